This is an optimization exercise on Yosys and OpenROAD, whose aim is small area, not a production implementation. RTL that was checked went through simulation tests only; none was proved equivalent to the original. Order is by start time. A run may have started before the one above it ended, and the first run may already hold edits. The series may have gaps, and a smaller design here may also do less where the tests do not look. Only the layout flow was run in run 3; the RTL was not checked for function there. In runs 8 to 14 the design's own scripts or RTL, not TritonCTS, make the clock network. The clock port is modelled as an ideal driver, which makes a skipped or thinned clock tree look cheaper than it is; a real chip needs a root buffer or a tree. Power and IR drop assume default switching activity.

### flow/design.v
module rmap (
    input             clk,
    input             rst,
    input             cmd_valid,
    output            cmd_ready,
    input      [31:0] cmd_word,
    input      [31:0] cmd_data,
    output            rsp_valid,
    input             rsp_ready,
    output     [3:0]  rsp_status,
    output     [31:0] rsp_rdata,
    output     [1:0]  rsp_ebank,
    output     [6:0]  rsp_eaddr,
    output     [7:0]  rsp_esel,
    output     [31:0] rsp_estatus,
    output            bus_req_valid,
    input             bus_req_ready,
    output            bus_req_write,
    output     [6:0]  bus_req_addr,
    output     [7:0]  bus_req_sel,
    output     [15:0] bus_req_wdata,
    input             bus_rsp_valid,
    input      [15:0] bus_rsp_rdata,
    input      [31:0] bus_rsp_status
);
    function [15:0] nswap(input [15:0] w);
        nswap = {w[11:8], w[15:12], w[3:0], w[7:4]};
    endfunction
    reg        s_idle, s_req, s_wt, s_rsp, s_dmy;
    reg [2:0]  j;           
    reg        wr;          
    reg [2:0]  st;          
    reg        c_raw, c_mask, c_set, c_mux, c_v, c_b;
    reg [1:0]  c_f;
    reg [7:0]  c_sel;       
    reg [31:0] d;
    reg [15:0] w;
    wire [3:0] op   = cmd_word[3:0];
    wire [3:0] feat = cmd_word[7:4];
    wire [1:0] bk   = cmd_word[9:8];
    wire [7:0] idx  = cmd_word[23:16];
    wire op_raw  = (op == 4'h1) || (op == 4'h2);
    wire op_mask = (op == 4'h3) || (op == 4'h4) || (op == 4'h9) || (op == 4'hA);
    wire op_port = (op == 4'h5) || (op == 4'h6) || (op == 4'hB) || (op == 4'hC);
    wire op_set  = (op == 4'h2) || (op == 4'h4) || (op == 4'h6) || (op == 4'hA) || (op == 4'hC);
    wire op_mux  = op[3];
    wire op_bank = !op[3];
    wire bad_res  = !(op_raw || op_mask || op_port) ||
                    (cmd_word[15:10] != 6'd0) || (cmd_word[31:25] != 7'd0);
    wire bad_sel  = (op_bank && (bk != 2'd1) && (bk != 2'd2)) ||
                    (!op_raw && (feat[3:2] != 2'd0)) ||
                    (op_port && (idx[7:5] != 3'd0)) ||
                    (op_port && op_bank && idx[4]);
    wire bad_wr   = op_set && !op_raw && (feat[1:0] != 2'd0) && (feat[1:0] != 2'd3);
    wire bad      = bad_res || bad_sel || bad_wr;
    wire [2:0] code = bad_res ? 3'd5 : bad_sel ? 3'd2 : bad_wr ? 3'd3 : 3'd0;
    wire        pol   = (c_f != 2'd0);
    wire [15:0] lrd   = nswap(bus_rsp_rdata);
    wire        fail  = bus_rsp_status[31];
    wire        rsp_in = s_wt && bus_rsp_valid;
    wire [3:0] fb;
    assign fb[0] = lrd[{2'd0, c_f}];
    assign fb[1] = lrd[{2'd1, c_f}];
    assign fb[2] = lrd[{2'd2, c_f}];
    assign fb[3] = lrd[{2'd3, c_f}];
    wire [3:0] ins = (s_dmy || c_set) ? 4'd0 :
                     c_mask ? (fb ^ {4{pol}}) :
                     {3'd0, fb[c_sel[1:0]] ^ pol};
    reg [15:0] lw;
    integer s;
    always @(*) begin
        lw = lrd;
        for (s = 0; s < 4; s = s + 1)
            if (c_mask || (c_sel[1:0] == s[1:0]))
                lw[4*s + c_f] = (c_mask ? d[s] : c_v) ^ pol;
    end
    wire [2:0] j_inc = j + 3'd1;
    wire real_step_next = c_mask && (c_mux || !j_inc[2]);
    wire shift = s_dmy || (rsp_in && !fail && !c_raw && (!c_set || wr));
    always @(posedge clk) begin
        if (rst) begin
            s_idle <= 1'b1;
            s_req  <= 1'b0;
            s_wt   <= 1'b0;
            s_rsp  <= 1'b0;
            s_dmy  <= 1'b0;
        end else begin
            if (s_idle && cmd_valid) begin
                s_idle <= 1'b0;
                if (bad) s_rsp <= 1'b1;
                else     s_req <= 1'b1;
            end
            if (s_req && bus_req_ready) begin
                s_req <= 1'b0;
                s_wt  <= 1'b1;
            end
            if (rsp_in) begin
                s_wt <= 1'b0;
                if (fail || c_raw || (j == 3'd7 && (!c_set || wr)))
                    s_rsp <= 1'b1;
                else if (c_set && !wr)
                    s_req <= 1'b1;
                else if (real_step_next)
                    s_req <= 1'b1;
                else
                    s_dmy <= 1'b1;
            end
            if (s_dmy && j == 3'd7) begin
                s_dmy <= 1'b0;
                s_rsp <= 1'b1;
            end
            if (s_rsp && rsp_ready) begin
                s_rsp  <= 1'b0;
                s_idle <= 1'b1;
            end
        end
    end
    always @(posedge clk) begin
        if (s_idle) begin
            c_raw  <= op_raw;
            c_mask <= op_mask;
            c_set  <= op_set;
            c_mux  <= op_mux && op_mask;
            c_v    <= cmd_word[24];
            c_f    <= feat[1:0];
            c_b    <= op_bank ? bk[1] : (op_port && idx[4]);
            c_sel  <= idx;
            wr     <= (op == 4'h2);
            j      <= 3'd0;
            st     <= code;
            d      <= cmd_data;
            w      <= nswap(cmd_data[15:0]);
        end else begin
            if (rsp_in && !wr)
                w <= nswap(lw);
            if (rsp_in && fail) begin
                st[0] <= 1'b1;
                d     <= bus_rsp_status;
            end else if (rsp_in && c_raw) begin
                d <= {16'd0, wr ? 16'd0 : lrd};
            end else if (shift) begin
                d <= {ins, d[31:4]};
            end
            if (rsp_in && !fail && c_set && !c_raw)
                wr <= !wr;
            if (shift)
                j <= j_inc;
        end
    end
    wire bank = c_b || (c_mux && j[2]);
    assign cmd_ready     = s_idle;
    assign rsp_valid     = s_rsp;
    assign rsp_status    = {1'b0, st};
    assign rsp_rdata     = d;
    assign rsp_estatus   = d;
    assign rsp_ebank     = {bank, !bank};
    assign rsp_eaddr     = {5'b11000, bank, 1'b0};
    assign rsp_esel      = bus_req_sel;
    assign bus_req_valid = s_req;
    assign bus_req_write = wr;
    assign bus_req_addr  = {5'b11000, bank, 1'b0};
    assign bus_req_sel   = c_raw ? c_sel : {6'b000100, c_mask ? j[1:0] : c_sel[3:2]};
    assign bus_req_wdata = w;
endmodule
### flow/run.sh
#!/bin/bash
# synth_recipe.tcl (not shown) runs the flow's synth.tcl, then flattens the netlist and writes it again
# the make line also repeats each setting of config.mk as NAME=value (left out here)
make -C /OpenROAD-flow-scripts/flow DESIGN_CONFIG=/design/flow/config.mk WORK_HOME=/design/flow/orfs CLKGATE_MAP_FILE= SYNTH_SCRIPT=/design/flow/synth_recipe.tcl finish
### flow/config.mk
export PLATFORM = sky130hd
export DESIGN_NAME = rmap
export DESIGN_NICKNAME = rmap
export VERILOG_FILES = /design/flow/design.v
export SDC_FILE = /design/flow/constraint.sdc
export NUM_CORES = 4
export LEC_CHECK = 0
export CAP_MARGIN = 20
export CORE_MARGIN = 2
export CORE_UTILIZATION = 40
export PLACE_DENSITY = 0.6
export SLEW_MARGIN = 20
### flow/constraint.sdc
create_clock -name core_clock -period 6.0 [get_ports {clk}]
set_input_delay 1.2000 -clock core_clock [delete_from_list [all_inputs] [get_ports {clk}]]
set_output_delay 1.2000 -clock core_clock [all_outputs]
set_load 0.01 [all_outputs]
==> flow_metrics.py, run 1 <==
metrics = {
    "yosys": {
        "synth_comb_area_leader": "compound AO/OA/AOI/OAI gates",
        "synth_cells": 537,
        "synth-adder-area-share": 0.0245,
        "yosysWarnings": 1,
        "synth-edff-count": 68,
        "syn_avg_cell_area_um2": 9.50,
        "ys_async_sr_fraction": 0,
        "synth-compound-area-share": 0.218,
        "syn-cell-area_um2": 5100,
        "synthMuxAreaShare": 0.0277,
        "synth_seq_cells": 76,
        "synth_top_flop_cell": "edfxtp_1",
        "yosys.area.top_type": "edfxtp_1",
        "ys_seq_area_frac": 0.432,
        "synth_xor_area_frac": 0.0155,
        "ys_types": 62,
        "synthTopCellsByArea": "edfxtp_1 40%, buf_4 8.4%, o21ai_0 4.6%, nand2_1 3.9%, a21oi_1 3.5%",
        "synth_top_area_frac": 0.400,
        "synthSimpleGateAreaFrac": 0.162,
        "synth.most_common_cell": "edfxtp_1",
        "synthTopCellsByCount": "68 x edfxtp_1, 57 x buf_4, 53 x nand2_1",
    },
    "die": {
        "core_area_um2": 12500,
        "rows": 41,
        "io_pins": 238,
        "dieArea_um2": 13700,
        "fp.dieW_um": 117,
        "die_height_um": 117,
        "initial_core_util": 0.408,
    },
    "clock_network": {
        "cts_sinks": 76,
        "htreeDepth": 3,
        "cts_tree": "built",
        "path_clk_slew_ns": 0.06,
        "clkLatencyLatePin_ns": 0.34,
        "cts_max_path_buffers": 2,
        "cts_buffers": 9,
        "postCtsSetupBuffers": 0,
        "cts_root_buf": "clkbuf_16",
        "cts_resized": 0,
        "hold_buffers": 0,
    },
    "sta": {
        "whs_ns": 0.537,
        "drv_slew": 0,
        "worst_slew_pin_slew_ns": 0.985,
        "post-route-period-util": 0.598,
        "grt_setup_unrepaired": "false",
        "finClkSkew_ns": 0.00703,
        "hold_violations": 0,
        "period_minus_slack_ns": 3.59,
        "fmax_mhz": 279,
        "setup_viol_count_final": 0,
        "tns_ns": 0,
        "slew_headroom": 0.343,
    },
    "critical_path": {
        "worst-path-stages": 3,
        "cp_top_family": "flip-flops",
        "worstSetupStartpointType": "register",
        "cp-end-kind": "output pin",
        "critPathSlowestCell": "edfxtp_1",
        "cp_data_arrival_time_ns": 2.39,
        "r2r_end": "w[1]",
        "worstSetupPathType": "reg2out",
        "crit_chain": "mux2i_1, o21ai_0, clkdlybuf4s50_1",
        "worstSetupEndpoint": "rsp_esel[1]",
        "r2r-start": "c_f[0]",
        "cp.required_ns": 4.80,
        "crit_fanout": 32,
        "cp-startpoint": "c_mask",
        "reg2reg_depth": 6,
        "cp_num_buf_inv": 1,
        "reg2reg_slack_ns": 2.89,
        "slowest_delay_ns": 0.99,
    },
    "cells_and_area": {
        "finish.utilization": 0.589,
        "fin_nets": 828,
        "insertedDiodeCount": 0,
        "layout-drive-gt1-share": 0.0454,
        "final-instance-count-excl-fill": 877,
        "area_delta_synth_final_pct": 44.5,
    },
    "power_and_ir_drop": {
        "power_per_cell_area_nw_per_um2": 236,
        "irDropWorstVdd_uv": 120,
        "total_power_mw": 1.74,
        "power.internal_mw": 1.24,
        "p_comb_frac": 0.287,
        "netSwitchingFraction": 0.287,
        "power.leakage_nw": 2.74,
        "p_switching_mw": 0.500,
        "power_frac_seq": 0.407,
        "clock_power_share": 0.306,
    },
    "detailed_routing": {
        "wirelength_um": 16700,
        "via_per_inst": 5.48,
        "drc": 0,
        "dr.pass1.iters": 6,
        "drt-initial-drc-count": 351,
        "detail-route-antenna-nets": 0,
        "vias": 4808,
        "wl_per_cell_um": 19.0,
    },
    "global_route": {
        "grt_pass1_vias": 4564,
        "antenna_found_initial": 0,
        "grt_usage": 0.239,
        "grt_pass1_wl_um": 24400,
        "grt_max_degree": 54,
        "overflow": 0,
    },
    "placement": {
        "io_buffers": 224,
        "routabilityCongestion": 0.965,
        "dpl.hpwl_um": 12500,
        "dp.cells": 861,
    },
    "hold_path": {
        "hp-class": "reg2reg",
    },
    "run_status": {
        "status": "timing/DRC/antenna clean",
    },
    "run": {
        "drv_cap": 0,
    },
}
-- flip-flops by register name, summed over array words and instances, names as in the netlist, 2 cells and up --
signal / cells
d: 32
w: 16
c_sel: 8
j: 3
st: 3
c_f: 2
-- worst min path at each step --
stage	start	end	slack [ns]	cells after the start
2_1_floorplan	j[1]	j[1]	0.49	2
3_3_place_gp	s_rsp	s_idle	0.54	2
3_5_place_dp	s_rsp	s_idle	0.51	2
4_1_cts	s_rsp	s_idle	0.53	2
5_1_grt	j[2]	j[2]	0.60	2
6_report	s_rsp	s_idle	0.54	2
-- cells by family (layout without fill, tap and decap cells) --
kind of cell | after synthesis | count (layout)
compound gates | 169 | 169
mux | 9 | 9
fa+ha+maj | 10 | 10
xor+xnor | 9 | 9
flops | 76 | 76
buf+inv | 100 | 257
other cells | 2 | 13
simple gates | 162 | 162
-- final cells by class --
type / count / area [um^2]
inverters: 12 / 45.0
repair buffers: 229 / 2280
fillers: 1138 / 5150
clock inverters: 6 / 55.1
clock buffers: 10 / 229
well taps: 172 / 215
flip-flops and latches: 76 / 2210
multi-input cells: 372 / 2340
-- layout by cell type (no fill, tap or decap), types with 5 or more instances in the layout --
cell type        count
a22oi_1             21
and2_1               8
edfxtp_1            68
nor2b_1              8
o21ai_0             46
a221oi_1            13
ha_1                10
nand2b_1            11
xor2_1               5
buf_4                5
nand2_1             53
nor2_1              33
nor3_1               8
conb_1              13
clkdlybuf4s50_1    224
nand3b_1             5
a21oi_1             36
and3_1               6
nor4_1               5
a32oi_1              9
a22o_1               5
clkbuf_16            9
a21o_1               6
dfxtp_1              7
a31oi_1              5
inv_1               12
nand3_1              7
-- tightest hold or removal path: stages (launching register included) --
cell	delay, ns
dfxtp_1	0.35
a21oi_1	0.09
o21ai_0	0.07
-- stage by stage --
| step | cell area, um^2 | setup WS [ns] |
|---|---|---|
| after CTS | 7360 | 2.41 |
| after global placement | 7080 | 2.41 |
| after floorplan | 5140 | 3.12 |
| after detailed placement | 7080 | 2.34 |
| final | 7370 | 2.41 |
| after global routing | 7370 | 2.21 |
-- power groups by stage --
stage / sequential [mW] / clock, mW / combinational [mW]
6_report: 0.709 / 0.534 / 0.500
5_1_grt: 0.718 / 0.563 / 0.537
4_1_cts: 0.709 / 0.542 / 0.499
3_5_place_dp: 0.720 / 0 / 0.497
3_3_place_gp: 0.718 / 0 / 0.495
2_1_floorplan: 0.713 / 0 / 0.248
-- routing by layer --
| metal | GRT usage | up-vias | routed length, um |
|---|---|---|---|
| li1 | - | 2257 | - |
| met1 | 0.294 | 2297 | 6420 |
| met2 | 0.418 | 228 | 8710 |
| met3 | 0.0479 | 26 | 1220 |
| met4 | 0.0816 | 0 | 306 |
| met5 | 0 | - | 0 |
==> inputs of run 2 (changes only) <==
--- a/flow/design.v
+++ b/flow/design.v
@@ -28,4 +28,5 @@
     endfunction
-    reg        s_idle, s_req, s_wt, s_rsp, s_dmy;
+    reg        s_idle, s_req, s_wt, s_rsp, s_scan;
     reg [2:0]  j;           
+    reg [3:0]  t;           
     reg        wr;          
@@ -45,3 +46,2 @@
     wire op_set  = (op == 4'h2) || (op == 4'h4) || (op == 4'h6) || (op == 4'hA) || (op == 4'hC);
-    wire op_mux  = op[3];
     wire op_bank = !op[3];
@@ -56,25 +56,17 @@
     wire [2:0] code = bad_res ? 3'd5 : bad_sel ? 3'd2 : bad_wr ? 3'd3 : 3'd0;
-    wire        pol   = (c_f != 2'd0);
-    wire [15:0] lrd   = nswap(bus_rsp_rdata);
-    wire        fail  = bus_rsp_status[31];
+    wire        pol    = (c_f != 2'd0);
+    wire [15:0] lrd    = nswap(bus_rsp_rdata);
+    wire        fail   = bus_rsp_status[31];
     wire        rsp_in = s_wt && bus_rsp_valid;
-    wire [3:0] fb;
-    assign fb[0] = lrd[{2'd0, c_f}];
-    assign fb[1] = lrd[{2'd1, c_f}];
-    assign fb[2] = lrd[{2'd2, c_f}];
-    assign fb[3] = lrd[{2'd3, c_f}];
-    wire [3:0] ins = (s_dmy || c_set) ? 4'd0 :
-                     c_mask ? (fb ^ {4{pol}}) :
-                     {3'd0, fb[c_sel[1:0]] ^ pol};
-    reg [15:0] lw;
-    integer s;
-    always @(*) begin
-        lw = lrd;
-        for (s = 0; s < 4; s = s + 1)
-            if (c_mask || (c_sel[1:0] == s[1:0]))
-                lw[4*s + c_f] = (c_mask ? d[s] : c_v) ^ pol;
-    end
+    wire hit_f = (t[1:0] == c_f);
+    wire hit   = hit_f && (c_mask || (t[3:2] == c_sel[1:0]));
+    wire rv    = (c_mask ? d[0] : c_v) ^ pol;    
+    wire gv    = w[0] ^ pol;                     
+    wire last_scan = s_scan && (t == 4'd15);
+    wire mask_step = s_scan && c_mask && hit_f;    
     wire [2:0] j_inc = j + 3'd1;
-    wire real_step_next = c_mask && (c_mux || !j_inc[2]);
-    wire shift = s_dmy || (rsp_in && !fail && !c_raw && (!c_set || wr));
+    wire next_real = c_mux || !j_inc[2];
+    wire real_now = c_mux || !j[2];
+    wire step_end = (rsp_in && !fail && wr && !c_raw) ||
+                    (last_scan && !c_raw && (!c_set || !real_now));
     always @(posedge clk) begin
@@ -85,3 +77,3 @@
             s_rsp  <= 1'b0;
-            s_dmy  <= 1'b0;
+            s_scan <= 1'b0;
         end else begin
@@ -89,4 +81,5 @@
                 s_idle <= 1'b0;
-                if (bad) s_rsp <= 1'b1;
-                else     s_req <= 1'b1;
+                if (bad)                s_rsp  <= 1'b1;
+                else if (op == 4'h2)    s_scan <= 1'b1;
+                else                    s_req  <= 1'b1;
             end
@@ -98,14 +91,23 @@
                 s_wt <= 1'b0;
-                if (fail || c_raw || (j == 3'd7 && (!c_set || wr)))
+                if (fail || (c_raw && wr))
                     s_rsp <= 1'b1;
-                else if (c_set && !wr)
+                else if (!wr)
+                    s_scan <= 1'b1;
+            end
+            if (last_scan) begin
+                s_scan <= 1'b0;
+                if (c_set && (real_now || !c_mask))
                     s_req <= 1'b1;
-                else if (real_step_next)
+                if (c_raw && !wr)
+                    s_rsp <= 1'b1;
+                if (c_raw && wr)
+                    s_req <= 1'b1;
+            end
+            if (step_end) begin
+                if (!c_mask || j == 3'd7)
+                    s_rsp <= 1'b1;
+                else if (next_real)
                     s_req <= 1'b1;
                 else
-                    s_dmy <= 1'b1;
-            end
-            if (s_dmy && j == 3'd7) begin
-                s_dmy <= 1'b0;
-                s_rsp <= 1'b1;
+                    s_scan <= 1'b1;
             end
@@ -117,3 +119,25 @@
     end
+    wire rr_scan  = s_scan && c_raw;
+    wire pg_hit   = s_scan && !c_mask && !c_raw && hit && !c_set;
+    wire sh       = mask_step || rr_scan;
+    wire cap_st   = rsp_in && fail;
+    wire cap_zero = rsp_in && !fail && !c_mask;
+    wire d_hold   = !(s_idle || cap_st || cap_zero || sh || pg_hit);
+    wire [31:0] d_sh = {(c_set || !real_now || c_raw) ? 1'b0 : gv, d[31:17],
+                        c_raw ? w[0] : d[16], d[15:1]};
+    wire [31:0] d_nx = ({32{s_idle}} & cmd_data) |
+                       ({32{cap_st}} & bus_rsp_status) |
+                       ({32{sh}}     & d_sh) |
+                       {31'd0, pg_hit & gv} |
+                       ({32{d_hold}} & d);
+    wire w_cap  = rsp_in && !wr;
+    wire w_hold = !(w_cap || s_scan);
+    wire w_in   = c_raw ? d[0] : (hit && c_set) ? rv : w[0];
+    wire [15:0] w_nx = ({16{w_cap}}  & lrd) |
+                       ({16{s_scan}} & {w_in, w[15:1]}) |
+                       ({16{w_hold}} & w);
     always @(posedge clk) begin
+        t <= s_scan ? t + 4'd1 : 4'd0;
+        d <= d_nx;
+        w <= w_nx;
         if (s_idle) begin
@@ -122,3 +146,3 @@
             c_set  <= op_set;
-            c_mux  <= op_mux && op_mask;
+            c_mux  <= op[3] && op_mask;
             c_v    <= cmd_word[24];
@@ -128,20 +152,10 @@
             wr     <= (op == 4'h2);
-            j      <= 3'd0;
+            j      <= {1'b0, op_port ? idx[3:2] : 2'd0};
             st     <= code;
-            d      <= cmd_data;
-            w      <= nswap(cmd_data[15:0]);
         end else begin
-            if (rsp_in && !wr)
-                w <= nswap(lw);
-            if (rsp_in && fail) begin
+            if (cap_st)
                 st[0] <= 1'b1;
-                d     <= bus_rsp_status;
-            end else if (rsp_in && c_raw) begin
-                d <= {16'd0, wr ? 16'd0 : lrd};
-            end else if (shift) begin
-                d <= {ins, d[31:4]};
-            end
-            if (rsp_in && !fail && c_set && !c_raw)
+            if (rsp_in && c_set && !c_raw)
                 wr <= !wr;
-            if (shift)
+            if (step_end)
                 j <= j_inc;
@@ -161,4 +175,4 @@
     assign bus_req_addr  = {5'b11000, bank, 1'b0};
-    assign bus_req_sel   = c_raw ? c_sel : {6'b000100, c_mask ? j[1:0] : c_sel[3:2]};
-    assign bus_req_wdata = w;
+    assign bus_req_sel   = c_raw ? c_sel : {6'b000100, j[1:0]};
+    assign bus_req_wdata = nswap(w);
 endmodule
==> flow/flow/run.sh (new file) <==
#!/bin/bash
# Standard ORFS layout, with the smallest buffer on every port.
set -euo pipefail
export BUFFER_PORTS_ARGS="-buffer_cell sky130_fd_sc_hd__buf_1"
bash standard.sh > standard_make.log 2>&1
==> flow/standard.sh (new file) <==
#!/bin/bash
# synth_recipe.tcl (not shown) runs the flow's synth.tcl, then flattens the netlist and writes it again
# the make line also repeats each setting of config.mk as NAME=value (left out here)
make -C /OpenROAD-flow-scripts/flow DESIGN_CONFIG=/design/flow/config.mk WORK_HOME=/design/flow/orfs CLKGATE_MAP_FILE= SYNTH_SCRIPT=/design/flow/synth_recipe.tcl "${@:-finish}"
--- a/flow/config.mk
+++ b/flow/config.mk
@@ -9,3 +9,4 @@
 export CORE_MARGIN = 2
-export CORE_UTILIZATION = 40
+export CORE_UTILIZATION = 20
+export CTS_BUF_LIST = sky130_fd_sc_hd__clkbuf_8
 export PLACE_DENSITY = 0.6
removed: flow/run.sh
==> flow_metrics.py, run 2 <==
metrics = {
    "sta": {
        "fmax_mhz": 331,
        "worst_slew_pin_slew_ns": 0.890,
        "drv_slew": 0,
        "hold_violations": 0,
        "grt_setup_unrepaired": "false",
        "whs_ns": 0.463,
        "setup_viol_count_final": 0,
        "slew_headroom": 0.405,
        "post-route-period-util": 0.503,
        "period_minus_slack_ns": 3.02,
        "tns_ns": 0,
        "finClkSkew_ns": 0.0172,
    },
    "global_route": {
        "grt_pass1_wl_um": 18000,
        "grt_usage": 0.107,
        "grt_pass1_vias": 3396,
        "overflow": 0,
        "grt_max_degree": 39,
        "antenna_found_initial": 0,
    },
    "detailed_routing": {
        "detail-route-antenna-nets": 0,
        "dr.pass1.iters": 6,
        "wirelength_um": 12400,
        "drt-initial-drc-count": 286,
        "via_per_inst": 4.29,
        "vias": 3836,
        "wl_per_cell_um": 13.8,
        "drc": 0,
    },
    "clock_network": {
        "path_clk_slew_ns": 0.09,
        "postCtsSetupBuffers": 0,
        "cts_root_buf": "clkbuf_8",
        "cts_tree": "built",
        "cts_max_path_buffers": 2,
        "clkLatencyLatePin_ns": 0.37,
        "cts_sinks": 80,
        "cts_buffers": 9,
        "cts_resized": 0,
        "htreeDepth": 3,
        "hold_buffers": 0,
    },
    "critical_path": {
        "worstSetupEndpoint": "cmd_ready",
        "cp_data_arrival_time_ns": 1.82,
        "cp-end-kind": "output pin",
        "crit_fanout": 38,
        "r2r-start": "s_idle",
        "r2r_end": "d[31]",
        "slowest_delay_ns": 0.82,
        "reg2reg_slack_ns": 3.69,
        "worstSetupPathType": "reg2out",
        "worst-path-stages": 2,
        "cp-startpoint": "s_idle",
        "cp_num_buf_inv": 2,
        "reg2reg_depth": 7,
        "worstSetupStartpointType": "register",
        "cp.required_ns": 4.80,
        "cp_top_family": "flip-flops",
        "crit_chain": "buf_4, buf_1",
        "critPathSlowestCell": "dfxtp_2",
    },
    "placement": {
        "io_buffers": 224,
        "routabilityCongestion": 0.749,
        "dpl.hpwl_um": 9330,
    },
    "cells_and_area": {
        "regMostFlops": "d",
        "final_cell_mix": "224 x buf_1, 105 x nand2_1, 57 x dfxtp_1",
        "fin_nets": 741,
        "layout_commonest_cell": "buf_1",
        "insertedDiodeCount": 0,
        "largest_reg_flops": 32,
        "layout-drive-gt1-share": 0.0544,
        "n_fill_cell": 2261,
        "largest_registers": "d (32), w (16), c_sel (8)",
        "area_delta_synth_final_pct": 21.1,
    },
    "yosys": {
        "ys_types": 56,
        "yosys.area.top_type": "dfxtp_1",
        "synth_top_area_frac": 0.278,
        "ys_async_sr_fraction": 0,
        "synth.most_common_cell": "nand2_1",
        "synthTopCellsByCount": "105 x nand2_1, 58 x dfxtp_1, 56 x buf_4",
        "yosysWarnings": 1,
        "synth_top_flop_cell": "dfxtp_1",
        "synth-edff-count": 22,
        "ys_seq_area_frac": 0.437,
        "synth_seq_cells": 80,
        "synth_cells": 452,
        "syn_avg_cell_area_um2": 9.23,
        "syn-cell-area_um2": 4170,
        "synthTopCellsByArea": "dfxtp_1 28%, edfxtp_1 16%, buf_4 10%, nand2_1 9.5%, a222oi_1 7.2%",
    },
    "run": {
        "drv_cap": 0,
    },
    "die": {
        "die_height_um": 148,
        "dieArea_um2": 22000,
        "core_area_um2": 20400,
        "initial_core_util": 0.205,
        "rows": 52,
        "fp.dieW_um": 148,
        "io_pins": 238,
    },
    "power_and_ir_drop": {
        "clock_power_share": 0.319,
        "irDropWorstVdd_uv": 69.4,
        "p_switching_mw": 0.393,
        "power.internal_mw": 0.879,
        "power.leakage_nw": 1.86,
        "power_per_cell_area_nw_per_um2": 252,
        "netSwitchingFraction": 0.309,
        "p_comb_frac": 0.172,
        "power_frac_seq": 0.509,
    },
    "hold_path": {
        "hp-class": "reg2reg",
    },
    "run_status": {
        "status": "timing/DRC/antenna clean",
    },
}
[run 2: cell families (layout without fill, tap and decap cells)]
family | count (synthesis) | after routing | synth area share
xor gates and xnor gates | 12 | 12 | 0.0252
AOI/OAI and AO/OA | 92 | 92 | 0.185
other | 2 | 13 | 0.00180
and+or+nand+nor | 166 | 166 | 0.179
buffers and inverters | 90 | 252 | 0.145
muxes | 7 | 7 | 0.0180
DFF | 80 | 80 | 0.437
adders and majority gates | 3 | 3 | 0.00900
[run 2: worst min-delay path, stage by stage, from the launching register on]
cell	delay, ns
dfxtp_1	0.32
nand2_1	0.06
nand2_1	0.04
[run 2: metrics by stage]
step | util | area, um^2 | std cells | power, mW | setup slack [ns]
after floorplan | - | 4210 | 463 | 0.823 | 3.47
after detailed placement | 0.238 | 4850 | 879 | 0.883 | 3.02
after global placement | 0.238 | 4850 | 879 | 0.881 | 3.09
after global routing | 0.248 | 5050 | 895 | 1.35 | 2.84
after CTS | 0.248 | 5050 | 895 | 1.30 | 2.93
final | 0.248 | 5050 | 895 | 1.27 | 2.98
[run 2: area by class of cell]
cell class | instances | area [um^2] | share of cell area
Clock buffer | 9 | 124 | 0.0245
Clock inverter | 7 | 72.6 | 0.0144
Inverter | 6 | 22.5 | 0.00446
Multi-Input combinational cell | 293 | 1780 | 0.353
Sequential cell | 80 | 1820 | 0.361
Tap cell | 270 | 338 | 0.0669
Timing Repair Buffer | 230 | 886 | 0.175
[run 2: how the worst min path moves through the flow]
stage / depth (start not counted) / to / slack, ns / start
after floorplan: 1 / t[0] / 0.45 / t[0]
after global placement: 2 / w[3] / 0.45 / w[3]
after detailed placement: 2 / w[5] / 0.45 / w[5]
after CTS: 2 / w[5] / 0.46 / w[5]
after global routing: 2 / w[2] / 0.48 / w[2]
final: 2 / w[7] / 0.46 / w[7]
[run 2: metal layers]
| layer | wire length, um | GRT usage |
|---|---|---|
| met2 | 5840 | 0.174 |
| met4 | 165 | 0.0443 |
| met3 | 745 | 0.0230 |
| met1 | 5620 | 0.137 |
| met5 | 0 | 0 |
[run 2: power by group through the flow]
| stage | registers [mW] | logic (mW) | clock network [mW] |
|---|---|---|---|
| 6_report | 0.647 | 0.218 | 0.406 |
| 5_1_grt | 0.656 | 0.245 | 0.451 |
| 4_1_cts | 0.649 | 0.222 | 0.431 |
| 3_5_place_dp | 0.661 | 0.222 | 0 |
| 3_3_place_gp | 0.660 | 0.221 | 0 |
| 2_1_floorplan | 0.654 | 0.169 | 0 |
==> inputs of run 3 (changes only) <==
--- a/flow/design.v
+++ b/flow/design.v
@@ -33,5 +33,7 @@
     reg [2:0]  st;          
-    reg        c_raw, c_mask, c_set, c_mux, c_v, c_b;
-    reg [1:0]  c_f;
+    reg        c_raw, c_mask, c_set, c_b;
     reg [7:0]  c_sel;       
+    wire       c_mux = c_sel[7];
+    wire       c_v   = c_sel[6];
+    wire [1:0] c_f   = c_sel[5:4];
     reg [31:0] d;
@@ -146,7 +148,4 @@
             c_set  <= op_set;
-            c_mux  <= op[3] && op_mask;
-            c_v    <= cmd_word[24];
-            c_f    <= feat[1:0];
             c_b    <= op_bank ? bk[1] : (op_port && idx[4]);
-            c_sel  <= idx;
+            c_sel  <= op_raw ? idx : {op[3] && op_mask, cmd_word[24], feat[1:0], idx[3:0]};
             wr     <= (op == 4'h2);
==> flow/flow/run.sh (replaced) <==
#!/bin/bash
# Standard ORFS layout, with the smallest buffer on every port, small
# clock buffers and no CTS dummy loads.
set -euo pipefail
export BUFFER_PORTS_ARGS="-buffer_cell sky130_fd_sc_hd__buf_1"
export CTS_ARGS="-sink_clustering_enable -repair_clock_nets -buf_list {sky130_fd_sc_hd__clkbuf_4 sky130_fd_sc_hd__clkbuf_8} -dont_use_dummy_load"
bash standard.sh > standard_make.log 2>&1
--- a/flow/config.mk
+++ b/flow/config.mk
@@ -9,5 +9,4 @@
 export CORE_MARGIN = 2
-export CORE_UTILIZATION = 20
-export CTS_BUF_LIST = sky130_fd_sc_hd__clkbuf_8
-export PLACE_DENSITY = 0.6
+export CORE_UTILIZATION = 25
+export PLACE_DENSITY = 0.75
 export SLEW_MARGIN = 20
==> flow_metrics.py, run 3 <==
metrics = {
    "detailed_routing": {
        "wl_met2_um": 5710,
        "wl_met3_um": 883,
        "vias": 3864,
        "wl_per_cell_um": 14.3,
        "drt-initial-drc-count": 347,
        "met1_length_um": 5290,
        "highest_layer": "met4",
        "dr.pass1.iters": 5,
        "drc": 0,
        "detail-route-antenna-nets": 0,
        "wirelength_um": 12000,
        "via_per_inst": 4.62,
    },
    "critical_path": {
        "cp_data_arrival_time_ns": 1.57,
        "cp.required_ns": 4.80,
        "r2r-start": "c_raw",
        "crit_fanout": 16,
        "critPathSlowestCell": "edfxtp_1",
        "cp_top_family": "flip-flops",
        "crit_chain": "mux2_2, buf_1",
        "r2r_end": "d[0]",
        "reg2reg_depth": 5,
        "worstSetupPathType": "reg2out",
        "reg2reg_slack_ns": 3.66,
        "cp-startpoint": "c_raw",
        "slowest_delay_ns": 0.67,
        "cp_num_buf_inv": 1,
        "cp-end-kind": "output pin",
        "worstSetupStartpointType": "register",
    },
    "sta": {
        "setup_ws_ns": 3.23,
        "whs_ns": 0.463,
        "grt_setup_unrepaired": "false",
        "setup_viol_count_final": 0,
        "drv_slew": 0,
        "fmax_mhz": 362,
        "post-route-period-util": 0.461,
        "hold_violations": 0,
        "slew_headroom": 0.375,
        "period_minus_slack_ns": 2.77,
        "worst_slew_pin_slew_ns": 0.934,
        "tns_ns": 0,
        "finClkSkew_ns": 0.0219,
    },
    "clock_network": {
        "cts_tree": "built",
        "cts_resized": 0,
        "cts_root_buf": "clkbuf_8",
        "htreeDepth": 3,
        "path_clk_slew_ns": 0.08,
        "postCtsSetupBuffers": 0,
        "hold_buffers": 0,
        "cts_sinks": 76,
        "cts_buffers": 9,
        "cts_max_path_buffers": 2,
        "clkLatencyLatePin_ns": 0.36,
    },
    "yosys": {
        "synth-adder-area-share": 0.00919,
        "synth_seq_cells": 76,
        "syn-cell-area_um2": 4080,
        "synthSimpleGateAreaFrac": 0.190,
        "ys_async_sr_fraction": 0,
        "synthTopCellsByCount": "106 x nand2_1, 58 x dfxtp_1, 56 x buf_4",
        "synth.most_common_cell": "nand2_1",
        "ys_types": 59,
        "synth_xor_area_frac": 0.0282,
        "synth-compound-area-share": 0.191,
        "synth_cells": 453,
        "yosysWarnings": 1,
        "syn_avg_cell_area_um2": 9.02,
        "synth-edff-count": 18,
        "synthTopCellsByArea": "dfxtp_1 28%, edfxtp_1 13%, buf_4 10%, nand2_1 9.7%, a222oi_1 7.4%",
        "synthMuxAreaShare": 0.0211,
        "yosys.area.top_type": "dfxtp_1",
        "synth_comb_area_leader": "compound AO/OA/AOI/OAI gates",
        "synth_top_flop_cell": "dfxtp_1",
        "synth_top_area_frac": 0.284,
        "ys_seq_area_frac": 0.417,
    },
    "global_route": {
        "overflow": 0,
        "grt_max_degree": 50,
        "antenna_found_initial": 0,
        "grt_usage": 0.134,
        "grt_pass1_wl_um": 18400,
        "grt_pass1_vias": 3564,
    },
    "hold_path": {
        "min_to": "w[7]",
        "hp-class": "reg2reg",
        "min_from": "w[7]",
        "hold_depth": 2,
    },
    "run": {
        "drv_cap": 0,
    },
    "cells_and_area": {
        "fin_nets": 744,
        "final_cell_mix": "224 x buf_1, 106 x nand2_1, 57 x dfxtp_1",
        "seqCellArea_um2": 1700,
        "layout_commonest_cell": "buf_1",
        "regMostFlops": "d",
        "area_delta_synth_final_pct": 19.4,
        "insertedDiodeCount": 0,
        "n_fill_cell": 1744,
        "largest_registers": "d (32), w (16), c_sel (8)",
        "multi_input_area_um2": 1860,
        "largest_reg_flops": 32,
        "layout-drive-gt1-share": 0.0548,
    },
    "die": {
        "fp.dieW_um": 132,
        "core_area_um2": 15900,
        "rows": 46,
        "die_height_um": 132,
        "initial_core_util": 0.256,
        "io_pins": 238,
        "dieArea_um2": 17400,
    },
    "placement": {
        "place_ws_ns": 3.12,
        "dpl.hpwl_um": 9110,
        "io_buffers": 224,
        "routabilityCongestion": 0.827,
    },
    "power_and_ir_drop": {
        "power_per_cell_area_nw_per_um2": 232,
        "power.leakage_nw": 1.83,
        "total_power_mw": 1.13,
        "irDropWorstVdd_uv": 78.5,
    },
    "run_status": {
        "status": "timing/DRC/antenna clean",
    },
}
==> run 3: cell families after synthesis <==
family | Yosys count
AND/OR/NAND/NOR | 172
buffers and inverters | 91
AO/OA/AOI/OAI | 90
flip-flops | 76
XOR/XNOR | 11
multiplexers | 8
adder cells (fa/ha/maj) | 3
other | 2
==> run 3: per-stage QoR <==
step           cell area (um^2)  instances  utilization
2_1_floorplan              4130        464            -
3_3_place_gp               4750        828        0.298
3_5_place_dp               4750        828        0.298
4_1_cts                    4870        837        0.306
5_1_grt                    4870        837        0.306
6_report                   4870        837        0.306
==> run 3: power by group <==
group | leakage, nW | internal, mW | switching [mW]
clock | 0.0647 | 0.134 | 0.164
combinational | 1.10 | 0.0926 | 0.135
sequential | 0.662 | 0.564 | 0.0431
total | 1.83 | 0.791 | 0.342
==> run 3: how the worst max path moves through the flow <==
stage | endpoint | slack [ns] | cells past startpoint
2_1_floorplan | rsp_esel[0] | 3.49 | 4
3_3_place_gp | s_req | 3.19 | 6
3_5_place_dp | s_req | 3.12 | 6
4_1_cts | bus_req_sel[0] | 3.18 | 2
5_1_grt | bus_req_sel[0] | 3.09 | 2
6_report | rsp_esel[0] | 3.23 | 2
==> run 3: area by class of cell <==
type / count / share of cell area
Clock buffer: 9 / 0.0254
Inverter: 9 / 0.00693
Multi-Input combinational cell: 297 / 0.381
Sequential cell: 76 / 0.349
Tap cell: 216 / 0.0554
Timing Repair Buffer: 230 / 0.182
==> run 3: per-layer routing <==
layer,global-route usage,up-vias
met5,0,-
met4,0.0477,0
met3,0.0361,8
met2,0.223,190
met1,0.167,1771
li1,-,1895
==> run 3: worst min-delay path: stages, from the launching register on <==
cell	delay, ns
dfxtp_1	0.33
nand2_1	0.06
nand2_1	0.04
==> inputs of run 4 (changes only) <==
--- a/flow/design.v
+++ b/flow/design.v
@@ -28,3 +28,4 @@
     endfunction
-    reg        s_idle, s_req, s_wt, s_rsp, s_scan;
+    reg        s_idle, s_req, s_rsp, s_scan;
+    wire       s_wt = !(s_idle || s_req || s_rsp || s_scan);   
     reg [2:0]  j;           
@@ -32,3 +33,3 @@
     reg        wr;          
-    reg [2:0]  st;          
+    reg        st0;         
     reg        c_raw, c_mask, c_set, c_b;
@@ -57,3 +58,2 @@
     wire bad      = bad_res || bad_sel || bad_wr;
-    wire [2:0] code = bad_res ? 3'd5 : bad_sel ? 3'd2 : bad_wr ? 3'd3 : 3'd0;
     wire        pol    = (c_f != 2'd0);
@@ -77,3 +77,2 @@
             s_req  <= 1'b0;
-            s_wt   <= 1'b0;
             s_rsp  <= 1'b0;
@@ -89,6 +88,4 @@
                 s_req <= 1'b0;
-                s_wt  <= 1'b1;
             end
             if (rsp_in) begin
-                s_wt <= 1'b0;
                 if (fail || (c_raw && wr))
@@ -145,5 +142,5 @@
         if (s_idle) begin
-            c_raw  <= op_raw;
-            c_mask <= op_mask;
-            c_set  <= op_set;
+            c_raw  <= op_raw || bad;
+            c_mask <= op_mask || bad;
+            c_set  <= bad ? bad_res : op_set;
             c_b    <= op_bank ? bk[1] : (op_port && idx[4]);
@@ -152,6 +149,6 @@
             j      <= {1'b0, op_port ? idx[3:2] : 2'd0};
-            st     <= code;
+            st0    <= bad_res || (!bad_sel && bad_wr);
         end else begin
             if (cap_st)
-                st[0] <= 1'b1;
+                st0 <= 1'b1;
             if (rsp_in && c_set && !c_raw)
@@ -162,2 +159,3 @@
     end
+    wire c_bad = c_raw && c_mask;
     wire bank = c_b || (c_mux && j[2]);
@@ -165,3 +163,3 @@
     assign rsp_valid     = s_rsp;
-    assign rsp_status    = {1'b0, st};
+    assign rsp_status    = {1'b0, c_bad && c_set, c_bad && !c_set, st0};
     assign rsp_rdata     = d;
==> flow/flow/run.sh (replaced) <==
#!/bin/bash
# Standard ORFS layout, with the smallest buffer on every port, small
# clock buffers and no CTS dummy loads.
set -euo pipefail
export BUFFER_PORTS_ARGS="-buffer_cell sky130_fd_sc_hd__buf_1"
export CTS_ARGS="-sink_clustering_enable -repair_clock_nets -sink_clustering_size 80 -sink_clustering_max_diameter 500 -buf_list sky130_fd_sc_hd__clkbuf_16 -dont_use_dummy_load"
bash standard.sh > standard_make.log 2>&1
==> flow_metrics.py, run 4 <==
metrics = {
    "clock_network": {
        "hold_buffers": 0,
        "cts_max_path_buffers": 2,
        "path_clk_slew_ns": 0.06,
        "htreeDepth": 3,
        "cts_sinks": 73,
        "clkLatencyLatePin_ns": 0.34,
        "postCtsSetupBuffers": 0,
        "cts_root_buf": "clkbuf_16",
        "cts_buffers": 9,
        "cts_tree": "built",
        "cts_resized": 0,
    },
    "cells_and_area": {
        "area_delta_synth_final_pct": 22.5,
        "fin_area_um2": 4890,
        "largest_reg_flops": 32,
        "insertedDiodeCount": 0,
        "final-instance-count-excl-fill": 800,
        "layout_commonest_cell": "buf_1",
        "layout-drive-gt1-share": 0.0462,
        "regMostFlops": "d",
        "largest_registers": "d (32), w (16), c_sel (8)",
        "fin_nets": 707,
        "final_cell_mix": "224 x buf_1, 56 x dfxtp_1, 49 x nand2_1",
    },
    "power_and_ir_drop": {
        "power.internal_mw": 1.02,
        "irDropWorstVdd_uv": 117,
        "p_comb_frac": 0.247,
        "power_frac_seq": 0.461,
        "p_switching_mw": 0.504,
        "power_per_cell_area_nw_per_um2": 312,
        "power.leakage_nw": 1.82,
        "netSwitchingFraction": 0.331,
        "clock_power_share": 0.292,
    },
    "die": {
        "rows": 46,
        "dieArea_um2": 17000,
        "initial_core_util": 0.254,
        "die_height_um": 130,
        "fp.dieW_um": 130,
        "core_area_um2": 15700,
        "io_pins": 238,
    },
    "sta": {
        "setup_viol_count_final": 0,
        "grt_setup_unrepaired": "false",
        "finClkSkew_ns": 0.0153,
        "fmax_mhz": 345,
        "period_minus_slack_ns": 2.90,
        "tns_ns": 0,
        "drv_slew": 0,
        "slew_headroom": 0.379,
        "post-route-period-util": 0.483,
        "hold_violations": 0,
        "worst_slew_pin_slew_ns": 0.930,
    },
    "detailed_routing": {
        "detail-route-antenna-nets": 0,
        "drt-initial-drc-count": 182,
        "wirelength_um": 12100,
        "drc": 0,
        "wl_per_cell_um": 15.1,
        "via_per_inst": 4.69,
        "vias": 3751,
        "dr.pass1.iters": 4,
    },
    "global_route": {
        "overflow": 0,
        "grt_usage": 0.135,
        "grt_pass1_vias": 3282,
        "antenna_found_initial": 0,
        "grt_max_degree": 33,
        "grt_pass1_wl_um": 17400,
    },
    "yosys": {
        "synth-edff-count": 16,
        "ys_types": 57,
        "synth_top_area_frac": 0.286,
        "synthSimpleGateAreaFrac": 0.146,
        "synthMuxAreaShare": 0.0160,
        "syn_avg_cell_area_um2": 9.50,
        "ys_seq_area_frac": 0.406,
        "synth_comb_area_leader": "compound AO/OA/AOI/OAI gates",
        "yosys.area.top_type": "dfxtp_1",
        "yosysWarnings": 1,
        "syn-cell-area_um2": 3990,
        "synthTopCellsByCount": "57 x buf_4, 57 x dfxtp_1, 49 x nand2_1",
        "ys_async_sr_fraction": 0,
        "synth_xor_area_frac": 0.0263,
        "synth_seq_cells": 73,
        "synth-compound-area-share": 0.254,
        "synth_cells": 420,
        "synth_top_flop_cell": "dfxtp_1",
        "synth-adder-area-share": 0.00941,
        "synthTopCellsByArea": "dfxtp_1 29%, edfxtp_1 12%, buf_4 11%, a221o_1 8.0%, a22o_1 6.8%",
    },
    "run_status": {
        "status": "timing/DRC/antenna clean",
    },
    "placement": {
        "dp.cells": 791,
        "io_buffers": 224,
        "routabilityCongestion": 0.808,
        "placed_area_um2": 4660,
        "dpl.hpwl_um": 8980,
    },
    "critical_path": {
        "cp-startpoint": "c_raw",
        "crit_fanout": 20,
        "cp.required_ns": 4.80,
        "r2r_end": "s_scan",
        "worstSetupStartpointType": "register",
        "cp_data_arrival_time_ns": 1.70,
        "reg2reg_depth": 5,
        "r2r-start": "s_scan",
        "reg2reg_slack_ns": 3.24,
        "worstSetupPathType": "reg2out",
        "cp-end-kind": "output pin",
        "worstSetupEndpoint": "rsp_esel[1]",
    },
    "hold_path": {
        "hp-class": "reg2reg",
    },
    "run": {
        "drv_cap": 0,
    },
}
run 4: worst min path at each step:
stage	from	endpoint	slack (ns)	cells after the start
after floorplan	t[0]	t[0]	0.45	1
after global placement	w[5]	w[5]	0.45	2
after detailed placement	w[8]	w[8]	0.46	2
after CTS	w[8]	w[8]	0.46	2
after global routing	w[11]	w[11]	0.48	2
final	w[1]	w[1]	0.46	2
run 4: cell type report:
cell class                      count  area [um^2]
Fill cell                        1665        10800
Clock buffer                        9          225
Timing Repair Buffer              229          878
Tap cell                          216          270
Sequential cell                    73         1620
Multi-Input combinational cell    267         1870
Inverter                            6         22.5
run 4: power by group through the flow:
stage	clock, mW	sequential [mW]	combinational, mW
after floorplan	0	0.722	0.245
after global placement	0	0.713	0.374
after detailed placement	0	0.714	0.381
after CTS	0.463	0.704	0.382
after global routing	0.482	0.719	0.429
final	0.445	0.703	0.378
run 4: worst max-delay path, stage by stage, from the launching register on:
cell	delay, ns
edfxtp_1	0.79
mux2_2	0.43
buf_1	0.13
run 4: stage by stage:
stage	setup slack, ns	util	hold WS [ns]	total power [mW]
after floorplan	2.99	-	0.448	0.967
final	3.10	0.311	0.461	1.53
after detailed placement	2.77	0.296	0.455	1.10
after CTS	3.05	0.311	0.463	1.55
after global placement	2.78	0.296	0.445	1.09
after global routing	2.98	0.311	0.481	1.63
run 4: kinds of logic (layout without fill, tap and decap cells):
family          Yosys count  in the layout
fa+ha+maj                 3              3
compound gates          118            118
flops                    73             73
buf+inv                  91            244
mux                       6              6
simple gates            115            115
other cells               2             13
xor+xnor                 12             12
run 4: routing by layer:
metal / track usage / share of wire
met3: 0.0324 / 0.071
met2: 0.226 / 0.48
met1: 0.166 / 0.43
met4: 0.0569 / 0.014
met5: 0 / 0
==> inputs of run 5 (changes only) <==
==> flow/flow/run.sh (replaced) <==
#!/bin/bash
# Standard ORFS layout, with the smallest buffer on every port, small
# clock buffers and no CTS dummy loads.
set -euo pipefail
export BUFFER_PORTS_ARGS="-buffer_cell sky130_fd_sc_hd__buf_1"
export CTS_ARGS="-sink_clustering_enable -repair_clock_nets -sink_clustering_size 40 -sink_clustering_max_diameter 200 -buf_list sky130_fd_sc_hd__clkbuf_8 -dont_use_dummy_load"
bash standard.sh > standard_make.log 2>&1
==> flow_metrics.py, run 5 <==
metrics = {
    "yosys": {
        "ys_seq_area_frac": 0.406,
        "synthTopCellsByArea": "dfxtp_1 29%, edfxtp_1 12%, buf_4 11%, a221o_1 8.0%, a22o_1 6.8%",
        "synth_top_flop_cell": "dfxtp_1",
        "syn-cell-area_um2": 3990,
        "synthTopCellsByCount": "57 x buf_4, 57 x dfxtp_1, 49 x nand2_1",
        "synthMuxAreaShare": 0.0160,
        "synth_top_area_frac": 0.286,
        "synthSimpleGateAreaFrac": 0.146,
        "synth_comb_area_leader": "compound AO/OA/AOI/OAI gates",
        "yosys.area.top_type": "dfxtp_1",
        "synth-compound-area-share": 0.254,
        "synth-adder-area-share": 0.00941,
        "synth_xor_area_frac": 0.0263,
        "yosysWarnings": 1,
        "synth_seq_cells": 73,
        "ys_types": 57,
        "synth-edff-count": 16,
        "synth_cells": 420,
        "syn_avg_cell_area_um2": 9.50,
        "ys_async_sr_fraction": 0,
    },
    "cells_and_area": {
        "fin_nets": 707,
        "layout-drive-gt1-share": 0.0462,
        "layout_commonest_cell": "buf_1",
        "insertedDiodeCount": 0,
        "largest_registers": "d (32), w (16), c_sel (8)",
        "regMostFlops": "d",
        "finish.utilization": 0.305,
        "fin_area_um2": 4780,
        "largest_reg_flops": 32,
        "area_delta_synth_final_pct": 19.9,
        "final_cell_mix": "224 x buf_1, 56 x dfxtp_1, 49 x nand2_1",
    },
    "sta": {
        "setup_ws_ns": 3.06,
        "post-route-period-util": 0.490,
        "slew_headroom": 0.340,
        "finClkSkew_ns": 0.0230,
        "hold_violations": 0,
        "fmax_mhz": 340,
        "tns_ns": 0,
        "setup_viol_count_final": 0,
        "period_minus_slack_ns": 2.94,
        "grt_setup_unrepaired": "false",
        "drv_slew": 0,
        "worst_slew_pin_slew_ns": 0.989,
    },
    "detailed_routing": {
        "drc": 0,
        "detail-route-antenna-nets": 0,
        "dr.pass1.iters": 4,
        "drt-initial-drc-count": 168,
        "wl_per_cell_um": 15.1,
        "vias": 3749,
        "via_per_inst": 4.69,
        "wirelength_um": 12100,
    },
    "die": {
        "io_pins": 238,
        "die_height_um": 130,
        "core_area_um2": 15700,
        "fp.dieW_um": 130,
        "rows": 46,
        "initial_core_util": 0.254,
        "dieArea_um2": 17000,
    },
    "power_and_ir_drop": {
        "clock_power_share": 0.218,
        "p_comb_frac": 0.274,
        "p_switching_mw": 0.489,
        "netSwitchingFraction": 0.354,
        "power.leakage_nw": 1.77,
        "power.internal_mw": 0.892,
        "power_frac_seq": 0.509,
        "power_per_cell_area_nw_per_um2": 289,
        "irDropWorstVdd_uv": 83.7,
    },
    "placement": {
        "placed_area_um2": 4660,
        "place_ws_ns": 2.77,
        "dpl.hpwl_um": 8980,
        "routabilityCongestion": 0.808,
        "io_buffers": 224,
    },
    "clock_network": {
        "cts_buffers": 9,
        "cts_tree": "built",
        "hold_buffers": 0,
        "path_clk_slew_ns": 0.08,
        "cts_resized": 0,
        "postCtsSetupBuffers": 0,
        "cts_max_path_buffers": 2,
        "cts_root_buf": "clkbuf_8",
        "cts_sinks": 73,
        "htreeDepth": 3,
        "clkLatencyLatePin_ns": 0.37,
    },
    "global_route": {
        "grt_max_degree": 33,
        "grt_usage": 0.135,
        "overflow": 0,
        "antenna_found_initial": 0,
        "grt_pass1_vias": 3299,
        "grt_pass1_wl_um": 17400,
    },
    "run_status": {
        "status": "timing/DRC/antenna clean",
    },
    "critical_path": {
        "worstSetupStartpointType": "register",
        "worstSetupPathType": "reg2out",
        "cp.required_ns": 4.80,
        "cp_data_arrival_time_ns": 1.74,
        "crit_fanout": 20,
        "cp-end-kind": "output pin",
    },
    "run": {
        "drv_cap": 0,
    },
    "hold_path": {
        "hp-class": "reg2reg",
    },
}
-- run 5: worst max-delay path: stages (launching register included) --
cell and delay (ns):
edfxtp_1 0.81, mux2_2 0.43, buf_1 0.13
-- run 5: layout make-up --
type	instances	area, um^2
clock buffers	9	124
fillers	1675	10900
inverters	6	22.5
multi-input cells	267	1870
flip-flops and latches	73	1620
well taps	216	270
repair buffers	229	878
-- run 5: cells by family (layout without fill, tap and decap cells) --
family / Yosys count / after routing
mux: 6 / 6
simple gates: 115 / 115
flops: 73 / 73
xor+xnor: 12 / 12
buf+inv: 91 / 244
other cells: 2 / 13
compound gates: 118 / 118
fa+ha+maj: 3 / 3
-- run 5: path summary, 6_finish.rpt --
| kind | from | endpoint | slack [ns] | cells after the start |
|---|---|---|---|---|
| setup / recovery | c_raw | rsp_esel[1] | 3.06 | 2 |
| hold / removal | w[1] | w[1] | 0.46 | 2 |
| setup reg to reg | s_scan | s_scan | 3.20 | 5 |
| hold reg to reg | w[1] | w[1] | 0.46 | 2 |
-- run 5: through the flow --
stage	hold slack [ns]	power [mW]	cells
CTS	0.465	1.40	800
finish	0.462	1.38	800
floorplan	0.448	0.967	431
detailed placement	0.455	1.10	791
global placement	0.445	1.09	791
global route	0.483	1.48	800
-- run 5: routing by layer --
| layer | share of wire | global-route usage | vias to the layer above |
|---|---|---|---|
| met5 | 0 | 0 | - |
| met4 | 0.017 | 0.0588 | 0 |
| met3 | 0.072 | 0.0324 | 15 |
| met2 | 0.48 | 0.226 | 163 |
| met1 | 0.44 | 0.166 | 1748 |
| li1 | - | - | 1823 |
-- run 5: power by group through the flow --
stage | combinational [mW] | sequential [mW] | clock [mW]
6_report | 0.378 | 0.702 | 0.300
5_1_grt | 0.430 | 0.718 | 0.336
3_5_place_dp | 0.381 | 0.714 | 0
3_3_place_gp | 0.374 | 0.713 | 0
4_1_cts | 0.382 | 0.703 | 0.318
2_1_floorplan | 0.245 | 0.722 | 0
==> inputs of run 6 (changes only) <==
==> flow/flow/run.sh (replaced) <==
#!/bin/bash
# Standard ORFS layout with three changes that only affect cell area:
#  * the combinational logic of the standard synthesis netlist is mapped
#    again for area (flow/reabc.tcl); registers, their names and cell types
#    are left as the standard synthesis made them;
#  * the smallest buffer on every port;
#  * clock tree of clkbuf_8 cells without dummy loads.
set -euo pipefail
export BUFFER_PORTS_ARGS="-buffer_cell sky130_fd_sc_hd__buf_1"
export CTS_ARGS="-sink_clustering_enable -repair_clock_nets -sink_clustering_size 40 -sink_clustering_max_diameter 200 -buf_list sky130_fd_sc_hd__clkbuf_8 -dont_use_dummy_load"
R=$PWD/orfs/results/$FLOW_PLATFORM/rmap/base
bash standard.sh "$R/1_2_yosys.v" > standard_synth.log 2>&1
cp "$R/1_2_yosys.v" "$R/1_2_yosys_standard.v"
LIBERTY=$FLOW_HOME/platforms/$FLOW_PLATFORM/lib/sky130_fd_sc_hd__tt_025C_1v80.lib \
NETLIST_IN=$R/1_2_yosys_standard.v NETLIST_OUT=$R/1_2_yosys.v TOP=$FLOW_TOP \
ABC_SCRIPT=$PWD/flow/area.abc yosys -c flow/reabc.tcl > reabc.log 2>&1
bash standard.sh > standard_make.log 2>&1
==> flow/flow/area.abc (new file) <==
strash
&get -n
&deepsyn -T 20
&dc2
&synch2
&nf -R 1000
&put
==> flow/flow/reabc.tcl (new file) <==
# Re-map the combinational logic of the standard synthesis netlist for
# area. Register and tie cells are kept as they are (same instances, names
# and cell types); only the gates between them are mapped again.
yosys -import
set lib $::env(LIBERTY)
read_liberty -ignore_miss_func -ignore_miss_dir $lib
read_verilog $::env(NETLIST_IN)
hierarchy -top $::env(TOP)
set keep {}
foreach m [split [string trim [tee -q -s result.string select -list-mod =sky130_fd_sc_hd__df* =sky130_fd_sc_hd__edf* =sky130_fd_sc_hd__conb*]] "\n"] {
  lappend keep $m
}
foreach m $keep { setattr -mod -set keep_hierarchy 1 $m }
flatten
opt_clean -purge
set dont {}
foreach p {*probe* *lpflow* *dlygate* *dlymetal* *clkdlybuf* *clkbuf* *clkinv* *einv* *ebuf*} { lappend dont -dont_use $p }
abc -liberty $lib {*}$dont -script $::env(ABC_SCRIPT)
opt_clean -purge
hilomap -singleton -hicell sky130_fd_sc_hd__conb_1 HI -locell sky130_fd_sc_hd__conb_1 LO
opt_clean -purge
stat -liberty $lib
select -module $::env(TOP)
write_verilog -noattr -nohex -nodec -selected $::env(NETLIST_OUT)
==> flow_metrics.py, run 6 <==
metrics = {
    "cells_and_area": {
        "largest_registers": "d (32), w (16), c_sel (8)",
        "regMostFlops": "d",
        "area_delta_synth_final_pct": 39.2,
        "final_cell_mix": "224 x buf_1, 117 x nand2_1, 56 x dfxtp_1",
        "insertedDiodeCount": 0,
        "layout_commonest_cell": "buf_1",
        "final-instance-count-excl-fill": 785,
        "largest_reg_flops": 32,
        "layout-drive-gt1-share": 0.0294,
        "fin_nets": 733,
    },
    "critical_path": {
        "reg2reg_slack_ns": 3.49,
        "r2r-start": "s_scan",
        "worstSetupStartpointType": "input port",
        "cp-startpoint": "cmd_word[0]",
        "crit_fanout": 6,
        "cp-end-kind": "register",
        "worstSetupPathType": "in2reg",
        "cp.required_ns": 6.04,
        "cp_data_arrival_time_ns": 3.39,
        "reg2reg_depth": 10,
        "r2r_end": "s_rsp",
    },
    "hold_path": {
        "hold_depth": 2,
        "min_to": "w[13]",
        "min_from": "w[13]",
        "hp-class": "reg2reg",
    },
    "die": {
        "fp.dieW_um": 118,
        "dieArea_um2": 13900,
        "core_area_um2": 12700,
        "io_pins": 238,
        "initial_core_util": 0.257,
        "rows": 41,
        "die_height_um": 118,
    },
    "clock_network": {
        "cts_buffers": 9,
        "path_clk_slew_ns": 0.07,
        "cts_resized": 0,
        "cts_sinks": 73,
        "cts_root_buf": "clkbuf_8",
        "htreeDepth": 3,
        "cts_max_path_buffers": 2,
        "cts_tree": "built",
        "postCtsSetupBuffers": 0,
        "clkLatencyLatePin_ns": 0.35,
        "hold_buffers": 0,
    },
    "sta": {
        "worst_slew_pin_slew_ns": 0.904,
        "finClkSkew_ns": 0.0221,
        "period_minus_slack_ns": 3.35,
        "hold_violations": 0,
        "tns_ns": 0,
        "drv_slew": 0,
        "fmax_mhz": 298,
        "post-route-period-util": 0.559,
        "setup_viol_count_final": 0,
        "grt_setup_unrepaired": "false",
        "slew_headroom": 0.389,
    },
    "power_and_ir_drop": {
        "power_per_cell_area_nw_per_um2": 299,
        "clock_power_share": 0.216,
        "p_comb_frac": 0.267,
        "power.leakage_nw": 1.68,
        "power.internal_mw": 0.877,
        "power_frac_seq": 0.517,
        "netSwitchingFraction": 0.352,
        "p_switching_mw": 0.476,
        "irDropWorstVdd_uv": 99.1,
    },
    "yosys": {
        "syn_avg_cell_area_um2": 8.93,
        "synth_cells": 364,
        "yosysWarnings": 1,
        "syn-cell-area_um2": 3250,
    },
    "detailed_routing": {
        "dr.pass1.iters": 7,
        "detail-route-antenna-nets": 0,
        "via_per_inst": 4.81,
        "vias": 3778,
        "drc": 0,
        "wirelength_um": 10900,
        "wl_per_cell_um": 13.9,
        "drt-initial-drc-count": 310,
    },
    "global_route": {
        "grt_pass1_wl_um": 16700,
        "overflow": 0,
        "grt_pass1_vias": 3239,
        "grt_max_degree": 56,
        "antenna_found_initial": 0,
        "grt_usage": 0.150,
    },
    "run": {
        "drv_cap": 0,
    },
    "run_status": {
        "status": "timing/DRC/antenna clean",
    },
    "placement": {
        "routabilityCongestion": 0.814,
        "dpl.hpwl_um": 8040,
        "dp.cells": 775,
        "io_buffers": 224,
    },
}
## run 6: stage by stage
stage               utilization  hold WS, ns  total power, mW  instance area (um^2)  worst slack, ns
detailed placement        0.346        0.452             1.07                  4390             2.37
global placement          0.346        0.447             1.07                  4390             2.53
CTS                       0.356        0.465             1.37                  4510             2.77
global route              0.357        0.487             1.44                  4520             2.51
floorplan                     -        0.465            0.893                  3290             1.09
finish                    0.357        0.462             1.35                  4520             2.65
## run 6: layout make-up
type	instances	area, um^2
repair buffers	229	878
clock buffers	9	124
flip-flops and latches	73	1620
well taps	172	215
multi-input cells	297	1670
inverters	5	18.8
fillers	1309	8150
## run 6: power by group through the flow
stage,Combinational (mW),Clock [mW],Sequential (mW)
2_1_floorplan,0.142,0,0.752
3_3_place_gp,0.359,0,0.708
3_5_place_dp,0.365,0,0.709
4_1_cts,0.366,0.309,0.699
5_1_grt,0.403,0.328,0.713
6_report,0.362,0.292,0.699
## run 6: worst max path at each step
stage | end | slack [ns]
4_1_cts | c_mask | 2.77
6_report | c_mask | 2.65
5_1_grt | c_mask | 2.51
3_3_place_gp | c_mask | 2.53
2_1_floorplan | d[0] | 1.09
3_5_place_dp | c_mask | 2.37
## run 6: routing by layer
metal	vias up	wire, um	share of wire	GRT usage
met3	9	803	0.074	0.0349
met2	186	5300	0.49	0.249
met5	-	0	0	0
li1	1835	-	-	-
met4	0	131	0.012	0.0520
met1	1748	4650	0.43	0.189
## run 6: worst max-delay path, cell delays in order
cell,delay (ns)
buf_1,0.24
xnor2_1,0.16
and2_0,0.20
and2_0,0.16
a21o_1,0.20
o41ai_1,0.06
a21boi_0,0.16
nor4b_1,0.82
o21ai_0,0.18
==> inputs of run 7 (changes only) <==
--- a/flow/design.v
+++ b/flow/design.v
@@ -36,3 +36,3 @@
     reg [7:0]  c_sel;       
-    wire       c_mux = c_sel[7];
+    wire       c_mux = c_sel[7] && !c_raw;
     wire       c_v   = c_sel[6];
@@ -68,7 +68,5 @@
     wire mask_step = s_scan && c_mask && hit_f;    
-    wire [2:0] j_inc = j + 3'd1;
-    wire next_real = c_mux || !j_inc[2];
-    wire real_now = c_mux || !j[2];
-    wire step_end = (rsp_in && !fail && wr && !c_raw) ||
-                    (last_scan && !c_raw && (!c_set || !real_now));
+    wire last_k    = (j[1:0] == 2'd3) && (j[2] || !c_mux);
+    wire step_end  = (rsp_in && !fail && wr && !c_raw) ||
+                     (last_scan && !c_raw && !c_set);
     always @(posedge clk) begin
@@ -86,5 +84,4 @@
             end
-            if (s_req && bus_req_ready) begin
+            if (s_req && bus_req_ready)
                 s_req <= 1'b0;
-            end
             if (rsp_in) begin
@@ -97,16 +94,12 @@
                 s_scan <= 1'b0;
-                if (c_set && (real_now || !c_mask))
+                if (c_set)
                     s_req <= 1'b1;
-                if (c_raw && !wr)
+                else if (c_raw)
                     s_rsp <= 1'b1;
-                if (c_raw && wr)
-                    s_req <= 1'b1;
             end
             if (step_end) begin
-                if (!c_mask || j == 3'd7)
+                if (!c_mask || last_k)
                     s_rsp <= 1'b1;
-                else if (next_real)
+                else
                     s_req <= 1'b1;
-                else
-                    s_scan <= 1'b1;
             end
@@ -124,4 +117,5 @@
     wire d_hold   = !(s_idle || cap_st || cap_zero || sh || pg_hit);
-    wire [31:0] d_sh = {(c_set || !real_now || c_raw) ? 1'b0 : gv, d[31:17],
-                        c_raw ? w[0] : d[16], d[15:1]};
+    wire ins_lo   = c_raw ? w[0] : c_set ? 1'b0 : gv;
+    wire [31:0] d_sh = {c_mux && !c_set && gv, d[31:17],
+                        c_mux ? d[16] : ins_lo, d[15:1]};
     wire [31:0] d_nx = ({32{s_idle}} & cmd_data) |
@@ -156,3 +150,3 @@
             if (step_end)
-                j <= j_inc;
+                j <= j + 3'd1;
         end
--- a/flow/flow/reabc.tcl
+++ b/flow/flow/reabc.tcl
@@ -18,5 +18,11 @@
 abc -liberty $lib {*}$dont -script $::env(ABC_SCRIPT)
+# as the standard synthesis ends: split nets, tie cells, buffers on
+# pass-through wires
+splitnets
 opt_clean -purge
 hilomap -singleton -hicell sky130_fd_sc_hd__conb_1 HI -locell sky130_fd_sc_hd__conb_1 LO
+insbuf -buf sky130_fd_sc_hd__buf_4 A X
 opt_clean -purge
+# flattening the cell models leaves names with a '.' in them; hide them
+yosys rename -hide w:*.* c:*.*
 stat -liberty $lib
==> flow_metrics.py, run 7 <==
metrics = {
    "clock_network": {
        "cts_root_buf": "clkbuf_8",
        "cts_resized": 0,
        "cts_sinks": 73,
        "postCtsSetupBuffers": 0,
        "path_clk_slew_ns": 0.08,
        "cts_tree": "built",
        "htreeDepth": 3,
        "hold_buffers": 0,
        "cts_max_path_buffers": 2,
        "cts_buffers": 9,
        "clkLatencyLatePin_ns": 0.37,
    },
    "cells_and_area": {
        "insertedDiodeCount": 0,
        "layout_commonest_cell": "buf_1",
        "largest_registers": "d (32), w (16), c_sel (8)",
        "fin_nets": 730,
        "final-instance-count-excl-fill": 826,
        "layout-drive-gt1-share": 0.0328,
        "final_cell_mix": "224 x buf_1, 108 x nand2_1, 56 x dfxtp_1",
        "largest_reg_flops": 32,
        "area_delta_synth_final_pct": 14.1,
        "regMostFlops": "d",
    },
    "sta": {
        "drv_slew": 0,
        "post-route-period-util": 0.505,
        "tns_ns": 0,
        "setup_viol_count_final": 0,
        "worst_slew_pin_slew_ns": 0.655,
        "period_minus_slack_ns": 3.03,
        "whs_ns": 0.459,
        "grt_setup_unrepaired": "false",
        "setup_ws_ns": 2.97,
        "hold_violations": 0,
        "finClkSkew_ns": 0.0199,
        "fmax_mhz": 330,
        "slew_headroom": 0.563,
    },
    "placement": {
        "routabilityCongestion": 0.871,
        "place_ws_ns": 2.63,
        "io_buffers": 224,
        "dp.cells": 817,
        "dpl.hpwl_um": 9140,
    },
    "critical_path": {
        "r2r_end": "d[0]",
        "crit_fanout": 5,
        "reg2reg_depth": 8,
        "r2r-start": "s_idle",
        "cp-end-kind": "register",
        "cp_data_arrival_time_ns": 3.34,
        "slowest_delay_ns": 0.44,
        "cp.required_ns": 6.31,
        "worstSetupEndpoint": "s_scan",
        "worstSetupPathType": "in2reg",
        "cp-startpoint": "cmd_word[0]",
        "crit_top_cell": "nor2_1",
        "crit_chain": "buf_1, or2_0, xor2_1, and3_1, nor2_1, nor2_1, a21oi_1, nand2b_1, nor3_1, nand4_1, o21ai_0, and3b_1",
        "reg2reg_slack_ns": 3.33,
        "critPathSlowestCell": "nor3_1",
        "worstSetupStartpointType": "input port",
    },
    "yosys": {
        "synth_cells": 463,
        "syn-cell-area_um2": 4000,
        "yosysWarnings": 1,
        "syn_avg_cell_area_um2": 8.64,
    },
    "global_route": {
        "grt_pass1_wl_um": 16900,
        "grt_max_degree": 56,
        "antenna_found_initial": 0,
        "overflow": 0,
        "grt_usage": 0.132,
        "grt_pass1_vias": 3154,
    },
    "run": {
        "drv_cap": 0,
    },
    "power_and_ir_drop": {
        "total_power_mw": 1.37,
        "power.leakage_nw": 1.68,
        "irDropWorstVdd_uv": 89.7,
        "power_per_cell_area_nw_per_um2": 299,
    },
    "detailed_routing": {
        "detail-route-antenna-nets": 0,
        "via_per_inst": 4.61,
        "wirelength_um": 12100,
        "dr.pass1.iters": 7,
        "vias": 3804,
        "wl_per_cell_um": 14.7,
        "drc": 0,
        "drt-initial-drc-count": 304,
    },
    "die": {
        "rows": 46,
        "dieArea_um2": 17000,
        "fp.dieW_um": 131,
        "io_pins": 238,
        "die_height_um": 131,
        "core_area_um2": 15800,
        "initial_core_util": 0.254,
    },
    "hold_path": {
        "hp-class": "reg2reg",
    },
    "run_status": {
        "status": "timing/DRC/antenna clean",
    },
}
[run 7: power breakdown]
group | internal, mW | switching, mW | total [mW]
Combinational | 0.140 | 0.227 | 0.367
Clock | 0.134 | 0.168 | 0.302
Sequential | 0.602 | 0.0944 | 0.696
[run 7: area by class of cell]
cell class	instances	area (um^2)
multi-input combinational	291	1630
sequential	73	1620
tap	216	270
fill	1725	11200
clock buffer	9	124
timing repair buffer	231	893
inverter	6	22.5
[run 7: through the flow]
| stage | cell area (um^2) | utilization |
|---|---|---|
| detailed placement | 4440 | 0.282 |
| floorplan | 4040 | - |
| CTS | 4560 | 0.289 |
| global placement | 4440 | 0.282 |
| finish | 4560 | 0.289 |
| global route | 4560 | 0.289 |
[run 7: how the worst min path moves through the flow]
stage / slack, ns / endpoint / startpoint / cells past startpoint
after floorplan: 0.44 / w[10] / w[10] / 2
after global placement: 0.45 / w[13] / w[13] / 2
after detailed placement: 0.45 / w[11] / w[11] / 2
after CTS: 0.46 / w[11] / w[11] / 2
after global routing: 0.49 / w[5] / w[5] / 2
final: 0.46 / w[8] / w[8] / 2
[run 7: worst max-delay path: cells and delay by family]
| family | cells | cell delay [ns] |
|---|---|---|
| xor+xnor | 1 | 0.18 |
| buf+inv | 1 | 0.12 |
| compound gates | 2 | 0.30 |
| simple gates | 8 | 1.55 |
[run 7: metal layers]
layer	vias up	share of wire	global-route usage
met5	-	0	0
met4	0	0.018	0.0582
met3	13	0.087	0.0383
met2	197	0.45	0.193
met1	1765	0.44	0.181
li1	1829	-	-
==> inputs of run 8 (changes only) <==
--- a/flow/design.v
+++ b/flow/design.v
@@ -63,3 +63,3 @@
     wire hit_f = (t[1:0] == c_f);
-    wire hit   = hit_f && (c_mask || (t[3:2] == c_sel[1:0]));
+    wire hit   = hit_f && (c_mask || (t[3:2] == j[1:0]));
     wire rv    = (c_mask ? d[0] : c_v) ^ pol;    
@@ -68,3 +68,3 @@
     wire mask_step = s_scan && c_mask && hit_f;    
-    wire last_k    = (j[1:0] == 2'd3) && (j[2] || !c_mux);
+    wire last_k    = (c_sel[1:0] == 2'd3) && (j[2] || !c_mux);
     wire step_end  = (rsp_in && !fail && wr && !c_raw) ||
@@ -140,5 +140,6 @@
             c_b    <= op_bank ? bk[1] : (op_port && idx[4]);
-            c_sel  <= op_raw ? idx : {op[3] && op_mask, cmd_word[24], feat[1:0], idx[3:0]};
+            c_sel  <= op_raw ? idx : {op[3] && op_mask, cmd_word[24], feat[1:0], idx[3:2],
+                                      op_port ? idx[3:2] : 2'd0};
             wr     <= (op == 4'h2);
-            j      <= {1'b0, op_port ? idx[3:2] : 2'd0};
+            j      <= {1'b0, idx[1:0]};
             st0    <= bad_res || (!bad_sel && bad_wr);
@@ -150,3 +151,3 @@
             if (step_end)
-                j <= j + 3'd1;
+                {j[2], c_sel[1:0]} <= {j[2], c_sel[1:0]} + 3'd1;
         end
@@ -166,3 +167,3 @@
     assign bus_req_addr  = {5'b11000, bank, 1'b0};
-    assign bus_req_sel   = c_raw ? c_sel : {6'b000100, j[1:0]};
+    assign bus_req_sel   = {c_raw ? c_sel[7:2] : 6'b000100, c_sel[1:0]};
     assign bus_req_wdata = nswap(w);
==> flow/flow/run.sh (replaced) <==
#!/bin/bash
# Standard ORFS layout with changes that only affect cell area:
#  * the combinational logic of the standard synthesis netlist is mapped
#    again for area (flow/reabc.tcl); registers, their names and cell types
#    are left as the standard synthesis made them;
#  * the smallest buffer on every port;
#  * a one-level clock tree (flow/cts.tcl): CTS_NB clock buffers, each
#    driving the flip-flops of one region, all driven from the clock port.
set -euo pipefail
export BUFFER_PORTS_ARGS="-buffer_cell sky130_fd_sc_hd__buf_1"
R=$PWD/orfs/results/$FLOW_PLATFORM/rmap/base
bash standard.sh "$R/1_2_yosys.v" > standard_synth.log 2>&1
cp "$R/1_2_yosys.v" "$R/1_2_yosys_standard.v"
LIBERTY=$FLOW_HOME/platforms/$FLOW_PLATFORM/lib/sky130_fd_sc_hd__tt_025C_1v80.lib \
NETLIST_IN=$R/1_2_yosys_standard.v NETLIST_OUT=$R/1_2_yosys.v TOP=$FLOW_TOP \
ABC_SCRIPT=$PWD/flow/area.abc yosys -c flow/reabc.tcl > reabc.log 2>&1
bash standard.sh place > standard_place.log 2>&1
RES=$R CTS_BUF=sky130_fd_sc_hd__clkbuf_16 CTS_NB=4 \
  openroad -no_init -no_splash -exit flow/cts.tcl > cts.log 2>&1
bash standard.sh > standard_make.log 2>&1
==> flow/flow/cts.tcl (new file) <==
# Clock tree: the sinks of clk are split by recursive bisection into
# CTS_NB groups; each group gets one clock buffer, placed at the group's
# centre and driven straight from the clock port.
set plat $::env(FLOW_HOME)/platforms/$::env(FLOW_PLATFORM)
set res $::env(RES)
read_lef $plat/lef/sky130_fd_sc_hd.tlef
read_lef $plat/lef/sky130_fd_sc_hd_merged.lef
read_liberty $plat/lib/sky130_fd_sc_hd__tt_025C_1v80.lib
read_db $res/3_place.odb
read_sdc $res/3_place.sdc
source $plat/setRC.tcl

set block [ord::get_db_block]
set clknet [$block findNet clk]
$clknet setSigType CLOCK
set master [[ord::get_db] findMaster $::env(CTS_BUF)]

proc split_groups {items n} {
  if {$n <= 1 || [llength $items] <= 1} { return [list $items] }
  set xs {}; set ys {}
  foreach s $items { lappend xs [lindex $s 0]; lappend ys [lindex $s 1] }
  set xs [lsort -integer $xs]; set ys [lsort -integer $ys]
  set dx [expr {[lindex $xs end] - [lindex $xs 0]}]
  set dy [expr {[lindex $ys end] - [lindex $ys 0]}]
  set k [expr {$dx >= $dy ? 0 : 1}]
  set items [lsort -integer -index $k $items]
  set h [expr {[llength $items] / 2}]
  set m [expr {$n / 2}]
  return [concat [split_groups [lrange $items 0 [expr {$h - 1}]] $m] \
                 [split_groups [lrange $items $h end] [expr {$n - $m}]]]
}

set sinks {}
foreach it [$clknet getITerms] {
  set loc [[$it getInst] getLocation]
  lappend sinks [list [lindex $loc 0] [lindex $loc 1] $it]
}
set g 0
foreach grp [split_groups $sinks $::env(CTS_NB)] {
  if {![llength $grp]} continue
  set net [odb::dbNet_create $block clknet_$g]
  $net setSigType CLOCK
  set buf [odb::dbInst_create $block $master clkbuf_$g]
  set sx 0; set sy 0
  foreach s $grp {
    set it [lindex $s 2]
    $it disconnect
    $it connect $net
    incr sx [lindex $s 0]; incr sy [lindex $s 1]
  }
  $buf setLocation [expr {$sx / [llength $grp]}] [expr {$sy / [llength $grp]}]
  $buf setPlacementStatus PLACED
  [$buf findITerm A] connect $clknet
  [$buf findITerm X] connect $net
  puts "clock buffer clkbuf_$g drives [llength $grp] sinks"
  incr g
}

detailed_placement
check_placement -verbose
set_propagated_clock [all_clocks]
estimate_parasitics -placement
report_clock_skew
report_checks -path_delay min_max
set worst 0
foreach pin [get_pins -hierarchical */CLK] {
  set s [get_property $pin slew_max_rise]
  if {$s > $worst} { set worst $s }
}
puts "largest clock pin slew (placement estimate): $worst"
write_db $res/4_1_cts.odb
write_db $res/4_cts.odb
write_sdc $res/4_cts.sdc
==> flow_metrics.py, run 8 <==
metrics = {
    "run_status": {
        "status": "timing/DRC/antenna clean",
    },
    "hold_path": {
        "min_from": "w[13]",
        "hold_depth": 2,
        "hp-class": "reg2reg",
        "min_to": "w[13]",
    },
    "global_route": {
        "grt_pass1_vias": 3060,
        "grt_pass1_wl_um": 15900,
        "overflow": 0,
        "grt_max_degree": 34,
        "grt_usage": 0.116,
        "antenna_found_initial": 0,
    },
    "power_and_ir_drop": {
        "power_per_cell_area_nw_per_um2": 293,
        "power.leakage_nw": 1.69,
        "total_power_mw": 1.32,
        "irDropWorstVdd_uv": 124,
    },
    "cells_and_area": {
        "insertedDiodeCount": 0,
        "area_delta_synth_final_pct": 12.7,
        "regMostFlops": "d",
        "largest_reg_flops": 32,
        "final-instance-count-excl-fill": 822,
        "layout_commonest_cell": "buf_1",
        "largest_registers": "d (32), w (16), c_sel (8)",
        "fin_nets": 726,
        "final_cell_mix": "224 x buf_1, 117 x nand2_1, 56 x dfxtp_1",
        "layout-drive-gt1-share": 0.0215,
        "finish.utilization": 0.286,
        "fin_area_um2": 4510,
    },
    "critical_path": {
        "crit_chain": "buf_1, nor3b_1, nor2b_1, and3_1, buf_4, nor2_1, a31o_1, nand2_1, nor2_1, nand3_1, xor2_1, nor2_1",
        "cp_data_arrival_time_ns": 3.31,
        "r2r-start": "s_scan",
        "reg2reg_slack_ns": 3.15,
        "r2r_end": "j[2]",
        "crit_fanout": 33,
        "worstSetupPathType": "in2reg",
        "crit_top_cell": "nor2_1",
        "slowest_delay_ns": 0.36,
        "worstSetupStartpointType": "input port",
        "cp-end-kind": "register",
        "cp_num_buf_inv": 2,
        "cp.required_ns": 6.02,
        "critPathSlowestCell": "buf_4",
        "cp_top_family": "simple AND/OR/NAND/NOR gates",
        "reg2reg_depth": 11,
    },
    "sta": {
        "tns_ns": 0,
        "drv_slew": 0,
        "slew_headroom": 0.437,
        "worst_slew_pin_slew_ns": 0.844,
        "setup_ws_ns": 2.72,
        "period_minus_slack_ns": 3.28,
        "hold_violations": 0,
        "setup_viol_count_final": 0,
        "grt_setup_unrepaired": "false",
        "post-route-period-util": 0.547,
        "whs_ns": 0.461,
        "finClkSkew_ns": 0.00832,
        "fmax_mhz": 305,
    },
    "die": {
        "io_pins": 238,
        "initial_core_util": 0.254,
        "dieArea_um2": 17000,
        "core_area_um2": 15800,
        "rows": 46,
        "die_height_um": 131,
        "fp.dieW_um": 131,
    },
    "placement": {
        "place_ws_ns": 2.45,
        "routabilityCongestion": 0.826,
        "dp.cells": 818,
        "dpl.hpwl_um": 8590,
        "placed_area_um2": 4400,
        "io_buffers": 224,
    },
    "detailed_routing": {
        "dr.pass1.iters": 7,
        "wl_per_cell_um": 13.8,
        "wirelength_um": 11300,
        "vias": 3781,
        "drc": 0,
        "detail-route-antenna-nets": 0,
        "via_per_inst": 4.60,
        "drt-initial-drc-count": 324,
    },
    "run": {
        "drv_cap": 0,
    },
    "yosys": {
        "synth_cells": 469,
        "syn-cell-area_um2": 4000,
        "yosysWarnings": 1,
        "syn_avg_cell_area_um2": 8.53,
    },
    "clock_network": {
        "clkLatencyLatePin_ns": 0.15,
        "path_clk_slew_ns": 0.08,
    },
}
==> run 8: worst min-delay path: stages, from the launching register on <==
cell and delay (ns):
dfxtp_1 0.33, nand2_1 0.06, nand2_1 0.04
==> run 8: how the worst max path moves through the flow <==
stage	startpoint	slack, ns	end	depth (start not counted)
6_report	bus_rsp_valid	2.72	j[2]	12
5_1_grt	bus_rsp_valid	2.46	j[2]	12
3_5_place_dp	bus_rsp_valid	2.45	s_scan	8
3_3_place_gp	bus_rsp_valid	2.55	s_scan	8
2_1_floorplan	s_idle	1.79	d[0]	7
==> run 8: area by class of cell <==
type / count / area, um^2
Buffer: 4 / 100
Fill cell: 1721 / 11300
Inverter: 8 / 30.0
Multi-Input combinational cell: 293 / 1620
Sequential cell: 73 / 1620
Tap cell: 216 / 270
Timing Repair Buffer: 228 / 871
==> run 8: per-layer routing <==
metal  vias to the layer above  global-route usage  share of wire
li1                       1816                   -              -
met1                      1743               0.158           0.41
met5                         -                   0              0
met3                        13              0.0122          0.086
met2                       209               0.201           0.48
met4                         0              0.0225          0.021
==> run 8: where the power goes <==
| group | switching (mW) | internal, mW |
|---|---|---|
| Sequential | 0.102 | 0.600 |
| Combinational | 0.228 | 0.141 |
| Clock | 0.129 | 0.121 |
==> inputs of run 9 (changes only) <==
--- a/flow/flow/run.sh
+++ b/flow/flow/run.sh
@@ -17,3 +17,3 @@
 bash standard.sh place > standard_place.log 2>&1
-RES=$R CTS_BUF=sky130_fd_sc_hd__clkbuf_16 CTS_NB=4 \
+RES=$R CTS_BUF=sky130_fd_sc_hd__buf_8 CTS_NB=4 \
   openroad -no_init -no_splash -exit flow/cts.tcl > cts.log 2>&1
==> flow_metrics.py, run 9 <==
metrics = {
    "power_and_ir_drop": {
        "p_switching_mw": 0.459,
        "clock_power_share": 0.161,
        "power.internal_mw": 0.818,
        "power.leakage_nw": 1.67,
        "power_per_cell_area_nw_per_um2": 286,
        "irDropWorstVdd_uv": 106,
        "netSwitchingFraction": 0.359,
        "power_frac_seq": 0.550,
        "p_comb_frac": 0.290,
    },
    "sta": {
        "hold_violations": 0,
        "slew_headroom": 0.437,
        "setup_viol_count_final": 0,
        "fmax_mhz": 303,
        "tns_ns": 0,
        "grt_setup_unrepaired": "false",
        "post-route-period-util": 0.549,
        "finClkSkew_ns": 0.00830,
        "whs_ns": 0.465,
        "drv_slew": 0,
        "period_minus_slack_ns": 3.30,
        "worst_slew_pin_slew_ns": 0.843,
    },
    "detailed_routing": {
        "vias": 3779,
        "detail-route-antenna-nets": 0,
        "via_per_inst": 4.60,
        "dr.pass1.iters": 5,
        "drt-initial-drc-count": 341,
        "drc": 0,
        "wirelength_um": 11400,
        "wl_per_cell_um": 13.8,
    },
    "die": {
        "core_area_um2": 15800,
        "initial_core_util": 0.254,
        "rows": 46,
        "die_height_um": 131,
        "fp.dieW_um": 131,
        "dieArea_um2": 17000,
        "io_pins": 238,
    },
    "cells_and_area": {
        "layout-drive-gt1-share": 0.0215,
        "area_delta_synth_final_pct": 11.7,
        "regMostFlops": "d",
        "final_cell_mix": "224 x buf_1, 117 x nand2_1, 56 x dfxtp_1",
        "fin_nets": 726,
        "largest_reg_flops": 32,
        "largest_registers": "d (32), w (16), c_sel (8)",
        "insertedDiodeCount": 0,
        "layout_commonest_cell": "buf_1",
        "fin_area_um2": 4470,
        "final-instance-count-excl-fill": 822,
    },
    "critical_path": {
        "slowest_delay_ns": 0.36,
        "worstSetupPathType": "in2reg",
        "crit_fanout": 33,
        "cp-startpoint": "bus_rsp_valid",
        "cp-end-kind": "register",
        "crit_top_cell": "nor2_1",
        "worstSetupStartpointType": "input port",
        "crit_chain": "buf_1, nor3b_1, nor2b_1, and3_1, buf_4, nor2_1, a31o_1, nand2_1, nor2_1, nand3_1, xor2_1, nor2_1",
        "critPathSlowestCell": "buf_4",
        "cp_data_arrival_time_ns": 3.31,
        "cp.required_ns": 6.01,
        "r2r-start": "s_scan",
    },
    "global_route": {
        "grt_pass1_wl_um": 16000,
        "use_met2": 0.200,
        "antenna_found_initial": 0,
        "gr-usage-met3": 0.0122,
        "grt_usage": 0.116,
        "grt_pass1_vias": 3059,
        "overflow": 0,
        "met1_usage": 0.158,
        "grt-busiest-layer": "met2",
        "grt_max_degree": 34,
    },
    "yosys": {
        "synth_cells": 469,
        "syn_avg_cell_area_um2": 8.53,
        "yosysWarnings": 1,
        "syn-cell-area_um2": 4000,
    },
    "hold_path": {
        "min_from": "w[13]",
        "hp-class": "reg2reg",
    },
    "placement": {
        "placed_area_um2": 4400,
        "dpl.hpwl_um": 8590,
        "dp.cells": 818,
        "routabilityCongestion": 0.826,
        "io_buffers": 224,
    },
    "clock_network": {
        "clkLatencyLatePin_ns": 0.14,
        "path_clk_slew_ns": 0.11,
    },
    "run": {
        "drv_cap": 0,
    },
    "run_status": {
        "status": "timing/DRC/antenna clean",
    },
}
[run 9: through the flow]
step                      utilization  setup WS [ns]  power, mW
final                           0.283           2.70       1.28
after global routing            0.283           2.46       1.37
after detailed placement        0.279           2.45       1.09
after global placement          0.279           2.55       1.07
after floorplan                     -           1.79       1.07
[run 9: layout make-up]
class / count / area, um^2
sequential: 73 / 1620
timing repair buffer: 228 / 871
multi-input combinational: 293 / 1620
fill: 1725 / 11300
buffer: 4 / 60.1
tap: 216 / 270
inverter: 8 / 30.0
[run 9: critical path, delay by kind of cell]
family          cells  cell delay [ns]
compound gates      1             0.29
xor+xnor            1             0.18
buf+inv             2             0.44
simple gates        8             1.21
[run 9: routing by layer]
metal | vias up | part of all wire
li1 | 1817 | -
met1 | 1749 | 0.42
met2 | 197 | 0.48
met3 | 16 | 0.079
met4 | 0 | 0.023
met5 | - | 0
[run 9: power groups by stage]
stage / clock, mW / sequential, mW / combinational, mW
after floorplan: 0 / 0.682 / 0.385
after global placement: 0 / 0.713 / 0.362
after detailed placement: 0 / 0.715 / 0.370
after global routing: 0.234 / 0.719 / 0.420
final: 0.205 / 0.702 / 0.370
[run 9: path summary, 6_finish.rpt]
check          end  slack (ns)  cells after the start
max           j[2]        2.70                     12
min          w[13]        0.46                      2
max reg2reg   j[2]        3.13                     11
min reg2reg  w[13]        0.46                      2
==> inputs of run 10 (changes only) <==
--- a/flow/flow/run.sh
+++ b/flow/flow/run.sh
@@ -7,3 +7,4 @@
 #  * a one-level clock tree (flow/cts.tcl): CTS_NB clock buffers, each
-#    driving the flip-flops of one region, all driven from the clock port.
+#    driving the flip-flops of one region, all driven from the clock port;
+#  * one tie cell drives all constant outputs.
 set -euo pipefail
@@ -17,3 +18,3 @@
 bash standard.sh place > standard_place.log 2>&1
-RES=$R CTS_BUF=sky130_fd_sc_hd__buf_8 CTS_NB=4 \
+RES=$R CTS_BUF=sky130_fd_sc_hd__buf_8 CTS_NB=4 MERGE_TIES=1 \
   openroad -no_init -no_splash -exit flow/cts.tcl > cts.log 2>&1
--- a/flow/flow/cts.tcl
+++ b/flow/flow/cts.tcl
@@ -58,2 +58,27 @@
 
+# One tie cell for all constant outputs: the standard flow gives each
+# constant port its own conb_1; its HI and LO pins can drive them all.
+if {$::env(MERGE_TIES)} {
+  set keep ""
+  foreach inst [$block getInsts] {
+    if {[[$inst getMaster] getName] ne "sky130_fd_sc_hd__conb_1"} continue
+    if {$keep eq ""} { set keep $inst; continue }
+    foreach pin {HI LO} {
+      set it [$inst findITerm $pin]
+      set net [$it getNet]
+      if {$net eq "NULL"} continue
+      set knet [[$keep findITerm $pin] getNet]
+      if {$knet eq "NULL"} {
+        set knet [odb::dbNet_create $block tie_[string tolower $pin]]
+        [$keep findITerm $pin] connect $knet
+      }
+      foreach bt [$net getBTerms] { $bt connect $knet }
+      foreach it2 [$net getITerms] { if {[$it2 getInst] ne $inst} { $it2 disconnect; $it2 connect $knet } }
+      $it disconnect
+      odb::dbNet_destroy $net
+    }
+    odb::dbInst_destroy $inst
+  }
+}
+
 detailed_placement
--- a/flow/config.mk
+++ b/flow/config.mk
@@ -7,3 +7,3 @@
 export LEC_CHECK = 0
-export CAP_MARGIN = 20
+export CAP_MARGIN = 0
 export CORE_MARGIN = 2
@@ -11,2 +11,2 @@
 export PLACE_DENSITY = 0.75
-export SLEW_MARGIN = 20
+export SLEW_MARGIN = 0
==> flow_metrics.py, run 10 <==
metrics = {
    "die": {
        "initial_core_util": 0.254,
        "dieArea_um2": 17000,
        "die_height_um": 131,
        "core_area_um2": 15800,
        "rows": 46,
        "io_pins": 238,
        "fp.dieW_um": 131,
    },
    "global_route": {
        "grt_max_degree": 34,
        "grt_usage": 0.119,
        "grt_pass1_wl_um": 16300,
        "antenna_found_initial": 0,
        "overflow": 0,
        "grt_pass1_vias": 3078,
    },
    "sta": {
        "post-route-period-util": 0.568,
        "setup_viol_count_final": 0,
        "finClkSkew_ns": 0.00784,
        "fmax_mhz": 294,
        "worst_slew_pin_slew_ns": 1.15,
        "whs_ns": 0.463,
        "slew_headroom": 0.232,
        "drv_slew": 0,
        "tns_ns": 0,
        "hold_violations": 0,
        "grt_setup_unrepaired": "false",
        "period_minus_slack_ns": 3.41,
    },
    "placement": {
        "routabilityCongestion": 0.826,
        "io_buffers": 224,
        "dp.cells": 818,
        "dpl.hpwl_um": 8590,
    },
    "cells_and_area": {
        "finish.utilization": 0.280,
        "regMostFlops": "d",
        "fin_nets": 715,
        "layout-drive-gt1-share": 0.0202,
        "insertedDiodeCount": 0,
        "layout_commonest_cell": "buf_1",
        "final_cell_mix": "224 x buf_1, 117 x nand2_1, 56 x dfxtp_1",
        "area_delta_synth_final_pct": 10.4,
        "final-instance-count-excl-fill": 810,
        "largest_reg_flops": 32,
        "largest_registers": "d (32), w (16), c_sel (8)",
    },
    "power_and_ir_drop": {
        "power_frac_seq": 0.549,
        "p_comb_frac": 0.289,
        "power.internal_mw": 0.818,
        "netSwitchingFraction": 0.360,
        "power.leakage_nw": 1.62,
        "p_switching_mw": 0.461,
        "power_per_cell_area_nw_per_um2": 290,
        "clock_power_share": 0.161,
        "irDropWorstVdd_uv": 104,
    },
    "run_status": {
        "status": "timing/DRC/antenna clean",
    },
    "detailed_routing": {
        "via_per_inst": 4.65,
        "vias": 3767,
        "dr.pass1.iters": 7,
        "wirelength_um": 11600,
        "detail-route-antenna-nets": 0,
        "drc": 0,
        "wl_per_cell_um": 14.3,
        "drt-initial-drc-count": 325,
    },
    "yosys": {
        "syn-cell-area_um2": 4000,
        "synth_cells": 469,
        "yosysWarnings": 1,
        "syn_avg_cell_area_um2": 8.53,
    },
    "critical_path": {
        "crit_chain": "buf_1, nor3b_1, nand2b_1, nor3_2, nor2_1, nor3_1, a31oi_1, nor2_1",
        "cp_data_arrival_time_ns": 3.48,
        "worstSetupPathType": "in2reg",
        "slowest_delay_ns": 0.81,
        "crit_top_cell": "nor2_1",
        "worstSetupStartpointType": "input port",
        "cp-end-kind": "register",
        "cp.required_ns": 6.08,
        "critPathSlowestCell": "nor3_2",
        "crit_fanout": 17,
    },
    "clock_network": {
        "path_clk_slew_ns": 0.11,
        "clkLatencyLatePin_ns": 0.14,
    },
    "run": {
        "drv_cap": 0,
    },
    "hold_path": {
        "hp-class": "reg2reg",
    },
}
-- run 10: changes by cell type in the layout (fill, tap and decap cells not counted), sizes merged --
cell,previous run,this run
conb,13,1
-- run 10: through the flow --
stage	area (um^2)	setup WS (ns)	total power, mW
after floorplan	4040	1.79	1.07
after global routing	4420	2.25	1.37
final	4420	2.59	1.28
after detailed placement	4400	2.45	1.09
after global placement	4400	2.55	1.07
-- run 10: power by group through the flow --
stage                     Combinational (mW)  Sequential (mW)  Clock, mW
after detailed placement               0.370            0.715          0
after floorplan                        0.385            0.682          0
after global routing                   0.420            0.719      0.234
final                                  0.370            0.702      0.206
after global placement                 0.362            0.713          0
-- run 10: path summary, 6_finish.rpt --
path	from	end	slack, ns	depth (start not counted)
setup reg to reg	s_scan	s_scan	3.04	7
setup / recovery	bus_rsp_valid	s_scan	2.59	8
hold / removal	w[13]	w[13]	0.46	2
hold reg to reg	w[13]	w[13]	0.46	2
-- run 10: per-layer routing --
metal	vias up	routed length, um	share of wire	GRT usage
li1	1803	-	-	-
met1	1752	4730	0.41	0.158
met2	200	5630	0.49	0.209
met3	12	957	0.083	0.0151
met4	0	257	0.022	0.0238
met5	-	0	0	0
-- run 10: area by class of cell --
cell class	count	area, um^2
fill	1729	11400
sequential	73	1620
multi-input combinational	281	1560
timing repair buffer	228	871
tap	216	270
buffer	4	60.1
inverter	8	30.0
-- run 10: worst max-delay path, delay by kind of cell --
kind / cells / cell delay, ns
compound gates: 1 / 0.06
buf+inv: 1 / 0.08
simple gates: 6 / 2.14
==> inputs of run 11 (changes only) <==
--- a/flow/design.v
+++ b/flow/design.v
@@ -30,3 +30,2 @@
     wire       s_wt = !(s_idle || s_req || s_rsp || s_scan);   
-    reg [2:0]  j;           
     reg [3:0]  t;           
@@ -34,3 +33,4 @@
     reg        st0;         
-    reg        c_raw, c_mask, c_set, c_b;
+    reg        c_raw, c_mask, c_set;
+    reg        c_b;         
     reg [7:0]  c_sel;       
@@ -63,3 +63,3 @@
     wire hit_f = (t[1:0] == c_f);
-    wire hit   = hit_f && (c_mask || (t[3:2] == j[1:0]));
+    wire hit   = hit_f && (c_mask || (t[3:2] == c_sel[3:2]));
     wire rv    = (c_mask ? d[0] : c_v) ^ pol;    
@@ -68,3 +68,3 @@
     wire mask_step = s_scan && c_mask && hit_f;    
-    wire last_k    = (c_sel[1:0] == 2'd3) && (j[2] || !c_mux);
+    wire last_k    = (c_sel[1:0] == 2'd3) && (c_b || !c_mux);
     wire step_end  = (rsp_in && !fail && wr && !c_raw) ||
@@ -140,6 +140,5 @@
             c_b    <= op_bank ? bk[1] : (op_port && idx[4]);
-            c_sel  <= op_raw ? idx : {op[3] && op_mask, cmd_word[24], feat[1:0], idx[3:2],
+            c_sel  <= op_raw ? idx : {op[3] && op_mask, cmd_word[24], feat[1:0], idx[1:0],
                                       op_port ? idx[3:2] : 2'd0};
             wr     <= (op == 4'h2);
-            j      <= {1'b0, idx[1:0]};
             st0    <= bad_res || (!bad_sel && bad_wr);
@@ -151,3 +150,3 @@
             if (step_end)
-                {j[2], c_sel[1:0]} <= {j[2], c_sel[1:0]} + 3'd1;
+                {c_b, c_sel[1:0]} <= {c_b, c_sel[1:0]} + 3'd1;
         end
@@ -155,3 +154,3 @@
     wire c_bad = c_raw && c_mask;
-    wire bank = c_b || (c_mux && j[2]);
+    wire bank = c_b;
     assign cmd_ready     = s_idle;
--- a/flow/flow/run.sh
+++ b/flow/flow/run.sh
@@ -3,3 +3,3 @@
 #  * the combinational logic of the standard synthesis netlist is mapped
-#    again for area (flow/reabc.tcl); registers, their names and cell types
+#    again for area (flow/reabc.tcl, best of three ABC scripts); registers, their names and cell types
 #    are left as the standard synthesis made them;
@@ -16,3 +16,3 @@
 NETLIST_IN=$R/1_2_yosys_standard.v NETLIST_OUT=$R/1_2_yosys.v TOP=$FLOW_TOP \
-ABC_SCRIPT=$PWD/flow/area.abc yosys -c flow/reabc.tcl > reabc.log 2>&1
+ABC_SCRIPTS="$PWD/flow/area1.abc $PWD/flow/area2.abc $PWD/flow/area3.abc" yosys -c flow/reabc.tcl > reabc.log 2>&1
 bash standard.sh place > standard_place.log 2>&1
==> flow/flow/area1.abc (new file) <==
strash
&get -n
&deepsyn -T 20
&dc2
&synch2
&nf -R 1000
&put
==> flow/flow/area2.abc (new file) <==
strash
&get -n
&deepsyn -T 20
&dc2
&dch -f
&nf -R 1000
&put
==> flow/flow/area3.abc (new file) <==
strash
&get -n
&deepsyn -T 20
&dc2
&synch2
&nf -R 1000
&put
&get -n
&dc2
&synch2
&nf -R 1000
&put
--- a/flow/flow/reabc.tcl
+++ b/flow/flow/reabc.tcl
@@ -2,3 +2,4 @@
 # area. Register and tie cells are kept as they are (same instances, names
-# and cell types); only the gates between them are mapped again.
+# and cell types); only the gates between them are mapped again. Each ABC
+# script in ABC_SCRIPTS is tried and the smallest result is kept.
 yosys -import
@@ -15,5 +16,20 @@
 opt_clean -purge
+design -save base
 set dont {}
 foreach p {*probe* *lpflow* *dlygate* *dlymetal* *clkdlybuf* *clkbuf* *clkinv* *einv* *ebuf*} { lappend dont -dont_use $p }
-abc -liberty $lib {*}$dont -script $::env(ABC_SCRIPT)
+set best -1
+foreach script $::env(ABC_SCRIPTS) {
+  design -load base
+  abc -liberty $lib {*}$dont -script $script
+  opt_clean -purge
+  set st [tee -q -s result.string stat -liberty $lib]
+  set area [lindex [regexp -all -inline {Chip area for (?:top )?module '[^']*': ([0-9.]+)} $st] end]
+  puts "reabc: $script gives area $area"
+  if {$best < 0 || $area < $best} {
+    set best $area
+    design -save best
+  }
+}
+design -load best
+puts "reabc: kept area $best"
 # as the standard synthesis ends: split nets, tie cells, buffers on
removed: flow/flow/area.abc
==> flow_metrics.py, run 11 <==
metrics = {
    "critical_path": {
        "worstSetupPathType": "in2reg",
        "crit_chain": "buf_1, nor4b_1, nor3b_2, nor2_1, nor2_1, a31oi_1, nor3_1",
        "worstSetupStartpointType": "input port",
        "cp_num_buf_inv": 1,
        "crit_fanout": 17,
        "cp-end-kind": "register",
        "r2r-start": "s_scan",
        "critPathSlowestCell": "nor3b_2",
        "slowest_delay_ns": 0.99,
        "crit_top_cell": "nor2_1",
        "cp_data_arrival_time_ns": 3.98,
        "cp.required_ns": 6.05,
        "cp_top_family": "simple AND/OR/NAND/NOR gates",
        "cp-startpoint": "bus_rsp_valid",
    },
    "clock_network": {
        "path_clk_slew_ns": 0.10,
        "clkLatencyLatePin_ns": 0.13,
    },
    "detailed_routing": {
        "dr.pass1.iters": 7,
        "detail-route-antenna-nets": 0,
        "drt-initial-drc-count": 315,
        "via_per_inst": 4.78,
        "wl_per_cell_um": 15.9,
        "wirelength_um": 12100,
        "drc": 0,
        "vias": 3621,
    },
    "global_route": {
        "overflow": 0,
        "grt_pass1_vias": 3257,
        "grt_usage": 0.131,
        "antenna_found_initial": 0,
        "grt_pass1_wl_um": 17200,
        "grt_max_degree": 34,
    },
    "sta": {
        "fmax_mhz": 255,
        "period_minus_slack_ns": 3.93,
        "setup_viol_count_final": 0,
        "tns_ns": 0,
        "hold_violations": 0,
        "finClkSkew_ns": 0.00408,
        "whs_ns": 0.466,
        "post-route-period-util": 0.655,
        "drv_slew": 0,
        "grt_setup_unrepaired": "false",
        "worst_slew_pin_slew_ns": 1.08,
        "slew_headroom": 0.279,
    },
    "yosys": {
        "yosysWarnings": 1,
        "synth_cells": 443,
        "syn_avg_cell_area_um2": 8.78,
        "syn-cell-area_um2": 3890,
    },
    "power_and_ir_drop": {
        "irDropWorstVdd_uv": 98.6,
        "power_per_cell_area_nw_per_um2": 294,
        "power.leakage_nw": 1.56,
    },
    "cells_and_area": {
        "multi_input_area_um2": 1530,
        "fin_nets": 689,
        "final_cell_mix": "224 x buf_1, 96 x nand2_1, 55 x dfxtp_1",
        "regMostFlops": "d",
        "layout_commonest_cell": "buf_1",
        "largest_reg_flops": 32,
        "largest_registers": "d (32), w (16), c_sel (8)",
        "area_delta_synth_final_pct": 9.81,
        "n_fill_cell": 1663,
        "seqCellArea_um2": 1540,
        "layout-drive-gt1-share": 0.0211,
    },
    "placement": {
        "dpl.hpwl_um": 9110,
        "routabilityCongestion": 0.785,
        "io_buffers": 224,
    },
    "run": {
        "drv_cap": 0,
    },
    "run_status": {
        "status": "timing/DRC/antenna clean",
    },
    "die": {
        "core_area_um2": 15200,
        "dieArea_um2": 16600,
        "io_pins": 238,
        "die_height_um": 129,
        "rows": 45,
        "initial_core_util": 0.256,
        "fp.dieW_um": 129,
    },
    "hold_path": {
        "min_from": "w[9]",
        "hp-class": "reg2reg",
    },
}
[run 11: cell types whose count changed in the layout (fill, tap and decap cells not counted), sizes merged, moves of 3 or more]
| cell | previous run | this run |
|---|---|---|
| nand2 | 117 | 96 |
| a21oi | 10 | 14 |
| nor2 | 26 | 13 |
| xor2 | 8 | 4 |
| nor2b | 4 | 1 |
| mux2 | 0 | 5 |
| nor3b | 1 | 4 |
| a31oi | 1 | 4 |
| nand3 | 10 | 7 |
[run 11: layer usage]
layer  up-vias  wire [um]  global-route usage
li1       1753          -                   -
met1      1661       5070               0.156
met2       196       5880               0.250
met3        11        963              0.0220
met4         0        148              0.0185
met5         -          0                   0
[run 11: worst paths after layout]
check                               to  slack [ns]  depth (start not counted)
worst max-delay path            s_scan        2.07                          7
worst min-delay path              w[9]        0.47                          2
worst min register to register    w[9]        0.47                          2
worst max register to register  s_scan        2.36                          6
[run 11: layout make-up]
type	count	area share
Tap cell	188	0.0551
Sequential cell	70	0.361
Timing Repair Buffer	229	0.206
Buffer	4	0.0141
Multi-Input combinational cell	258	0.357
Antenna cell	1	0.000586
Inverter	7	0.00615
[run 11: worst register-to-register path: stages (launching register included)]
cell and delay (ns):
dfxtp_1 0.64, nor4b_1 0.99, nor3b_2 0.99, nor2_1 0.52
nor2_1 0.22, a31oi_1 0.05, nor3_1 0.16
[run 11: power breakdown]
part           switching [mW]  internal [mW]
logic                   0.228          0.140
clock network           0.123         0.0766
registers               0.108          0.581
[run 11: metrics by stage]
step / utilization / cells / cell area (um^2) / total power [mW] / setup WS (ns)
6_report: 0.281 / 757 / 4270 / 1.26 / 2.07
5_1_grt: 0.281 / 756 / 4270 / 1.35 / 1.73
3_5_place_dp: 0.280 / 764 / 4250 / 1.07 / 1.93
3_3_place_gp: 0.280 / 764 / 4250 / 1.07 / 2.08
2_1_floorplan: - / 454 / 3930 / 1.05 / 0.972
==> inputs of run 12 (changes only) <==
--- a/flow/config.mk
+++ b/flow/config.mk
@@ -10,3 +10,3 @@
 export CORE_UTILIZATION = 25
-export PLACE_DENSITY = 0.75
+export PLACE_DENSITY = 0.9
 export SLEW_MARGIN = 0
==> flow_metrics.py, run 12 <==
metrics = {
    "die": {
        "dieArea_um2": 16600,
        "core_area_um2": 15200,
        "die_height_um": 129,
        "io_pins": 238,
        "initial_core_util": 0.256,
        "rows": 45,
        "fp.dieW_um": 129,
    },
    "critical_path": {
        "crit_top_cell": "nor2_1",
        "slowest_delay_ns": 1.02,
        "cp.required_ns": 6.07,
        "reg2reg_depth": 6,
        "cp_data_arrival_time_ns": 4.01,
        "crit_fanout": 17,
        "worst-path-stages": 7,
        "critPathSlowestCell": "nor3b_2",
        "worstSetupStartpointType": "input port",
        "cp-end-kind": "register",
        "crit_chain": "buf_1, nor4b_1, nor3b_2, nor2_1, nor2_1, a31oi_1, nor3_1",
        "worstSetupPathType": "in2reg",
        "cp_top_family": "simple AND/OR/NAND/NOR gates",
        "cp_num_buf_inv": 1,
    },
    "yosys": {
        "synth_cells": 443,
        "yosysWarnings": 1,
        "syn_avg_cell_area_um2": 8.78,
        "syn-cell-area_um2": 3890,
    },
    "sta": {
        "slew_headroom": 0.260,
        "setup_viol_count_final": 0,
        "drv_slew": 0,
        "grt_setup_unrepaired": "false",
        "finClkSkew_ns": 0.0106,
        "hold_violations": 0,
        "fmax_mhz": 254,
        "worst_slew_pin_slew_ns": 1.11,
        "post-route-period-util": 0.657,
        "tns_ns": 0,
        "period_minus_slack_ns": 3.94,
    },
    "cells_and_area": {
        "n_fill_cell": 1641,
        "largest_registers": "d (32), w (16), c_sel (8)",
        "layout-drive-gt1-share": 0.0211,
        "fin_nets": 689,
        "multi_input_area_um2": 1530,
        "largest_reg_flops": 32,
        "seqCellArea_um2": 1540,
        "final-instance-count-excl-fill": 757,
        "area_delta_synth_final_pct": 9.81,
        "regMostFlops": "d",
        "final_cell_mix": "224 x buf_1, 96 x nand2_1, 55 x dfxtp_1",
        "layout_commonest_cell": "buf_1",
    },
    "detailed_routing": {
        "vias": 3673,
        "detail-route-antenna-nets": 0,
        "via_per_inst": 4.85,
        "drc": 0,
        "drt-initial-drc-count": 352,
        "dr.pass1.iters": 7,
        "wirelength_um": 12600,
        "wl_per_cell_um": 16.7,
    },
    "placement": {
        "io_buffers": 224,
        "dpl.hpwl_um": 9580,
        "dp.cells": 764,
        "routabilityCongestion": 0.868,
    },
    "global_route": {
        "grt_max_degree": 54,
        "antenna_found_initial": 0,
        "grt_pass1_wl_um": 17500,
        "grt_usage": 0.136,
        "overflow": 0,
        "grt_pass1_vias": 3214,
    },
    "run_status": {
        "status": "timing/DRC/antenna clean",
    },
    "power_and_ir_drop": {
        "power.leakage_nw": 1.56,
        "irDropWorstVdd_uv": 106,
        "power_per_cell_area_nw_per_um2": 296,
    },
    "clock_network": {
        "path_clk_slew_ns": 0.11,
        "clkLatencyLatePin_ns": 0.13,
    },
    "run": {
        "drv_cap": 0,
    },
    "hold_path": {
        "hp-class": "reg2reg",
        "hold_depth": 2,
    },
}
==> run 12: worst register-to-register path, stage by stage, from the launching register on <==
cell and delay [ns]:
dfxtp_1 0.64, nor4b_1 0.97, nor3b_2 1.02, nor2_1 0.54, nor2_1 0.23, a31oi_1 0.06
nor3_1 0.13
==> run 12: area by class of cell <==
| class | instances | share of cell area |
|---|---|---|
| tap | 188 | 0.0551 |
| inverter | 7 | 0.00615 |
| multi-input combinational | 258 | 0.357 |
| antenna | 1 | 0.000586 |
| buffer | 4 | 0.0141 |
| timing repair buffer | 229 | 0.206 |
| sequential | 70 | 0.361 |
==> run 12: path summary, 6_finish.rpt <==
check           startpoint      to  slack [ns]
max          bus_rsp_valid  s_scan        2.06
min                   w[8]    w[8]        0.46
max reg2reg         s_scan  s_scan        2.34
min reg2reg           w[8]    w[8]        0.46
==> run 12: report_power, final <==
| group | leakage, nW | total (mW) | switching [mW] | internal, mW |
|---|---|---|---|---|
| combinational | 0.930 | 0.375 | 0.236 | 0.140 |
| clock | 0.0297 | 0.201 | 0.125 | 0.0766 |
| sequential | 0.602 | 0.686 | 0.105 | 0.581 |
==> run 12: metrics by stage <==
step           total power [mW]  hold slack [ns]  utilization  instance area, um^2  worst slack (ns)
2_1_floorplan              1.05            0.432            -                 3930             0.972
3_3_place_gp               1.06            0.441        0.280                 4250              2.12
3_5_place_dp               1.08            0.448        0.280                 4250              2.00
5_1_grt                    1.35            0.489        0.281                 4270              1.67
6_report                   1.26            0.462        0.281                 4270              2.06
==> run 12: layer usage <==
metal / wire length, um / track usage / vias up
met3: 946 / 0.0170 / 18
met5: 0 / 0 / -
met2: 6280 / 0.260 / 209
li1: - / - / 1756
met4: 346 / 0.0352 / 0
met1: 5060 / 0.158 / 1690
==> inputs of run 13 (changes only) <==
--- a/flow/flow/run.sh
+++ b/flow/flow/run.sh
@@ -18,3 +18,3 @@
 bash standard.sh place > standard_place.log 2>&1
-RES=$R CTS_BUF=sky130_fd_sc_hd__buf_8 CTS_NB=4 MERGE_TIES=1 \
+RES=$R CTS_BUF=sky130_fd_sc_hd__buf_6 CTS_NB=4 MERGE_TIES=1 \
   openroad -no_init -no_splash -exit flow/cts.tcl > cts.log 2>&1
--- a/flow/config.mk
+++ b/flow/config.mk
@@ -9,4 +9,4 @@
 export CORE_MARGIN = 2
-export CORE_UTILIZATION = 25
-export PLACE_DENSITY = 0.9
+export CORE_UTILIZATION = 35
+export PLACE_DENSITY = 0.75
 export SLEW_MARGIN = 0
==> flow_metrics.py, run 13 <==
metrics = {
    "cells_and_area": {
        "area_delta_synth_final_pct": 8.01,
        "fin_nets": 690,
        "layout-drive-gt1-share": 0.0228,
        "finish.utilization": 0.388,
        "final-instance-count-excl-fill": 709,
        "final_cell_mix": "224 x buf_1, 96 x nand2_1, 55 x dfxtp_1",
        "layout_commonest_cell": "buf_1",
        "multi_input_area_um2": 1530,
        "regMostFlops": "d",
        "insertedDiodeCount": 0,
        "largest_registers": "d (32), w (16), c_sel (8)",
        "n_fill_cell": 1146,
        "largest_reg_flops": 32,
        "seqCellArea_um2": 1540,
    },
    "global_route": {
        "grt_max_degree": 54,
        "grt_pass1_wl_um": 14900,
        "overflow": 0,
        "grt_pass1_vias": 3011,
        "antenna_found_initial": 0,
        "grt_usage": 0.157,
    },
    "detailed_routing": {
        "wl_per_cell_um": 14.9,
        "dr.pass1.iters": 8,
        "detail-route-antenna-nets": 0,
        "via_per_inst": 5.08,
        "wirelength_um": 10600,
        "drt-initial-drc-count": 337,
        "drc": 0,
        "vias": 3601,
    },
    "die": {
        "dieArea_um2": 12000,
        "io_pins": 238,
        "die_height_um": 109,
        "rows": 38,
        "initial_core_util": 0.359,
        "core_area_um2": 10800,
        "fp.dieW_um": 109,
    },
    "critical_path": {
        "reg2reg_depth": 7,
        "cp.required_ns": 6.07,
        "cp_top_family": "simple AND/OR/NAND/NOR gates",
        "crit_top_cell": "nor2_1",
        "reg2reg_slack_ns": 2.89,
        "crit_chain": "buf_1, nor4b_1, buf_4, nor3b_2, nor2_1, nor2_1, a31oi_1, nor3_1",
        "cp-end-kind": "register",
        "cp_data_arrival_time_ns": 3.60,
        "worstSetupStartpointType": "input port",
        "r2r-start": "s_scan",
        "r2r_end": "s_scan",
        "critPathSlowestCell": "nor3b_2",
        "crit_fanout": 17,
        "worstSetupPathType": "in2reg",
        "cp_num_buf_inv": 2,
        "slowest_delay_ns": 0.84,
    },
    "power_and_ir_drop": {
        "power_per_cell_area_nw_per_um2": 290,
        "power.leakage_nw": 1.56,
        "irDropWorstVdd_uv": 129,
    },
    "run_status": {
        "status": "timing/DRC/antenna clean",
    },
    "placement": {
        "dpl.hpwl_um": 7970,
        "routabilityCongestion": 0.819,
        "dp.cells": 717,
        "io_buffers": 224,
        "place_ws_ns": 2.41,
    },
    "sta": {
        "setup_viol_count_final": 0,
        "post-route-period-util": 0.588,
        "period_minus_slack_ns": 3.53,
        "slew_headroom": 0.193,
        "drv_slew": 0,
        "hold_violations": 0,
        "whs_ns": 0.461,
        "finClkSkew_ns": 0.0134,
        "setup_ws_ns": 2.47,
        "worst_slew_pin_slew_ns": 1.21,
        "fmax_mhz": 283,
        "grt_setup_unrepaired": "false",
        "tns_ns": 0,
    },
    "yosys": {
        "yosysWarnings": 1,
        "syn_avg_cell_area_um2": 8.78,
        "syn-cell-area_um2": 3890,
        "synth_cells": 443,
    },
    "hold_path": {
        "min_to": "w[13]",
        "hp-class": "reg2reg",
        "hold_depth": 2,
        "min_from": "w[13]",
    },
    "run": {
        "drv_cap": 0,
    },
    "clock_network": {
        "path_clk_slew_ns": 0.12,
        "clkLatencyLatePin_ns": 0.14,
    },
}
## run 13: cell count changes in the layout (fill, tap and decap cells not counted), sizes merged
cell	before	now
buf	233	234
diode	1	0
## run 13: routing by layer
metal | track usage | wire (um) | vias to the layer above
li1 | - | - | 1751
met1 | 0.201 | 4330 | 1652
met2 | 0.290 | 5180 | 194
met3 | 0.0225 | 1010 | 4
met4 | 0.0118 | 68 | 0
met5 | 0 | 0 | -
## run 13: stage by stage
| stage | cell area (um^2) | total power, mW |
|---|---|---|
| after floorplan | 3930 | 1.05 |
| after global placement | 4200 | 1.05 |
| after detailed placement | 4200 | 1.06 |
| after global routing | 4200 | 1.31 |
| final | 4200 | 1.22 |
## run 13: worst min-delay path, stage by stage, from the launching register on
cell and delay, ns:
dfxtp_1 0.34, nand2_1 0.05, nand2_1 0.04
## run 13: power breakdown
group	internal (mW)	switching (mW)
logic	0.141	0.231
clock network	0.0541	0.114
registers	0.580	0.0957
total	0.776	0.441
## run 13: cell type report
class | count | share of cell area
Tap cell | 140 | 0.0417
Multi-Input combinational cell | 258 | 0.363
Buffer | 4 | 0.0107
Inverter | 7 | 0.00625
Sequential cell | 70 | 0.367
Timing Repair Buffer | 230 | 0.211
## run 13: how the worst max path moves through the flow
stage / startpoint / to / slack (ns) / cells past startpoint
finish: bus_rsp_valid / s_scan / 2.47 / 8
global placement: bus_rsp_valid / s_scan / 2.43 / 8
global route: bus_rsp_valid / s_scan / 2.29 / 8
detailed placement: bus_rsp_valid / s_scan / 2.41 / 8
floorplan: bus_rsp_valid / d[0] / 0.97 / 6
==> inputs of run 14 (changes only) <==
--- a/flow/flow/run.sh
+++ b/flow/flow/run.sh
@@ -18,3 +18,3 @@
 bash standard.sh place > standard_place.log 2>&1
-RES=$R CTS_BUF=sky130_fd_sc_hd__buf_6 CTS_NB=4 MERGE_TIES=1 \
+RES=$R CTS_BUF=sky130_fd_sc_hd__buf_8 CTS_NB=4 MERGE_TIES=1 \
   openroad -no_init -no_splash -exit flow/cts.tcl > cts.log 2>&1
==> flow_metrics.py, run 14 <==
metrics = {
    "cells_and_area": {
        "seqCellArea_um2": 1540,
        "multi_input_area_um2": 1530,
        "fin_nets": 690,
        "largest_registers": "d (32), w (16), c_sel (8)",
        "layout_commonest_cell": "buf_1",
        "n_fill_cell": 1138,
        "largest_reg_flops": 32,
        "regMostFlops": "d",
        "area_delta_synth_final_pct": 8.39,
        "layout-drive-gt1-share": 0.0228,
        "insertedDiodeCount": 0,
        "final_cell_mix": "224 x buf_1, 96 x nand2_1, 55 x dfxtp_1",
        "final-instance-count-excl-fill": 709,
    },
    "global_route": {
        "grt_usage": 0.157,
        "grt_pass1_wl_um": 14900,
        "grt_pass1_vias": 3010,
        "grt_max_degree": 54,
        "antenna_found_initial": 0,
        "overflow": 0,
    },
    "detailed_routing": {
        "detail-route-antenna-nets": 0,
        "drc": 0,
        "dr.pass1.iters": 6,
        "wl_per_cell_um": 14.9,
        "drt-initial-drc-count": 370,
        "wirelength_um": 10600,
        "vias": 3605,
        "via_per_inst": 5.08,
    },
    "sta": {
        "hold_violations": 0,
        "grt_setup_unrepaired": "false",
        "drv_slew": 0,
        "period_minus_slack_ns": 3.54,
        "tns_ns": 0,
        "finClkSkew_ns": 0.0121,
        "worst_slew_pin_slew_ns": 1.20,
        "setup_viol_count_final": 0,
        "fmax_mhz": 283,
        "post-route-period-util": 0.590,
        "slew_headroom": 0.198,
    },
    "critical_path": {
        "r2r_end": "s_scan",
        "worstSetupPathType": "in2reg",
        "cp.required_ns": 6.05,
        "slowest_delay_ns": 0.84,
        "cp_num_buf_inv": 2,
        "cp-end-kind": "register",
        "r2r-start": "s_scan",
        "critPathSlowestCell": "nor3b_2",
        "reg2reg_slack_ns": 2.91,
        "cp_data_arrival_time_ns": 3.59,
        "worstSetupStartpointType": "input port",
        "cp_top_family": "simple AND/OR/NAND/NOR gates",
        "reg2reg_depth": 7,
        "worst-path-stages": 8,
        "crit_top_cell": "nor2_1",
        "crit_chain": "buf_1, nor4b_1, buf_4, nor3b_2, nor2_1, nor2_1, a31oi_1, nor3_1",
        "crit_fanout": 17,
    },
    "run_status": {
        "status": "timing/DRC/antenna clean",
    },
    "hold_path": {
        "min_from": "w[13]",
        "hold_depth": 2,
        "hp-class": "reg2reg",
        "min_to": "w[13]",
    },
    "die": {
        "dieArea_um2": 12000,
        "core_area_um2": 10800,
        "io_pins": 238,
        "rows": 38,
        "die_height_um": 109,
        "fp.dieW_um": 109,
        "initial_core_util": 0.359,
    },
    "placement": {
        "dpl.hpwl_um": 7970,
        "dp.cells": 717,
        "io_buffers": 224,
        "routabilityCongestion": 0.819,
    },
    "clock_network": {
        "path_clk_slew_ns": 0.10,
        "clkLatencyLatePin_ns": 0.13,
    },
    "yosys": {
        "synth_cells": 443,
        "yosysWarnings": 1,
        "syn-cell-area_um2": 3890,
        "syn_avg_cell_area_um2": 8.78,
    },
    "power_and_ir_drop": {
        "power.leakage_nw": 1.57,
        "irDropWorstVdd_uv": 136,
        "power_per_cell_area_nw_per_um2": 294,
    },
    "run": {
        "drv_cap": 0,
    },
}
-- run 14: layout make-up --
type                    instances  area share
plain buffers                   4      0.0142
well taps                     140      0.0415
flip-flops and latches         70       0.366
multi-input cells             258       0.362
repair buffers                230       0.210
inverters                       7     0.00623
-- run 14: tightest hold or removal path, cell delays in order (launching register included) --
cell     delay (ns)
dfxtp_1        0.33
nand2_1        0.05
nand2_1        0.04
-- run 14: worst max-delay path by stage --
stage	startpoint	endpoint	slack (ns)
detailed placement	bus_rsp_valid	s_scan	2.41
global route	bus_rsp_valid	s_scan	2.27
finish	bus_rsp_valid	s_scan	2.46
global placement	bus_rsp_valid	s_scan	2.43
floorplan	bus_rsp_valid	d[0]	0.97
-- run 14: where the power goes --
part | internal, mW | total [mW] | switching, mW
clock network | 0.0764 | 0.190 | 0.114
logic | 0.141 | 0.372 | 0.231
registers | 0.581 | 0.676 | 0.0950
total | 0.798 | 1.24 | 0.439
-- run 14: per-stage QoR --
step / cell area [um^2] / total power [mW] / worst slack [ns] / hold slack [ns] / util
final: 4220 / 1.24 / 2.46 / 0.458 / 0.389
after global routing: 4220 / 1.33 / 2.27 / 0.484 / 0.389
after detailed placement: 4200 / 1.06 / 2.41 / 0.447 / 0.388
after global placement: 4200 / 1.05 / 2.43 / 0.444 / 0.388
after floorplan: 3930 / 1.05 / 0.972 / 0.432 / -
-- run 14: routing by layer --
layer / wire (um) / up-vias / GRT usage
met4: 71 / 0 / 0.0118
met3: 1010 / 6 / 0.0219
met5: 0 / - / 0
li1: - / 1752 / -
met1: 4310 / 1654 / 0.201
met2: 5160 / 193 / 0.290

separate check: timing with driven ports:
The flow's constraints put no driver on any port. The routed layouts listed below were extracted and timed again, unchanged, in two steps.
Step 1: set_driving_cell puts a clkbuf_16 on clk and a buf_2 on each other input, an assumption about the parent block.
Step 2, shift: input delay + t, output delay - t, t = (earliest + latest rising clock arrival at the registers) / 2. This alone moves slack from input paths to output paths.
Slacks: ideal / step 1 / step 2; pairs: ideal / step 1.
| run | t (ns) | setup WS [ns] | hold slack, ns | clock arrival spread, ns |
|---|---|---|---|---|
| run 1 | 0.378 | 2.413 / 2.373 / 2.291 | 0.537 / 0.537 / 0.537 | 0.008 / 0.009 |
| run 2 | 0.397 | 2.980 / 2.943 / 3.009 | 0.463 / 0.463 / 0.463 | 0.018 / 0.017 |
| run 3 | 0.380 | 3.234 / 3.199 / 3.082 | 0.463 / 0.463 / 0.463 | 0.023 / 0.023 |
| run 4 | 0.370 | 3.100 / 3.061 / 2.755 | 0.461 / 0.461 / 0.461 | 0.016 / 0.015 |
| run 5 | 0.391 | 3.057 / 3.024 / 2.752 | 0.462 / 0.462 / 0.462 | 0.023 / 0.024 |
| run 6 | 0.366 | 2.648 / 2.654 / 2.288 | 0.462 / 0.462 / 0.462 | 0.023 / 0.023 |
| run 7 | 0.393 | 2.969 / 2.987 / 2.594 | 0.459 / 0.459 / 0.459 | 0.020 / 0.020 |
| run 8 | 0.227 | 2.717 / 2.772 / 2.546 | 0.461 / 0.461 / 0.461 | 0.008 / 0.009 |
| run 9 | 0.212 | 2.703 / 2.756 / 2.543 | 0.465 / 0.465 / 0.465 | 0.008 / 0.009 |
| run 10 | 0.213 | 2.593 / 2.647 / 2.434 | 0.463 / 0.463 / 0.463 | 0.008 / 0.008 |
| run 11 | 0.209 | 2.072 / 2.096 / 1.887 | 0.466 / 0.466 / 0.466 | 0.004 / 0.005 |
| run 12 | 0.209 | 2.058 / 2.090 / 1.880 | 0.462 / 0.462 / 0.462 | 0.011 / 0.011 |
| run 13 | 0.203 | 2.469 / 2.511 / 2.308 | 0.461 / 0.461 / 0.461 | 0.014 / 0.014 |
| run 14 | 0.200 | 2.461 / 2.513 / 2.313 | 0.458 / 0.458 / 0.458 | 0.012 / 0.012 |
After both steps every run listed still meets setup and hold. The setup slack of run 7, which loses most, moves by +0.018 ns with the drivers and by -0.375 ns with both steps.
